What follows belongs to an exercise in optimizing a design on an open flow for small area, a short achievable clock period and few clock cycles per item; a production flow would make more cautious choices.
RTL that was checked went through simulation tests only; none was proved equivalent to the original.
Runs are listed by start time; runs that overlapped did not see each other's results, and the first one shown may already differ from the original design.
Some runs may be left out. An edit can pass the tests and still lose a function that they never use.
No functional check of the RTL was part of runs 2 to 5.

File: design/flow/config.mk
export PLATFORM = sky130hd
export DESIGN_NAME = level_meter
export DESIGN_NICKNAME = level_meter
export VERILOG_FILES = /design/flow/design.v
export SDC_FILE = /design/flow/constraint.sdc
export NUM_CORES = 4
export LEC_CHECK = 0
export CAP_MARGIN = 20
export CORE_MARGIN = 2
export CORE_UTILIZATION = 40
export SLEW_MARGIN = 20
File: design/flow/constraint.sdc
create_clock -name core_clock -period 75.0 [get_ports {clk}]
set_input_delay 15.0000 -clock core_clock [delete_from_list [all_inputs] [get_ports {clk}]]
set_output_delay 15.0000 -clock core_clock [all_outputs]
set_load 0.01 [all_outputs]
File: design/flow/design.v
module fp32_add (
    input  wire [31:0] a,
    input  wire [31:0] b,
    output reg  [31:0] y
);
    wire        a_ge = (a[30:0] >= b[30:0]);
    wire [31:0] x = a_ge ? a : b;
    wire [31:0] z = a_ge ? b : a;
    wire [7:0]  ex = (x[30:23] == 8'd0) ? 8'd1 : x[30:23];
    wire [7:0]  ez = (z[30:23] == 8'd0) ? 8'd1 : z[30:23];
    wire [23:0] mx = {x[30:23] != 8'd0, x[22:0]};
    wire [23:0] mz = {z[30:23] != 8'd0, z[22:0]};
    wire [7:0]  d  = ex - ez;
    wire        sub = x[31] ^ z[31];
    wire [26:0] big   = {mx, 3'b000};
    wire [26:0] zext  = {mz, 3'b000};
    reg  [26:0] sml;
    reg  [26:0] lost_mask;
    always @* begin
        lost_mask = (27'd1 << d[4:0]) - 27'd1;
        if (d >= 8'd27) begin
            sml = {26'd0, |mz};
        end else begin
            sml = zext >> d;
            sml[0] = sml[0] | (|(zext & lost_mask));
        end
    end
    wire [27:0] s = sub ? ({1'b0, big} - {1'b0, sml}) : ({1'b0, big} + {1'b0, sml});
    reg [4:0] lz;
    integer i;
    always @* begin
        lz = 5'd27;
        for (i = 0; i <= 26; i = i + 1)
            if (s[i]) lz = 26 - i;
    end
    reg  [26:0] m;
    reg  [8:0]  e;
    reg  [4:0]  sh;
    reg         rnd;
    reg  [31:0] res;
    always @* begin
        m = 27'd0;
        e = 9'd0;
        sh = 5'd0;
        if (s[27]) begin
            m = {s[27:2], s[1] | s[0]};
            e = {1'b0, ex} + 9'd1;
        end else begin
            if ({3'b000, lz} < ex)
                sh = lz;
            else
                sh = ex[4:0] - 5'd1;
            m = s[26:0] << sh;
            e = {1'b0, ex} - {4'd0, sh};
            if (!m[26])
                e = 9'd0;
        end
        rnd = m[2] & (m[1] | m[0] | m[3]);
        res = {x[31], e[7:0], m[25:3]} + {31'd0, rnd};
        if (s == 28'd0)
            y = sub ? 32'd0 : {x[31], 31'd0};
        else if (e >= 9'd255)
            y = {x[31], 8'hff, 23'd0};
        else
            y = res;
    end
endmodule
module fp32_mul (
    input  wire [31:0] a,
    input  wire [31:0] b,
    output reg  [31:0] y
);
    wire        sign = a[31] ^ b[31];
    wire [7:0]  ea = (a[30:23] == 8'd0) ? 8'd1 : a[30:23];
    wire [7:0]  eb = (b[30:23] == 8'd0) ? 8'd1 : b[30:23];
    wire [23:0] ma = {a[30:23] != 8'd0, a[22:0]};
    wire [23:0] mb = {b[30:23] != 8'd0, b[22:0]};
    wire [47:0] p  = ma * mb;
    reg [5:0] lz;
    integer i;
    always @* begin
        lz = 6'd48;
        for (i = 0; i <= 47; i = i + 1)
            if (p[i]) lz = 47 - i;
    end
    reg  signed [10:0] e;
    reg         [47:0] pn;
    reg         [10:0] rsh;
    reg                sticky;
    reg                rnd;
    reg         [31:0] res;
    always @* begin
        pn = p << lz;
        e  = $signed({3'b000, ea}) + $signed({3'b000, eb}) - 11'sd126 - $signed({5'd0, lz});
        sticky = 1'b0;
        rsh = 11'd0;
        if (e <= 0) begin
            rsh = 11'd1 - e;
            if (rsh >= 11'd48) begin
                sticky = |pn;
                pn = 48'd0;
            end else begin
                sticky = |(pn & ((48'd1 << rsh) - 48'd1));
                pn = pn >> rsh;
            end
            e = 11'sd0;
        end
        rnd = pn[23] & ((|pn[22:0]) | sticky | pn[24]);
        res = {sign, e[7:0], pn[46:24]} + {31'd0, rnd};
        if (a[30:0] == 31'd0 || b[30:0] == 31'd0)
            y = {sign, 31'd0};
        else if (e >= 11'sd255)
            y = {sign, 8'hff, 23'd0};
        else
            y = res;
    end
endmodule
module fp32_lt (
    input  wire [31:0] a,
    input  wire [31:0] b,
    output reg         lt
);
    always @* begin
        if (a[30:0] == 31'd0 && b[30:0] == 31'd0)
            lt = 1'b0;
        else if (a[31] != b[31])
            lt = a[31];
        else if (!a[31])
            lt = a[30:0] < b[30:0];
        else
            lt = a[30:0] > b[30:0];
    end
endmodule
module level_meter (
    input  wire        clk,
    input  wire        rst,
    input  wire        in_valid,
    output wire        in_ready,
    input  wire [31:0] in_sample,
    input  wire [31:0] cfg_attack,
    input  wire [31:0] cfg_decay,
    input  wire [31:0] cfg_min,
    input  wire [31:0] cfg_max,
    output reg         out_valid,
    output reg  [31:0] level
);
    assign in_ready = 1'b1;
    wire [31:0] instant = {1'b0, in_sample[30:0]};
    wire rising;
    fp32_lt u_cmp (.a(level), .b(instant), .lt(rising));
    wire [31:0] alpha = rising ? cfg_attack : cfg_decay;
    wire [31:0] diff;
    wire [31:0] step;
    wire [31:0] next;
    fp32_add u_sub (.a(instant), .b({~level[31], level[30:0]}), .y(diff));
    fp32_mul u_mul (.a(alpha), .b(diff), .y(step));
    fp32_add u_add (.a(level), .b(step), .y(next));
    wire below, above;
    fp32_lt u_lo (.a(next), .b(cfg_min), .lt(below));
    fp32_lt u_hi (.a(cfg_max), .b(next), .lt(above));
    wire [31:0] clamped = below ? cfg_min : (above ? cfg_max : next);
    always @(posedge clk) begin
        if (rst) begin
            out_valid <= 1'b0;
            level     <= cfg_min;
        end else begin
            out_valid <= in_valid;
            if (in_valid)
                level <= clamped;
        end
    end
endmodule
File: design/flow/run.sh
#!/bin/bash
# synth_recipe.tcl (not shown) runs the flow's synth.tcl, then flattens the netlist and writes it again
# the make line also repeats each setting of config.mk as NAME=value (left out here)
make -C /OpenROAD-flow-scripts/flow DESIGN_CONFIG=/design/flow/config.mk WORK_HOME=/design/flow/orfs CLKGATE_MAP_FILE= SYNTH_SCRIPT=/design/flow/synth_recipe.tcl finish
==> results of run 1 <==
[kinds of logic (layout without fill, tap and decap cells)]
family,count (synthesis),after routing
flip-flops,33,33
AO/OA/AOI/OAI,2423,2424
adder cells (fa/ha/maj),949,949
other,1,5
buffers and inverters,1190,1231
multiplexers,328,328
AND/OR/NAND/NOR,3406,3406
XOR/XNOR,226,226
[metal layers]
metal	global-route usage (%)	vias to the layer above
met2	57.5	4052
met1	50.6	34471
met5	0	-
li1	-	31146
met4	16.0	10
met3	7.17	766
[layout make-up]
class	count	share of cell area (%)
Timing Repair inverter	1	0.00761
Sequential cell	33	1.49
Timing Repair Buffer	552	7.11
Clock inverter	1	0.00571
Inverter	671	3.85
Tap cell	2016	3.84
Antenna cell	4	0.0152
Multi-Input combinational cell	7334	83.5
Clock buffer	6	0.196
[sequential cells by signal, summed over array words and instances (netlist names)]
signal,flops
level,32
out_valid,1
[final timing paths]
path | to | slack (ps)
setup / recovery | level[11]$_DFFE_PP_ | 3550
hold / removal | level[31]$_DFFE_PP_ | 1660
setup reg to reg | level[11]$_DFFE_PP_ | 18300
hold reg to reg | level[31]$_DFFE_PP_ | 1660
[per-stage QoR]
stage	hold slack [ps]	cell area, sq um	setup TNS [ps]
after detailed placement	1590	65100	0
after global placement	1580	65100	0
after global routing	1710	65700	-16.1
final	1660	65700	0
after floorplan	1060	60300	0
after CTS	1610	65300	0
[worst max-delay path, delay by kind of cell]
| kind | cells | cell delay [ps] |
|---|---|---|
| XOR/XNOR | 3 | 640 |
| multiplexers | 2 | 600 |
| adder cells (fa/ha/maj) | 25 | 9690 |
| AND/OR/NAND/NOR | 108 | 19610 |
| AO/OA/AOI/OAI | 96 | 19980 |
| buffers and inverters | 27 | 5700 |
[layout by cell type, fill, tap and decap left out, drive strengths merged, types with 48 or more instances in the layout]
| cell | n |
|---|---|
| nand2 | 1223 |
| nor2 | 810 |
| inv | 663 |
| o21ai | 519 |
| fa | 490 |
| a21oi | 488 |
| ha | 459 |
| buf | 357 |
| nand3 | 253 |
| nor3 | 249 |
| mux2i | 226 |
| clkdlybuf4s50 | 194 |
| xnor2 | 158 |
| nand4 | 148 |
| a211oi | 129 |
| a31oi | 126 |
| a21o | 103 |
| nand2b | 101 |
| nor4 | 100 |
| o211ai | 96 |
| and3 | 94 |
| and2 | 88 |
| o22ai | 83 |
| or3 | 74 |
| mux2 | 71 |
| xor2 | 68 |
| nor2b | 66 |
| a22oi | 66 |
| o31ai | 60 |
| or2 | 58 |
| a221oi | 51 |
| o21bai | 48 |
| o221ai | 48 |
[what timing repair did]
item,in CTS,in global routing
hold buffers,0,0
setup endpoints to repair,0,32
setup buffers,0,20
gates resized for setup,0,59
==> flow_summary_export.csv, run 1 <==
group,metric,value,unit
yosys,syn_inst,8556,
critical_path,r2r_cells,259,
die,floorplan.core_area,150000,sq um
hold_path,min-delay-path-class,"flip-flop to flip-flop",
critical_path,crit_fanout,26,
timing,worstMarginPinSlew,1220,ps
clock_network,clock_pin_slew_on_the_worst_setup_and_hold_paths,60,ps
yosys,syn-cell-area,60300,sq um
route,viasPerCell,6.63,
hold_path,min_from,"level[31]$_DFFE_PP_",
yosys,synthesis.nets,9668,
clock_network,clk-insertion-delay-late,290,ps
final_layout,fillCellCount,15710,
flow_run,maxCapViolCount,0,
yosys,netlist_top_cells_count,"sky130_fd_sc_hd__nand2_1, sky130_fd_sc_hd__nor2_1, sky130_fd_sc_hd__inv_1, sky130_fd_sc_hd__fa_1, sky130_fd_sc_hd__a21oi_1",
yosys,yosys.cell_types.count,155,
clock_network,cts_buffers,5,
status,run_status,"complete, no violations",
route,remaining_drc_errors,0,
route,met3_wirelength,29400,um
critical_path,r2r_start,"level[28]$_DFFE_PP_",
route,wire_per_inst,28.0,um
yosys,synth.yosys.warnings,4,
route,routed-via-count,70445,
die,rows,142,
placement,gp_congestion,1.04,
critical_path,worstSetupStartpointType,"input pin",
die,die_height,392,um
final_layout,final_cell_count_no_fill,10618,
critical_path,path_common_cell,"sky130_fd_sc_hd__nor2_1",
hold_path,worstHoldPathCells,5,
yosys,synth_comb_area_leader,"compound AO/OA/AOI/OAI gates",
die,die_width,392,um
timing,finalCritPeriodShare,95.3,%
global_route,grt_max_degree,78,
timing,timing.clock.skew,13.7,ps
global_route,wire_length_of_the_first_global_routing_pass,441000,um
route,detail_route.first_pass.iterations,6,
final_layout,multiInputGateArea,54900,sq um
clock_network,tritoncts,"done",
die,dieArea,154000,sq um
global_route,overflow_after_grt,0,
yosys,synth_ff_type,"sky130_fd_sc_hd__edfxtp_1",
route,met2_length,128000,um
final_layout,drive_gt1_share,9.13,%
timing,finalSetupViolations,0,
yosys,postSynth.asyncResetShare,0,%
critical_path,crit_arrival,71440,ps
critical_path,critical_path.endpoint_type,"flip-flop",
timing,finalCriticalPeriod,71450,ps
yosys,compound_gate_portion_of_the_synthesized_area,28.0,%
placement,pre_cts_slack,946,ps
yosys,ys_ff_latch,33,
yosys,sequential_area_share_after_synthesis,1.63,%
global_route,antenna_found_initial,9,
critical_path,worstSetupStartpoint,"in_sample[14]",
final_layout,final_core_utilization,43.9,%
yosys,synth-adder-area-share,25.8,%
timing,worst_slack,3550,ps
global_route,grt_pass1_vias,67093,
route,m1WireLength,124000,um
clock_network,root_buffer,"sky130_fd_sc_hd__clkbuf_16",
clock_network,clock_tree.buffer_depth,2,
critical_path,kind_of_critical_path,"input pin to flip-flop",
final_layout,final_nets,9710,
yosys,library_cell_with_the_highest_instance_count_after_synthesis,"sky130_fd_sc_hd__nand2_1",
die,num_io_pins,197,
route,drt_iter0_drc,8464,
yosys,edff_count_synth,32,
yosys,synth_simple_gate_area_share,26.8,%
yosys,netlist.area_leader.share,16.3,%
yosys,synthXorXnorAreaFrac,3.32,%
yosys,synth.area.top_cells,"sky130_fd_sc_hd__fa_1, sky130_fd_sc_hd__ha_1, sky130_fd_sc_hd__nand2_1",
timing,count_of_final_max_slew_check_failures,0,
critical_path,cpPeakStageDelay,1050,ps
final_layout,area.sequential,981,sq um
timing,finalHoldViolations,0,
yosys,synth_mux_area_share,6.27,%
placement,numPlacedInstances,10584,
placement,place_hpwl,239000,um
yosys,avgSynthCellArea,7.05,sq um
clock_network,cts.sink_count,33,
critical_path,cpMaxStageDelayCell,"sky130_fd_sc_hd__fa_1",
route,routed.top_layer,"met5",
timing,fmaxAchievable,14.0,MHz
yosys,synth_area_leader_cell,"sky130_fd_sc_hd__fa_1",
critical_path,cp.required,74990,ps
route,totalWireLength,297000,um
final_layout,synthToLayoutAreaGrowth,8.96,%
die,start_util,40.3,%
clock_network,htree_levels,2,
global_route,grt_usage,37.3,%
timing,max_slew_margin,16.7,%
route,ant_nets,0,
placement,port_buffers,194,
Testbench counts, summed over its fixed seeds: cycles 16,000, items 16,000.
Power of run 1 is left out: the tool's default activity adds up to more than one toggle a clock period on the data nets, which glitch-free logic cannot reach.
==> run 2: too many edits to list; what changed since run 1 <==
design/flow/design.v: 172 -> 1878 lines; modules unchanged: 0
  lm_sub: new, 46 lines
  lm_add: new, 50 lines
  lm_mul: new, 31 lines
  lm_mul24: new, 1663 lines, shown in part
  lm_lzc32: new, 16 lines
  lm_rsh_sticky: new, 19 lines
  level_meter: edited, 39 -> 53 lines
  removed: fp32_add, fp32_mul, fp32_lt
==> module lm_sub as of run 2 <==
module lm_sub (
    input  wire [30:0]       I,
    input  wire [30:0]       L,
    output wire              s,
    output wire signed [9:0] ed,
    output wire [23:0]       md,
    output wire              rd
);
    assign s = I > L;
    wire        nI = |I[30:23];
    wire        nL = |L[30:23];
    wire [7:0]  eI = {I[30:24], I[23] | ~nI};
    wire [7:0]  eL = {L[30:24], L[23] | ~nL};
    wire [23:0] mI = {nI, I[22:0]};
    wire [23:0] mL = {nL, L[22:0]};
    wire [7:0]  eB = s ? eI : eL;
    wire [7:0]  dIL = eI - eL;
    wire [7:0]  dLI = eL - eI;
    wire [7:0]  dl = s ? dIL : dLI;
    wire        near = ~|dl[7:1];
    wire        odd = eI[0] ^ eL[0];
    wire [24:0] rn1 = {mI, 1'b0} - (odd ? {1'b0, mL} : {mL, 1'b0});
    wire [24:0] rn2 = {mL, 1'b0} - (odd ? {1'b0, mI} : {mI, 1'b0});
    wire [24:0] rn = s ? rn1 : rn2;
    wire [5:0]  lzn;
    lm_lzc32 u_lz (.x({rn[23:0], 8'hff}), .lz(lzn));
    wire [23:0] nn = rn[23:0] << lzn[4:0];
    wire [23:0] mn = rn[24] ? rn[24:1] : nn;
    wire        rdn = rn[24] & rn[1] & rn[0];
    wire [9:0]  en = rn[24] ? {2'b00, eB} : {2'b00, eB} - 10'd1 - {5'd0, lzn[4:0]};
    wire [23:0] mB = s ? mI : mL;
    wire [23:0] mS = s ? mL : mI;
    wire [26:0] sa0;
    lm_rsh_sticky #(27) u_al (.x({mS, 3'b000}), .sh(dl[4:0]), .y(sa0));
    wire        far = |dl[7:5];
    wire [26:0] sa = far ? {26'd0, |mS} : sa0;
    wire [26:0] rf = {mB, 3'b000} - sa;
    wire [23:0] mf = rf[26] ? rf[26:3] : rf[25:2];
    wire        gf = rf[26] ? rf[2] : rf[1];
    wire        tf = rf[26] ? (rf[1] | rf[0]) : rf[0];
    wire        rdf = gf & (tf | mf[0]);
    wire [7:0]  ef = rf[26] ? eB : eB - 8'd1;
    assign md = near ? mn : mf;
    assign rd = near ? rdn : rdf;
    assign ed = near ? en : {2'b00, ef};
endmodule
==> module lm_add as of run 2 <==
module lm_add (
    input  wire [30:0] L,
    input  wire        s,
    input  wire [7:0]  pe,
    input  wire [22:0] pf,
    output wire [30:0] t,
    output wire        rnd
);
    wire        nL = |L[30:23];
    wire        nP = |pe;
    wire [7:0]  eL = {L[30:24], L[23] | ~nL};
    wire [7:0]  eP = {pe[7:1], pe[0] | ~nP};
    wire [23:0] mL = {nL, L[22:0]};
    wire [23:0] mP = {nP, pf};
    wire [8:0]  dPL = {1'b0, eP} - {1'b0, eL};
    wire [7:0]  dLP = eL - eP;
    wire        swap = s & ~dPL[8] & (|dPL[7:0]);
    wire [7:0]  dl = swap ? dPL[7:0] : dLP;
    wire        near = ~s & ~|dLP[7:1];
    wire        odd = eL[0] ^ eP[0];
    wire [24:0] rn = {mL, 1'b0} - (odd ? {1'b0, mP} : {mP, 1'b0});
    wire        sub1 = ~|eL[7:1];                  
    wire [7:0]  lim = eL - 8'd2;                   
    wire [31:0] mark = (lim < 8'd24) ? (32'h80000000 >> lim) : 32'd0;
    wire [5:0]  lzn;
    lm_lzc32 u_lz (.x({rn[23:0], 8'h00} | mark), .lz(lzn));
    wire [23:0] nn = rn[23:0] << lzn[4:0];
    wire        wide = rn[24] | sub1;
    wire [23:0] mn = wide ? rn[24:1] : nn;
    wire [7:0]  en = wide ? (rn[24] ? eL : 8'd0) : (nn[23] ? eL - 8'd1 - {3'd0, lzn[4:0]} : 8'd0);
    wire        rnn = wide & rn[1] & rn[0];
    wire [23:0] mX = swap ? mP : mL;
    wire [23:0] mZ = swap ? mL : mP;
    wire [7:0]  eX = swap ? eP : eL;
    wire [26:0] za0;
    lm_rsh_sticky #(27) u_al (.x({mZ, 3'b000}), .sh(dl[4:0]), .y(za0));
    wire        far = |dl[7:5];
    wire [26:0] za = far ? {26'd0, |mZ} : za0;
    wire [27:0] ra = {1'b0, mX, 3'b000} + {1'b0, za};
    wire [26:0] rs = {mX, 3'b000} - za;
    wire [26:0] ma = ra[27] ? {ra[27:2], ra[1] | ra[0]} : ra[26:0];
    wire [7:0]  ea = ra[27] ? eX + 8'd1 : (ra[26] ? eX : 8'd0);
    wire [26:0] ms = rs[26] ? rs : {rs[25:0], 1'b0};
    wire [7:0]  es = rs[26] ? eX : eX - 8'd1;
    wire [26:0] mf = s ? ma : ms;
    wire [7:0]  ef = s ? ea : es;
    wire        rnf = mf[2] & (mf[3] | mf[1] | mf[0]);
    assign t   = near ? {en, mn[22:0]} : {ef, mf[25:3]};
    assign rnd = near ? rnn : rnf;
endmodule
==> module lm_mul as of run 2 <==
module lm_mul (
    input  wire [30:0]       A,
    input  wire signed [9:0] ed,
    input  wire [23:0]       md,
    input  wire              rd,
    output wire [7:0]        pe,
    output wire [22:0]       pf
);
    wire        nA = |A[30:23];
    wire [5:0]  lzA;
    lm_lzc32 u_lz (.x({nA, A[22:0], 8'hff}), .lz(lzA));
    wire [23:0] mA = {nA, A[22:0]} << lzA[4:0];
    wire signed [9:0] eA = $signed({2'b00, A[30:24], A[23] | ~nA}) - $signed({5'd0, lzA[4:0]});
    wire [47:0] P;
    lm_mul24 u_m (.a(mA), .b(md), .c(rd), .p(P));
    wire signed [10:0] E0 = $signed({eA[9], eA}) + $signed({ed[9], ed}) - 11'sd127;
    wire        tiny = (E0 < 11'sd1);
    wire signed [10:0] k = 11'sd1 - E0;
    wire [4:0]  ks = tiny ? ((k > 11'sd27) ? 5'd27 : k[4:0]) : 5'd0;
    wire        st0 = |P[21:0];
    wire [26:0] W;
    lm_rsh_sticky #(27) u_sh (.x({P[47:22], st0}), .sh(ks), .y(W));
    wire [24:0] M  = tiny ? W[25:1] : (P[47] ? P[47:23] : P[46:22]);
    wire        st = tiny ? W[0] : (P[47] ? (P[22] | st0) : st0);
    wire [7:0]  Ef = md[23] ? (P[47] ? E0[7:0] + 8'd1 : E0[7:0]) : 8'd0;
    wire        rnd = M[0] & (M[1] | st);
    wire [31:0] res = tiny ? ({8'd0, M[24:1]} + {31'd0, rnd})
                           : ({1'b0, Ef, M[23:1]} + {31'd0, rnd});
    assign pe = res[30:23];
    assign pf = res[22:0];
endmodule
==> module lm_mul24 as of run 2, first 65 of 1663 lines <==
module lm_mul24 (input wire [23:0] a, input wire [23:0] b, input wire c, output wire [47:0] p);
  wire pc1 = a[0] & c;
  wire pc2 = a[1] & c;
  wire pc3 = a[2] & c;
  wire pc4 = a[3] & c;
  wire pc5 = a[4] & c;
  wire pc6 = a[5] & c;
  wire pc7 = a[6] & c;
  wire pc8 = a[7] & c;
  wire pc9 = a[8] & c;
  wire pc10 = a[9] & c;
  wire pc11 = a[10] & c;
  wire pc12 = a[11] & c;
  wire pc13 = a[12] & c;
  wire pc14 = a[13] & c;
  wire pc15 = a[14] & c;
  wire pc16 = a[15] & c;
  wire pc17 = a[16] & c;
  wire pc18 = a[17] & c;
  wire pc19 = a[18] & c;
  wire pc20 = a[19] & c;
  wire pc21 = a[20] & c;
  wire pc22 = a[21] & c;
  wire pc23 = a[22] & c;
  wire pc24 = a[23] & c;
  wire pp25 = a[0] & b[0];
  wire pp26 = a[1] & b[0];
  wire pp27 = a[2] & b[0];
  wire pp28 = a[3] & b[0];
  wire pp29 = a[4] & b[0];
  wire pp30 = a[5] & b[0];
  wire pp31 = a[6] & b[0];
  wire pp32 = a[7] & b[0];
  wire pp33 = a[8] & b[0];
  wire pp34 = a[9] & b[0];
  wire pp35 = a[10] & b[0];
  wire pp36 = a[11] & b[0];
  wire pp37 = a[12] & b[0];
  wire pp38 = a[13] & b[0];
  wire pp39 = a[14] & b[0];
  wire pp40 = a[15] & b[0];
  wire pp41 = a[16] & b[0];
  wire pp42 = a[17] & b[0];
  wire pp43 = a[18] & b[0];
  wire pp44 = a[19] & b[0];
  wire pp45 = a[20] & b[0];
  wire pp46 = a[21] & b[0];
  wire pp47 = a[22] & b[0];
  wire pp48 = a[23] & b[0];
  wire pp49 = a[0] & b[1];
  wire pp50 = a[1] & b[1];
  wire pp51 = a[2] & b[1];
  wire pp52 = a[3] & b[1];
  wire pp53 = a[4] & b[1];
  wire pp54 = a[5] & b[1];
  wire pp55 = a[6] & b[1];
  wire pp56 = a[7] & b[1];
  wire pp57 = a[8] & b[1];
  wire pp58 = a[9] & b[1];
  wire pp59 = a[10] & b[1];
  wire pp60 = a[11] & b[1];
  wire pp61 = a[12] & b[1];
  wire pp62 = a[13] & b[1];
  wire pp63 = a[14] & b[1];
  wire pp64 = a[15] & b[1];
==> module lm_lzc32 as of run 2 <==
module lm_lzc32 (
    input  wire [31:0] x,
    output wire [5:0]  lz
);
    wire        z16 = ~|x[31:16];
    wire [15:0] x1  = z16 ? x[15:0] : x[31:16];
    wire        z8  = ~|x1[15:8];
    wire [7:0]  x2  = z8 ? x1[7:0] : x1[15:8];
    wire        z4  = ~|x2[7:4];
    wire [3:0]  x3  = z4 ? x2[3:0] : x2[7:4];
    wire        z2  = ~|x3[3:2];
    wire [1:0]  x4  = z2 ? x3[1:0] : x3[3:2];
    wire        z1  = ~x4[1];
    wire        z0  = ~x4[0];
    assign lz = (z16 & z8 & z4 & z2 & z1 & z0) ? 6'd32 : {1'b0, z16, z8, z4, z2, z1};
endmodule
==> module lm_rsh_sticky as of run 2 <==
module lm_rsh_sticky #(parameter W = 27) (
    input  wire [W-1:0] x,
    input  wire [4:0]   sh,
    output wire [W-1:0] y
);
    wire [W-1:0] s0, s1, s2, s3, s4;
    wire t0, t1, t2, t3, t4;
    assign t0 = sh[0] & x[0];
    assign s0 = sh[0] ? (x >> 1) : x;
    assign t1 = sh[1] & (|s0[1:0]);
    assign s1 = sh[1] ? (s0 >> 2) : s0;
    assign t2 = sh[2] & (|s1[3:0]);
    assign s2 = sh[2] ? (s1 >> 4) : s1;
    assign t3 = sh[3] & (|s2[7:0]);
    assign s3 = sh[3] ? (s2 >> 8) : s2;
    assign t4 = sh[4] & (|s3[15:0]);
    assign s4 = sh[4] ? (s3 >> 16) : s3;
    assign y = {s4[W-1:1], s4[0] | t0 | t1 | t2 | t3 | t4};
endmodule
==> module level_meter as of run 2 <==
module level_meter (
    input  wire        clk,
    input  wire        rst,
    input  wire        in_valid,
    output wire        in_ready,
    input  wire [31:0] in_sample,
    input  wire [31:0] cfg_attack,
    input  wire [31:0] cfg_decay,
    input  wire [31:0] cfg_min,
    input  wire [31:0] cfg_max,
    output reg         out_valid,
    output wire [31:0] level
);
    assign in_ready = 1'b1;
    reg        busy;
    reg [30:0] x_r;
    reg [30:0] att_r;
    reg [30:0] dec_r;
    reg [30:0] lvl;
    assign level = {1'b0, lvl};
    wire              s;
    wire signed [9:0] ed;
    wire [23:0]       md;
    wire              rd;
    lm_sub u_sub (.I(x_r), .L(lvl), .s(s), .ed(ed), .md(md), .rd(rd));
    wire [7:0]  pe;
    wire [22:0] pf;
    lm_mul u_mul (.A(s ? att_r : dec_r), .ed(ed), .md(md), .rd(rd), .pe(pe), .pf(pf));
    wire [30:0] t;
    wire        rnd;
    lm_add u_add (.L(lvl), .s(s), .pe(pe), .pf(pf), .t(t), .rnd(rnd));
    wire [30:0] mn    = cfg_min[30:0];
    wire [30:0] mx    = cfg_max[30:0];
    wire        below = t < mn;
    wire        above = ~(t < mx);
    wire [30:0] l     = t + {30'd0, rnd};
    wire [30:0] nxt   = below ? mn : (above ? mx : l);
    always @(posedge clk) begin
        x_r   <= in_sample[30:0];
        att_r <= cfg_attack[30:0];
        dec_r <= cfg_decay[30:0];
        if (rst) begin
            busy      <= 1'b0;
            out_valid <= 1'b0;
            lvl       <= cfg_min[30:0];
        end else begin
            busy      <= in_valid;
            out_valid <= busy;
            if (busy)
                lvl <= nxt;
        end
    end
endmodule
removed: design/flow/run.sh
==> design/flow/flow/run.sh (new file) <==
#!/bin/bash
# Standard ORFS layout, with timing repair asked to leave 44 ns of setup slack,
# so that the resizer works on the loop's critical path. make's output goes to
# flow_make.log; each ORFS step keeps its own log under orfs/logs/.
set -euo pipefail
bash standard.sh SETUP_SLACK_MARGIN=44 finish > flow_make.log 2>&1
==> design/flow/standard.sh (new file) <==
#!/bin/bash
# synth_recipe.tcl (not shown) runs the flow's synth.tcl, then flattens the netlist and writes it again
# the make line also repeats each setting of config.mk as NAME=value (left out here)
make -C /OpenROAD-flow-scripts/flow DESIGN_CONFIG=/design/flow/config.mk WORK_HOME=/design/flow/orfs CLKGATE_MAP_FILE= SYNTH_SCRIPT=/design/flow/synth_recipe.tcl "${@:-finish}"
--- a/design/flow/config.mk
+++ b/design/flow/config.mk
@@ -5,7 +5,8 @@
 export SDC_FILE = /design/flow/constraint.sdc
 export NUM_CORES = 4
 export LEC_CHECK = 0
+export ABC_AREA = 1
 export CAP_MARGIN = 20
 export CORE_MARGIN = 2
-export CORE_UTILIZATION = 40
+export CORE_UTILIZATION = 50
 export SLEW_MARGIN = 20
==> run 2 against run 1 <==
Synthesized cell count decreased by 1.0%. Utilization rose by 11 points. Flip-flop and latch count up 93. Register-to-register slack gained 28000 ps. Cell count is 6.3% lower. Global-route usage rose by 2.9 points. First-iteration DRC count fell by 24%. Clock skew increased by 12 ps. Critical path type is now flip-flop to flip-flop. Routed wire length down 25%. Non-clock buffer count fell by 196. Sequential share of layout area rose by 3.5 points. Clock-buffer cell count increased by 13.
==> flow_summary_export.csv, run 2 <==
group,metric,value,unit
status,run_status,"complete, no violations",
final_layout,commonest_cells_after_routing_fill_and_taps_aside,"sky130_fd_sc_hd__nand2_1, sky130_fd_sc_hd__inv_1, sky130_fd_sc_hd__nor2_1",
timing,finalCriticalPeriod,29080,ps
yosys,netlist_top_cells_count,"sky130_fd_sc_hd__nand2_1, sky130_fd_sc_hd__inv_1, sky130_fd_sc_hd__nor2_1, sky130_fd_sc_hd__nand3_1, sky130_fd_sc_hd__fa_1",
placement,gp_congestion,1.04,
yosys,synth-adder-area-share,28.5,%
critical_path,crit_arrival,29320,ps
critical_path,kind_of_critical_path,"flip-flop to flip-flop",
clock_network,htree_levels,4,
yosys,synth_comb_area_leader,"simple AND/OR/NAND/NOR gates",
timing,finalCritPeriodShare,38.8,%
final_layout,final_cell_count_no_fill,9945,
flow_run,maxCapViolCount,0,
final_layout,drive_gt1_share,7.15,%
critical_path,critical_path.endpoint_type,"flip-flop",
timing,timing.clock.skew,25.9,ps
placement,port_buffers,189,
final_layout,post_route_design_area,57200,sq um
yosys,compound_gate_portion_of_the_synthesized_area,13.4,%
yosys,synth_mux_area_share,0.380,%
critical_path,timing.reg2reg.setup_slack,45920,ps
route,drt_iter0_drc,6425,
yosys,synth_ff_type,"sky130_fd_sc_hd__dfxtp_1",
clock_network,cts.sink_count,126,
yosys,netlist.area_leader.share,19.7,%
yosys,synth.yosys.warnings,1,
critical_path,r2r_start,"lvl[27]$_DFFE_PP_",
final_layout,final_common_cell,"sky130_fd_sc_hd__nand2_1",
final_layout,final_nets,9590,
route,remaining_drc_errors,0,
yosys,synth_area_leader_cell,"sky130_fd_sc_hd__fa_1",
timing,finalSetupViolations,0,
die,rows,119,
timing,finalHoldViolations,0,
yosys,edff_count_synth,31,
yosys,synth_simple_gate_area_share,36.3,%
die,die_height,329,um
die,dieArea,108000,sq um
timing,max_slew_margin,14.0,%
clock_network,clock_pin_slew_on_the_worst_setup_and_hold_paths,70,ps
final_layout,final_core_utilization,54.5,%
hold_path,min-delay-path-class,"flip-flop to flip-flop",
global_route,grt_max_degree,78,
yosys,syn-cell-area,52700,sq um
clock_network,root_buffer,"sky130_fd_sc_hd__clkbuf_16",
die,start_util,50.2,%
route,viasPerCell,5.89,
timing,worstMarginPinSlew,1290,ps
critical_path,setup.worst_path.end,"lvl[10]$_DFFE_PP_",
global_route,grt_usage,40.2,%
timing,setup_tns,0,ps
yosys,postSynth.asyncResetShare,0,%
timing,count_of_final_max_slew_check_failures,0,
yosys,syn_inst,8467,
yosys,avgSynthCellArea,6.23,sq um
placement,placed_cell_area,55500,sq um
yosys,yosys.cell_types.count,87,
yosys,sequential_area_share_after_synthesis,5.37,%
die,num_io_pins,197,
yosys,synth.area.top_cells,"sky130_fd_sc_hd__fa_1, sky130_fd_sc_hd__nand2_1, sky130_fd_sc_hd__ha_1",
critical_path,reg2reg_to,"lvl[10]$_DFFE_PP_",
critical_path,worstSetupStartpoint,"lvl[27]$_DFFE_PP_",
critical_path,cpPeakStageDelay,770,ps
global_route,antenna_found_initial,5,
critical_path,path_common_cell,"sky130_fd_sc_hd__nand2_1",
timing,fmaxAchievable,34.4,MHz
route,detail_route.first_pass.iterations,10,
critical_path,r2r_cells,148,
route,totalWireLength,223000,um
yosys,synthXorXnorAreaFrac,3.34,%
die,die_width,329,um
route,routed-via-count,58592,
critical_path,cpMaxStageDelayCell,"sky130_fd_sc_hd__o21ai_0",
global_route,grt_pass1_vias,55507,
die,floorplan.core_area,105000,sq um
placement,place_hpwl,175000,um
timing,grt_setup_unrepaired,"no",
yosys,synthesis.nets,9520,
clock_network,tritoncts,"done",
critical_path,cp.required,75240,ps
global_route,wire_length_of_the_first_global_routing_pass,332000,um
clock_network,clock_tree.buffer_depth,2,
placement,numPlacedInstances,9834,
clock_network,cts_buffers,17,
final_layout,synthToLayoutAreaGrowth,8.43,%
critical_path,worstSetupStartpointType,"flip-flop",
yosys,ys_ff_latch,126,
final_layout,fillCellCount,10910,
route,wire_per_inst,22.4,um
global_route,overflow_after_grt,0,
yosys,library_cell_with_the_highest_instance_count_after_synthesis,"sky130_fd_sc_hd__nand2_1",
clock_network,clk-insertion-delay-late,490,ps
critical_path,crit_fanout,57,
route,ant_nets,0,
[run 2: changes by cell type after synthesis, sizes merged, moves of 89 or more]
cell / before / now
xnor2: 158 / 58
nand2: 1223 / 2241
nand2b: 101 / 0
inv: 664 / 1286
clkbuf: 333 / 190
mux2i: 226 / 20
nor2: 810 / 928
dfxtp: 1 / 95
nand3: 253 / 889
and3: 94 / 2
a31oi: 126 / 37
a211oi: 129 / 15
nor3: 249 / 64
[run 2: logic make-up (layout without fill, tap and decap cells)]
group                    Yosys count  in the layout
XOR/XNOR                         201            201
other                              2              7
AO/OA/AOI/OAI                   1261           1262
flip-flops                       126            126
multiplexers                      20             20
adder cells (fa/ha/maj)          890            890
AND/OR/NAND/NOR                 4333           4337
buffers and inverters           1634           1711
[run 2: critical path, delay by kind of cell, from the launching register on]
kind            cells  cell delay, ps
simple gates       85           12320
fa+ha+maj          13            5700
buf+inv            28            5090
xor+xnor            1             150
flops               1             530
compound gates     21            4790
[run 2: layout make-up]
| type | count | area [sq um] | share of cell area, % |
|---|---|---|---|
| tap | 1391 | 1740 | 3.04 |
| timing repair buffer | 356 | 3310 | 5.79 |
| multi-input combinational | 6712 | 43500 | 76.1 |
| timing repair inverter | 5 | 25.0 | 0.0438 |
| clock buffer | 19 | 464 | 0.812 |
| sequential | 126 | 2830 | 4.96 |
| inverter | 1319 | 5120 | 8.96 |
| clock inverter | 12 | 146 | 0.256 |
| antenna | 5 | 12.5 | 0.0219 |
[run 2: worst min-delay path by stage]
stage | start | to | slack [ps] | depth (start not counted)
floorplan | busy$_SDFF_PP0_ | out_valid$_SDFF_PP0_ | 410 | 2
global placement | busy$_SDFF_PP0_ | out_valid$_SDFF_PP0_ | 480 | 2
detailed placement | busy$_SDFF_PP0_ | out_valid$_SDFF_PP0_ | 480 | 2
CTS | busy$_SDFF_PP0_ | out_valid$_SDFF_PP0_ | 500 | 2
global route | busy$_SDFF_PP0_ | out_valid$_SDFF_PP0_ | 530 | 2
finish | busy$_SDFF_PP0_ | out_valid$_SDFF_PP0_ | 480 | 2
[run 2: per-stage QoR]
| step | setup slack (ps) | hold slack, ps |
|---|---|---|
| floorplan | 50600 | 410 |
| global placement | 40600 | 477 |
| detailed placement | 40540 | 482 |
| CTS | 44050 | 498 |
| global route | 43920 | 534 |
| finish | 45920 | 483 |
[run 2: repair_timing]
item | 4_1_cts | 5_1_grt
gates resized for setup | 39 | 102
pin swaps | 0 | 10
setup endpoints to repair | 31 | 31
cloned | 1 | 12
setup buffers | 6 | 56
endpoints found under the hold margin | 0 | 0
hold buffers | 0 | 0
[run 2: layer usage]
| metal | global-route usage, % | part of all wire (%) |
|---|---|---|
| met5 | 0 | 0 |
| met4 | 26.4 | 7.7 |
| met3 | 6.90 | 9.7 |
| met2 | 63.5 | 44 |
| met1 | 50.5 | 39 |
Power of run 2 is left out for the same reason.
==> inputs of run 3 (changes only) <==
==> design/flow/flow/run.sh (replaced) <==
#!/bin/bash
# Standard ORFS layout, with timing repair asked to leave 48 ns of setup slack,
# so that the resizer works on the loop's critical path. make's output goes to
# flow_make.log; each ORFS step keeps its own log under orfs/logs/.
set -euo pipefail
bash standard.sh SETUP_SLACK_MARGIN=48 finish > flow_make.log 2>&1
==> run 3 against run 2 <==
Worst hold slack better by 2.1 ps. Synthesized area unchanged. Final area up 5.8%. Flip-flop and latch count unchanged. Register-to-register slack better by 3100 ps. First-iteration DRC count up 7.9%. Clock skew up 4.8 ps. Critical endpoint unchanged.
==> flow_summary_export.csv, run 3 <==
group,metric,value,unit
route,viasPerCell,5.96,
timing,setup_tns,0,ps
hold_path,timing.hold.worst_endpoint,"out_valid$_SDFF_PP0_",
global_route,antenna_found_initial,2,
timing,grt_setup_unrepaired,"no",
timing,count_of_final_max_slew_check_failures,0,
timing,max_slew_margin,24.1,%
flow_run,maxCapViolCount,0,
critical_path,kind_of_critical_path,"flip-flop to flip-flop",
global_route,grt_pass1_vias,56220,
yosys,synth.yosys.warnings,1,
yosys,ys_ff_latch,126,
critical_path,crit_fanout,51,
clock_network,cts_buffers,17,
timing,worstMarginPinSlew,1130,ps
clock_network,clock_tree.buffer_depth,2,
placement,port_buffers,189,
timing,fmaxAchievable,38.5,MHz
final_layout,final_common_cell,"sky130_fd_sc_hd__nand2_1",
hold_path,min-delay-path-class,"flip-flop to flip-flop",
route,detail_route.first_pass.iterations,10,
route,routed-via-count,60215,
yosys,synth_ff_type,"sky130_fd_sc_hd__dfxtp_1",
yosys,edff_count_synth,31,
critical_path,cpPeakStageDelay,770,ps
die,die_width,329,um
route,totalWireLength,231000,um
critical_path,r2r_cells,159,
timing,finalSetupViolations,0,
die,floorplan.core_area,105000,sq um
timing,timing.clock.skew,30.7,ps
route,wire_per_inst,22.9,um
yosys,syn_inst,8467,
final_layout,commonest_cells_after_routing_fill_and_taps_aside,"sky130_fd_sc_hd__nand2_1, sky130_fd_sc_hd__inv_1, sky130_fd_sc_hd__nor2_1",
yosys,library_cell_with_the_highest_instance_count_after_synthesis,"sky130_fd_sc_hd__nand2_1",
status,run_status,"complete, no violations",
final_layout,fillCellCount,10625,
final_layout,synthToLayoutAreaGrowth,14.7,%
global_route,wire_length_of_the_first_global_routing_pass,338000,um
yosys,synth_area_leader_cell,"sky130_fd_sc_hd__fa_1",
final_layout,final_nets,9747,
die,rows,119,
hold_path,min_from,"busy$_SDFF_PP0_",
yosys,yosys.cell_types.count,87,
timing,finalCritPeriodShare,34.6,%
die,die_height,329,um
die,dieArea,108000,sq um
clock_network,tritoncts,"done",
placement,gp_congestion,1.04,
clock_network,clk-insertion-delay-late,500,ps
global_route,overflow_after_grt,0,
yosys,syn-cell-area,52700,sq um
yosys,synth.area.top_cells,"sky130_fd_sc_hd__fa_1, sky130_fd_sc_hd__nand2_1, sky130_fd_sc_hd__ha_1",
critical_path,r2r_start,"lvl[30]$_DFFE_PP_",
yosys,netlist.area_leader.share,19.7,%
global_route,grt_max_degree,78,
die,num_io_pins,197,
critical_path,critical_path.endpoint_type,"flip-flop",
timing,finalHoldViolations,0,
clock_network,htree_levels,4,
critical_path,timing.reg2reg.setup_slack,49050,ps
clock_network,root_buffer,"sky130_fd_sc_hd__clkbuf_16",
final_layout,drive_gt1_share,11.8,%
yosys,netlist_top_cells_count,"sky130_fd_sc_hd__nand2_1, sky130_fd_sc_hd__inv_1, sky130_fd_sc_hd__nor2_1, sky130_fd_sc_hd__nand3_1, sky130_fd_sc_hd__fa_1",
timing,finalCriticalPeriod,25950,ps
placement,place_hpwl,175000,um
route,drt_iter0_drc,6933,
die,start_util,50.2,%
yosys,avgSynthCellArea,6.23,sq um
yosys,sequential_area_share_after_synthesis,5.37,%
hold_path,worstHoldPathCells,2,
critical_path,cp.required,75240,ps
critical_path,worstSetupStartpointType,"flip-flop",
critical_path,path_common_cell,"sky130_fd_sc_hd__nand2_1",
critical_path,cpMaxStageDelayCell,"sky130_fd_sc_hd__fa_1",
route,ant_nets,0,
critical_path,reg2reg_to,"lvl[10]$_DFFE_PP_",
yosys,synthesis.nets,9520,
yosys,postSynth.asyncResetShare,0,%
route,remaining_drc_errors,0,
clock_network,clock_pin_slew_on_the_worst_setup_and_hold_paths,80,ps
critical_path,crit_arrival,26190,ps
clock_network,cts.sink_count,126,
global_route,grt_usage,41.1,%
run 3: changes by cell type in the layout (fill, tap and decap cells not counted), moves of 28 or more:
cell and delta:
sky130_fd_sc_hd__buf_4 +88, sky130_fd_sc_hd__nand2_2 +36, sky130_fd_sc_hd__nand2_1 -47, sky130_fd_sc_hd__o21ai_0 -51, sky130_fd_sc_hd__buf_12 +28
run 3: through the flow:
step	instances	instance area, sq um	utilization (%)	hold WS [ps]	worst slack (ps)
after detailed placement	9834	55500	52.8	482	40540
after floorplan	8467	52700	-	410	50600
after global routing	10097	60500	57.6	534	47850
after global placement	9833	55400	52.8	477	40600
final	10098	60500	57.6	486	49050
after CTS	9963	57800	55.1	498	48010
run 3: worst max-delay path by stage:
stage | startpoint | slack (ps) | endpoint
finish | lvl[30]$_DFFE_PP_ | 49050 | lvl[10]$_DFFE_PP_
global route | lvl[30]$_DFFE_PP_ | 47850 | lvl[2]$_DFFE_PP_
CTS | lvl[29]$_DFFE_PP_ | 48010 | lvl[10]$_DFFE_PP_
detailed placement | lvl[28]$_DFFE_PP_ | 40540 | lvl[10]$_DFFE_PP_
global placement | lvl[28]$_DFFE_PP_ | 40600 | lvl[10]$_DFFE_PP_
floorplan | lvl[24]$_DFFE_PP_ | 50600 | lvl[3]$_DFFE_PP_
run 3: what timing repair did:
action	in CTS	in global routing
hold buffers	0	0
setup buffers	81	111
setup endpoints to repair	31	31
gates resized for setup	260	368
pin swaps	27	104
cloned	17	22
run 3: kinds of logic after synthesis:
group | share of synthesized area (%)
other | 0.0142
buffers and inverters | 12.7
AOI/OAI and AO/OA | 13.4
adders and majority gates | 28.5
and+or+nand+nor | 36.3
muxes | 0.380
xor gates and xnor gates | 3.34
DFF | 5.37
run 3: layout make-up:
| cell class | count | area (sq um) | share of cell area, % |
|---|---|---|---|
| multi-input combinational | 6720 | 44900 | 74.3 |
| inverter | 1319 | 5270 | 8.71 |
| timing repair buffer | 500 | 5030 | 8.31 |
| sequential | 126 | 2840 | 4.69 |
| tap | 1391 | 1740 | 2.88 |
| clock buffer | 19 | 464 | 0.768 |
| clock inverter | 12 | 146 | 0.242 |
| timing repair inverter | 10 | 68.8 | 0.114 |
| antenna | 1 | 2.50 | 0.00414 |
run 3: worst max-delay path: cells and delay by family, from the launching register on:
kind	cells	cell delay, ps
AO/OA/AOI/OAI	35	5560
adder cells (fa/ha/maj)	13	5330
flip-flops	1	390
multiplexers	1	250
AND/OR/NAND/NOR	82	9970
XOR/XNOR	3	630
buffers and inverters	25	3330
run 3: routing by layer:
metal | vias up | wire (um) | GRT usage [%]
met4 | 0 | 19400 | 26.7
met3 | 860 | 23000 | 6.99
li1 | 27622 | - | -
met5 | - | 0 | 0
met2 | 3345 | 101000 | 65.2
met1 | 28388 | 87900 | 51.6
Power of run 3 is left out for the same reason.
==> inputs of run 4 (changes only) <==
==> design/flow/design.v (replaced) <==
module lm_sub (
    input  wire [30:0]       I,
    input  wire [30:0]       L,
    output wire              s,
    output wire signed [9:0] ed,
    output wire [23:0]       md,
    output wire              rd
);
    assign s = I > L;
    wire [30:0] B = s ? I : L;
    wire [30:0] S = s ? L : I;
    wire        nB = |B[30:23];
    wire        nS = |S[30:23];
    wire [7:0]  eB = {B[30:24], B[23] | ~nB};
    wire [7:0]  eS = {S[30:24], S[23] | ~nS};
    wire [7:0]  dl = eB - eS;
    wire [26:0] sa0;
    lm_rsh_sticky #(27) u_al (.x({nS, S[22:0], 3'b000}), .sh(dl[4:0]), .y(sa0));
    wire        far = |dl[7:5];
    wire [26:0] sa = far ? {26'd0, nS | (|S[22:0])} : sa0;
    wire [26:0] r = {nB, B[22:0], 3'b000} - sa;
    wire [5:0]  lz;
    lm_lzc32 u_lz (.x({r, 5'b11111}), .lz(lz));
    wire [26:0] n = r << lz[4:0];
    assign rd = n[2] & (n[3] | n[1] | n[0]);
    assign ed = {2'b00, eB} - {5'd0, lz[4:0]};
    assign md = n[26:3];
endmodule
module lm_add (
    input  wire [30:0] L,
    input  wire        s,
    input  wire [7:0]  pe,
    input  wire [22:0] pf,
    output wire [30:0] t,
    output wire        rnd
);
    wire        swap = s & (pe > L[30:23]);
    wire [30:0] X = swap ? {pe, pf} : L;
    wire [30:0] Z = swap ? L : {pe, pf};
    wire        nX = |X[30:23];
    wire        nZ = |Z[30:23];
    wire [7:0]  eX = {X[30:24], X[23] | ~nX};
    wire [7:0]  eZ = {Z[30:24], Z[23] | ~nZ};
    wire [7:0]  dl = eX - eZ;
    wire [26:0] za0;
    lm_rsh_sticky #(27) u_al (.x({nZ, Z[22:0], 3'b000}), .sh(dl[4:0]), .y(za0));
    wire        far = |dl[7:5];
    wire [26:0] za = far ? {26'd0, nZ | (|Z[22:0])} : za0;
    wire [27:0] r = {1'b0, nX, X[22:0], 3'b000} + {1'b0, za ^ {27{~s}}} + {27'd0, ~s};
    wire        co = s & r[27];
    wire [7:0]  lim = eX - 8'd1;
    wire [31:0] mark = (lim < 8'd27) ? (32'h80000000 >> lim) : 32'd0;
    wire [5:0]  lz;
    lm_lzc32 u_lz (.x({r[26:0], 5'b00000} | mark), .lz(lz));
    wire [26:0] nl = r[26:0] << lz[4:0];
    wire [26:0] m = co ? {r[27:2], r[1] | r[0]} : nl;
    wire [8:0]  e = co ? {1'b0, eX} + 9'd1 : (nl[26] ? {1'b0, eX} - {3'd0, lz} : 9'd0);
    assign rnd = m[2] & (m[3] | m[1] | m[0]);
    assign t   = {e[7:0], m[25:3]};
endmodule
module lm_mul (
    input  wire [30:0]       A,
    input  wire signed [9:0] ed,
    input  wire [23:0]       md,
    input  wire              rd,
    output wire [7:0]        pe,
    output wire [22:0]       pf
);
    wire        nA = |A[30:23];
    wire [5:0]  lzA;
    lm_lzc32 u_lz (.x({nA, A[22:0], 8'hff}), .lz(lzA));
    wire [23:0] mA = {nA, A[22:0]} << lzA[4:0];
    wire signed [9:0] eA = $signed({2'b00, A[30:24], A[23] | ~nA}) - $signed({5'd0, lzA[4:0]});
    wire [47:0] P;
    wire [25:0] mA3 = {2'b00, mA} + {1'b0, mA, 1'b0};
    lm_mul24 u_m (.a(mA), .a3(mA3), .b(md), .c(rd), .p(P));
    wire signed [10:0] E0 = $signed({eA[9], eA}) + $signed({ed[9], ed}) - 11'sd127;
    wire        tiny = (E0 < 11'sd1);
    wire signed [10:0] k = 11'sd1 - E0;
    wire [4:0]  ks = tiny ? ((k > 11'sd27) ? 5'd27 : k[4:0]) : 5'd0;
    wire        st0 = |P[21:0];
    wire [26:0] W;
    lm_rsh_sticky #(27) u_sh (.x({P[47:22], st0}), .sh(ks), .y(W));
    wire [24:0] M  = tiny ? W[25:1] : (P[47] ? P[47:23] : P[46:22]);
    wire        st = tiny ? W[0] : (P[47] ? (P[22] | st0) : st0);
    wire [7:0]  Ef = md[23] ? (P[47] ? E0[7:0] + 8'd1 : E0[7:0]) : 8'd0;
    wire        rnd = M[0] & (M[1] | st);
    wire [31:0] res = tiny ? ({8'd0, M[24:1]} + {31'd0, rnd})
                           : ({1'b0, Ef, M[23:1]} + {31'd0, rnd});
    assign pe = res[30:23];
    assign pf = res[22:0];
endmodule
module lm_mul24 (input wire [23:0] a, input wire [25:0] a3, input wire [23:0] b, input wire c, output wire [47:0] p);
  wire pc1 = a[0] & c;
  wire pc2 = a[1] & c;
  wire pc3 = a[2] & c;
  wire pc4 = a[3] & c;
  wire pc5 = a[4] & c;
  wire pc6 = a[5] & c;
  wire pc7 = a[6] & c;
  wire pc8 = a[7] & c;
  wire pc9 = a[8] & c;
  wire pc10 = a[9] & c;
  wire pc11 = a[10] & c;
  wire pc12 = a[11] & c;
  wire pc13 = a[12] & c;
  wire pc14 = a[13] & c;
  wire pc15 = a[14] & c;
  wire pc16 = a[15] & c;
  wire pc17 = a[16] & c;
  wire pc18 = a[17] & c;
  wire pc19 = a[18] & c;
  wire pc20 = a[19] & c;
  wire pc21 = a[20] & c;
  wire pc22 = a[21] & c;
  wire pc23 = a[22] & c;
  wire pc24 = a[23] & c;
  wire d1_25 = ~b[1] & b[0];
  wire d2_26 = b[1] & ~b[0];
  wire d3_27 = b[1] & b[0];
  wire pp28 = (d1_25 & a[0]) | (d3_27 & a3[0]);
  wire pp29 = (d1_25 & a[1]) | (d2_26 & a[0]) | (d3_27 & a3[1]);
  wire pp30 = (d1_25 & a[2]) | (d2_26 & a[1]) | (d3_27 & a3[2]);
  wire pp31 = (d1_25 & a[3]) | (d2_26 & a[2]) | (d3_27 & a3[3]);
  wire pp32 = (d1_25 & a[4]) | (d2_26 & a[3]) | (d3_27 & a3[4]);
  wire pp33 = (d1_25 & a[5]) | (d2_26 & a[4]) | (d3_27 & a3[5]);
  wire pp34 = (d1_25 & a[6]) | (d2_26 & a[5]) | (d3_27 & a3[6]);
  wire pp35 = (d1_25 & a[7]) | (d2_26 & a[6]) | (d3_27 & a3[7]);
  wire pp36 = (d1_25 & a[8]) | (d2_26 & a[7]) | (d3_27 & a3[8]);
  wire pp37 = (d1_25 & a[9]) | (d2_26 & a[8]) | (d3_27 & a3[9]);
  wire pp38 = (d1_25 & a[10]) | (d2_26 & a[9]) | (d3_27 & a3[10]);
  wire pp39 = (d1_25 & a[11]) | (d2_26 & a[10]) | (d3_27 & a3[11]);
  wire pp40 = (d1_25 & a[12]) | (d2_26 & a[11]) | (d3_27 & a3[12]);
  wire pp41 = (d1_25 & a[13]) | (d2_26 & a[12]) | (d3_27 & a3[13]);
  wire pp42 = (d1_25 & a[14]) | (d2_26 & a[13]) | (d3_27 & a3[14]);
  wire pp43 = (d1_25 & a[15]) | (d2_26 & a[14]) | (d3_27 & a3[15]);
  wire pp44 = (d1_25 & a[16]) | (d2_26 & a[15]) | (d3_27 & a3[16]);
  wire pp45 = (d1_25 & a[17]) | (d2_26 & a[16]) | (d3_27 & a3[17]);
  wire pp46 = (d1_25 & a[18]) | (d2_26 & a[17]) | (d3_27 & a3[18]);
  wire pp47 = (d1_25 & a[19]) | (d2_26 & a[18]) | (d3_27 & a3[19]);
  wire pp48 = (d1_25 & a[20]) | (d2_26 & a[19]) | (d3_27 & a3[20]);
  wire pp49 = (d1_25 & a[21]) | (d2_26 & a[20]) | (d3_27 & a3[21]);
  wire pp50 = (d1_25 & a[22]) | (d2_26 & a[21]) | (d3_27 & a3[22]);
  wire pp51 = (d1_25 & a[23]) | (d2_26 & a[22]) | (d3_27 & a3[23]);
  wire pp52 = (d2_26 & a[23]) | (d3_27 & a3[24]);
  wire pp53 = (d3_27 & a3[25]);
  wire d1_54 = ~b[3] & b[2];
  wire d2_55 = b[3] & ~b[2];
  wire d3_56 = b[3] & b[2];
  wire pp57 = (d1_54 & a[0]) | (d3_56 & a3[0]);
  wire pp58 = (d1_54 & a[1]) | (d2_55 & a[0]) | (d3_56 & a3[1]);
  wire pp59 = (d1_54 & a[2]) | (d2_55 & a[1]) | (d3_56 & a3[2]);
  wire pp60 = (d1_54 & a[3]) | (d2_55 & a[2]) | (d3_56 & a3[3]);
  wire pp61 = (d1_54 & a[4]) | (d2_55 & a[3]) | (d3_56 & a3[4]);
  wire pp62 = (d1_54 & a[5]) | (d2_55 & a[4]) | (d3_56 & a3[5]);
  wire pp63 = (d1_54 & a[6]) | (d2_55 & a[5]) | (d3_56 & a3[6]);
  wire pp64 = (d1_54 & a[7]) | (d2_55 & a[6]) | (d3_56 & a3[7]);
  wire pp65 = (d1_54 & a[8]) | (d2_55 & a[7]) | (d3_56 & a3[8]);
  wire pp66 = (d1_54 & a[9]) | (d2_55 & a[8]) | (d3_56 & a3[9]);
  wire pp67 = (d1_54 & a[10]) | (d2_55 & a[9]) | (d3_56 & a3[10]);
  wire pp68 = (d1_54 & a[11]) | (d2_55 & a[10]) | (d3_56 & a3[11]);
  wire pp69 = (d1_54 & a[12]) | (d2_55 & a[11]) | (d3_56 & a3[12]);
  wire pp70 = (d1_54 & a[13]) | (d2_55 & a[12]) | (d3_56 & a3[13]);
  wire pp71 = (d1_54 & a[14]) | (d2_55 & a[13]) | (d3_56 & a3[14]);
  wire pp72 = (d1_54 & a[15]) | (d2_55 & a[14]) | (d3_56 & a3[15]);
  wire pp73 = (d1_54 & a[16]) | (d2_55 & a[15]) | (d3_56 & a3[16]);
  wire pp74 = (d1_54 & a[17]) | (d2_55 & a[16]) | (d3_56 & a3[17]);
  wire pp75 = (d1_54 & a[18]) | (d2_55 & a[17]) | (d3_56 & a3[18]);
  wire pp76 = (d1_54 & a[19]) | (d2_55 & a[18]) | (d3_56 & a3[19]);
  wire pp77 = (d1_54 & a[20]) | (d2_55 & a[19]) | (d3_56 & a3[20]);
  wire pp78 = (d1_54 & a[21]) | (d2_55 & a[20]) | (d3_56 & a3[21]);
  wire pp79 = (d1_54 & a[22]) | (d2_55 & a[21]) | (d3_56 & a3[22]);
  wire pp80 = (d1_54 & a[23]) | (d2_55 & a[22]) | (d3_56 & a3[23]);
  wire pp81 = (d2_55 & a[23]) | (d3_56 & a3[24]);
  wire pp82 = (d3_56 & a3[25]);
  wire d1_83 = ~b[5] & b[4];
  wire d2_84 = b[5] & ~b[4];
  wire d3_85 = b[5] & b[4];
  wire pp86 = (d1_83 & a[0]) | (d3_85 & a3[0]);
  wire pp87 = (d1_83 & a[1]) | (d2_84 & a[0]) | (d3_85 & a3[1]);
  wire pp88 = (d1_83 & a[2]) | (d2_84 & a[1]) | (d3_85 & a3[2]);
  wire pp89 = (d1_83 & a[3]) | (d2_84 & a[2]) | (d3_85 & a3[3]);
  wire pp90 = (d1_83 & a[4]) | (d2_84 & a[3]) | (d3_85 & a3[4]);
  wire pp91 = (d1_83 & a[5]) | (d2_84 & a[4]) | (d3_85 & a3[5]);
  wire pp92 = (d1_83 & a[6]) | (d2_84 & a[5]) | (d3_85 & a3[6]);
  wire pp93 = (d1_83 & a[7]) | (d2_84 & a[6]) | (d3_85 & a3[7]);
  wire pp94 = (d1_83 & a[8]) | (d2_84 & a[7]) | (d3_85 & a3[8]);
  wire pp95 = (d1_83 & a[9]) | (d2_84 & a[8]) | (d3_85 & a3[9]);
  wire pp96 = (d1_83 & a[10]) | (d2_84 & a[9]) | (d3_85 & a3[10]);
  wire pp97 = (d1_83 & a[11]) | (d2_84 & a[10]) | (d3_85 & a3[11]);
  wire pp98 = (d1_83 & a[12]) | (d2_84 & a[11]) | (d3_85 & a3[12]);
  wire pp99 = (d1_83 & a[13]) | (d2_84 & a[12]) | (d3_85 & a3[13]);
  wire pp100 = (d1_83 & a[14]) | (d2_84 & a[13]) | (d3_85 & a3[14]);
  wire pp101 = (d1_83 & a[15]) | (d2_84 & a[14]) | (d3_85 & a3[15]);
  wire pp102 = (d1_83 & a[16]) | (d2_84 & a[15]) | (d3_85 & a3[16]);
  wire pp103 = (d1_83 & a[17]) | (d2_84 & a[16]) | (d3_85 & a3[17]);
  wire pp104 = (d1_83 & a[18]) | (d2_84 & a[17]) | (d3_85 & a3[18]);
  wire pp105 = (d1_83 & a[19]) | (d2_84 & a[18]) | (d3_85 & a3[19]);
  wire pp106 = (d1_83 & a[20]) | (d2_84 & a[19]) | (d3_85 & a3[20]);
  wire pp107 = (d1_83 & a[21]) | (d2_84 & a[20]) | (d3_85 & a3[21]);
  wire pp108 = (d1_83 & a[22]) | (d2_84 & a[21]) | (d3_85 & a3[22]);
  wire pp109 = (d1_83 & a[23]) | (d2_84 & a[22]) | (d3_85 & a3[23]);
  wire pp110 = (d2_84 & a[23]) | (d3_85 & a3[24]);
  wire pp111 = (d3_85 & a3[25]);
  wire d1_112 = ~b[7] & b[6];
  wire d2_113 = b[7] & ~b[6];
  wire d3_114 = b[7] & b[6];
  wire pp115 = (d1_112 & a[0]) | (d3_114 & a3[0]);
  wire pp116 = (d1_112 & a[1]) | (d2_113 & a[0]) | (d3_114 & a3[1]);
  wire pp117 = (d1_112 & a[2]) | (d2_113 & a[1]) | (d3_114 & a3[2]);
  wire pp118 = (d1_112 & a[3]) | (d2_113 & a[2]) | (d3_114 & a3[3]);
  wire pp119 = (d1_112 & a[4]) | (d2_113 & a[3]) | (d3_114 & a3[4]);
  wire pp120 = (d1_112 & a[5]) | (d2_113 & a[4]) | (d3_114 & a3[5]);
  wire pp121 = (d1_112 & a[6]) | (d2_113 & a[5]) | (d3_114 & a3[6]);
  wire pp122 = (d1_112 & a[7]) | (d2_113 & a[6]) | (d3_114 & a3[7]);
  wire pp123 = (d1_112 & a[8]) | (d2_113 & a[7]) | (d3_114 & a3[8]);
  wire pp124 = (d1_112 & a[9]) | (d2_113 & a[8]) | (d3_114 & a3[9]);
  wire pp125 = (d1_112 & a[10]) | (d2_113 & a[9]) | (d3_114 & a3[10]);
  wire pp126 = (d1_112 & a[11]) | (d2_113 & a[10]) | (d3_114 & a3[11]);
  wire pp127 = (d1_112 & a[12]) | (d2_113 & a[11]) | (d3_114 & a3[12]);
  wire pp128 = (d1_112 & a[13]) | (d2_113 & a[12]) | (d3_114 & a3[13]);
  wire pp129 = (d1_112 & a[14]) | (d2_113 & a[13]) | (d3_114 & a3[14]);
  wire pp130 = (d1_112 & a[15]) | (d2_113 & a[14]) | (d3_114 & a3[15]);
  wire pp131 = (d1_112 & a[16]) | (d2_113 & a[15]) | (d3_114 & a3[16]);
  wire pp132 = (d1_112 & a[17]) | (d2_113 & a[16]) | (d3_114 & a3[17]);
  wire pp133 = (d1_112 & a[18]) | (d2_113 & a[17]) | (d3_114 & a3[18]);
  wire pp134 = (d1_112 & a[19]) | (d2_113 & a[18]) | (d3_114 & a3[19]);
  wire pp135 = (d1_112 & a[20]) | (d2_113 & a[19]) | (d3_114 & a3[20]);
  wire pp136 = (d1_112 & a[21]) | (d2_113 & a[20]) | (d3_114 & a3[21]);
  wire pp137 = (d1_112 & a[22]) | (d2_113 & a[21]) | (d3_114 & a3[22]);
  wire pp138 = (d1_112 & a[23]) | (d2_113 & a[22]) | (d3_114 & a3[23]);
  wire pp139 = (d2_113 & a[23]) | (d3_114 & a3[24]);
  wire pp140 = (d3_114 & a3[25]);
  wire d1_141 = ~b[9] & b[8];
  wire d2_142 = b[9] & ~b[8];
  wire d3_143 = b[9] & b[8];
  wire pp144 = (d1_141 & a[0]) | (d3_143 & a3[0]);
  wire pp145 = (d1_141 & a[1]) | (d2_142 & a[0]) | (d3_143 & a3[1]);
  wire pp146 = (d1_141 & a[2]) | (d2_142 & a[1]) | (d3_143 & a3[2]);
  wire pp147 = (d1_141 & a[3]) | (d2_142 & a[2]) | (d3_143 & a3[3]);
  wire pp148 = (d1_141 & a[4]) | (d2_142 & a[3]) | (d3_143 & a3[4]);
  wire pp149 = (d1_141 & a[5]) | (d2_142 & a[4]) | (d3_143 & a3[5]);
  wire pp150 = (d1_141 & a[6]) | (d2_142 & a[5]) | (d3_143 & a3[6]);
  wire pp151 = (d1_141 & a[7]) | (d2_142 & a[6]) | (d3_143 & a3[7]);
  wire pp152 = (d1_141 & a[8]) | (d2_142 & a[7]) | (d3_143 & a3[8]);
  wire pp153 = (d1_141 & a[9]) | (d2_142 & a[8]) | (d3_143 & a3[9]);
  wire pp154 = (d1_141 & a[10]) | (d2_142 & a[9]) | (d3_143 & a3[10]);
  wire pp155 = (d1_141 & a[11]) | (d2_142 & a[10]) | (d3_143 & a3[11]);
  wire pp156 = (d1_141 & a[12]) | (d2_142 & a[11]) | (d3_143 & a3[12]);
  wire pp157 = (d1_141 & a[13]) | (d2_142 & a[12]) | (d3_143 & a3[13]);
  wire pp158 = (d1_141 & a[14]) | (d2_142 & a[13]) | (d3_143 & a3[14]);
  wire pp159 = (d1_141 & a[15]) | (d2_142 & a[14]) | (d3_143 & a3[15]);
  wire pp160 = (d1_141 & a[16]) | (d2_142 & a[15]) | (d3_143 & a3[16]);
  wire pp161 = (d1_141 & a[17]) | (d2_142 & a[16]) | (d3_143 & a3[17]);
  wire pp162 = (d1_141 & a[18]) | (d2_142 & a[17]) | (d3_143 & a3[18]);
  wire pp163 = (d1_141 & a[19]) | (d2_142 & a[18]) | (d3_143 & a3[19]);
  wire pp164 = (d1_141 & a[20]) | (d2_142 & a[19]) | (d3_143 & a3[20]);
  wire pp165 = (d1_141 & a[21]) | (d2_142 & a[20]) | (d3_143 & a3[21]);
  wire pp166 = (d1_141 & a[22]) | (d2_142 & a[21]) | (d3_143 & a3[22]);
  wire pp167 = (d1_141 & a[23]) | (d2_142 & a[22]) | (d3_143 & a3[23]);
  wire pp168 = (d2_142 & a[23]) | (d3_143 & a3[24]);
  wire pp169 = (d3_143 & a3[25]);
  wire d1_170 = ~b[11] & b[10];
  wire d2_171 = b[11] & ~b[10];
  wire d3_172 = b[11] & b[10];
  wire pp173 = (d1_170 & a[0]) | (d3_172 & a3[0]);
  wire pp174 = (d1_170 & a[1]) | (d2_171 & a[0]) | (d3_172 & a3[1]);
  wire pp175 = (d1_170 & a[2]) | (d2_171 & a[1]) | (d3_172 & a3[2]);
  wire pp176 = (d1_170 & a[3]) | (d2_171 & a[2]) | (d3_172 & a3[3]);
  wire pp177 = (d1_170 & a[4]) | (d2_171 & a[3]) | (d3_172 & a3[4]);
  wire pp178 = (d1_170 & a[5]) | (d2_171 & a[4]) | (d3_172 & a3[5]);
  wire pp179 = (d1_170 & a[6]) | (d2_171 & a[5]) | (d3_172 & a3[6]);
  wire pp180 = (d1_170 & a[7]) | (d2_171 & a[6]) | (d3_172 & a3[7]);
  wire pp181 = (d1_170 & a[8]) | (d2_171 & a[7]) | (d3_172 & a3[8]);
  wire pp182 = (d1_170 & a[9]) | (d2_171 & a[8]) | (d3_172 & a3[9]);
  wire pp183 = (d1_170 & a[10]) | (d2_171 & a[9]) | (d3_172 & a3[10]);
  wire pp184 = (d1_170 & a[11]) | (d2_171 & a[10]) | (d3_172 & a3[11]);
  wire pp185 = (d1_170 & a[12]) | (d2_171 & a[11]) | (d3_172 & a3[12]);
  wire pp186 = (d1_170 & a[13]) | (d2_171 & a[12]) | (d3_172 & a3[13]);
  wire pp187 = (d1_170 & a[14]) | (d2_171 & a[13]) | (d3_172 & a3[14]);
  wire pp188 = (d1_170 & a[15]) | (d2_171 & a[14]) | (d3_172 & a3[15]);
  wire pp189 = (d1_170 & a[16]) | (d2_171 & a[15]) | (d3_172 & a3[16]);
  wire pp190 = (d1_170 & a[17]) | (d2_171 & a[16]) | (d3_172 & a3[17]);
  wire pp191 = (d1_170 & a[18]) | (d2_171 & a[17]) | (d3_172 & a3[18]);
  wire pp192 = (d1_170 & a[19]) | (d2_171 & a[18]) | (d3_172 & a3[19]);
  wire pp193 = (d1_170 & a[20]) | (d2_171 & a[19]) | (d3_172 & a3[20]);
  wire pp194 = (d1_170 & a[21]) | (d2_171 & a[20]) | (d3_172 & a3[21]);
  wire pp195 = (d1_170 & a[22]) | (d2_171 & a[21]) | (d3_172 & a3[22]);
  wire pp196 = (d1_170 & a[23]) | (d2_171 & a[22]) | (d3_172 & a3[23]);
  wire pp197 = (d2_171 & a[23]) | (d3_172 & a3[24]);
  wire pp198 = (d3_172 & a3[25]);
  wire d1_199 = ~b[13] & b[12];
  wire d2_200 = b[13] & ~b[12];
  wire d3_201 = b[13] & b[12];
  wire pp202 = (d1_199 & a[0]) | (d3_201 & a3[0]);
  wire pp203 = (d1_199 & a[1]) | (d2_200 & a[0]) | (d3_201 & a3[1]);
  wire pp204 = (d1_199 & a[2]) | (d2_200 & a[1]) | (d3_201 & a3[2]);
  wire pp205 = (d1_199 & a[3]) | (d2_200 & a[2]) | (d3_201 & a3[3]);
  wire pp206 = (d1_199 & a[4]) | (d2_200 & a[3]) | (d3_201 & a3[4]);
  wire pp207 = (d1_199 & a[5]) | (d2_200 & a[4]) | (d3_201 & a3[5]);
  wire pp208 = (d1_199 & a[6]) | (d2_200 & a[5]) | (d3_201 & a3[6]);
  wire pp209 = (d1_199 & a[7]) | (d2_200 & a[6]) | (d3_201 & a3[7]);
  wire pp210 = (d1_199 & a[8]) | (d2_200 & a[7]) | (d3_201 & a3[8]);
  wire pp211 = (d1_199 & a[9]) | (d2_200 & a[8]) | (d3_201 & a3[9]);
  wire pp212 = (d1_199 & a[10]) | (d2_200 & a[9]) | (d3_201 & a3[10]);
  wire pp213 = (d1_199 & a[11]) | (d2_200 & a[10]) | (d3_201 & a3[11]);
  wire pp214 = (d1_199 & a[12]) | (d2_200 & a[11]) | (d3_201 & a3[12]);
  wire pp215 = (d1_199 & a[13]) | (d2_200 & a[12]) | (d3_201 & a3[13]);
  wire pp216 = (d1_199 & a[14]) | (d2_200 & a[13]) | (d3_201 & a3[14]);
  wire pp217 = (d1_199 & a[15]) | (d2_200 & a[14]) | (d3_201 & a3[15]);
  wire pp218 = (d1_199 & a[16]) | (d2_200 & a[15]) | (d3_201 & a3[16]);
  wire pp219 = (d1_199 & a[17]) | (d2_200 & a[16]) | (d3_201 & a3[17]);
  wire pp220 = (d1_199 & a[18]) | (d2_200 & a[17]) | (d3_201 & a3[18]);
  wire pp221 = (d1_199 & a[19]) | (d2_200 & a[18]) | (d3_201 & a3[19]);
  wire pp222 = (d1_199 & a[20]) | (d2_200 & a[19]) | (d3_201 & a3[20]);
  wire pp223 = (d1_199 & a[21]) | (d2_200 & a[20]) | (d3_201 & a3[21]);
  wire pp224 = (d1_199 & a[22]) | (d2_200 & a[21]) | (d3_201 & a3[22]);
  wire pp225 = (d1_199 & a[23]) | (d2_200 & a[22]) | (d3_201 & a3[23]);
  wire pp226 = (d2_200 & a[23]) | (d3_201 & a3[24]);
  wire pp227 = (d3_201 & a3[25]);
  wire d1_228 = ~b[15] & b[14];
  wire d2_229 = b[15] & ~b[14];
  wire d3_230 = b[15] & b[14];
  wire pp231 = (d1_228 & a[0]) | (d3_230 & a3[0]);
  wire pp232 = (d1_228 & a[1]) | (d2_229 & a[0]) | (d3_230 & a3[1]);
  wire pp233 = (d1_228 & a[2]) | (d2_229 & a[1]) | (d3_230 & a3[2]);
  wire pp234 = (d1_228 & a[3]) | (d2_229 & a[2]) | (d3_230 & a3[3]);
  wire pp235 = (d1_228 & a[4]) | (d2_229 & a[3]) | (d3_230 & a3[4]);
  wire pp236 = (d1_228 & a[5]) | (d2_229 & a[4]) | (d3_230 & a3[5]);
  wire pp237 = (d1_228 & a[6]) | (d2_229 & a[5]) | (d3_230 & a3[6]);
  wire pp238 = (d1_228 & a[7]) | (d2_229 & a[6]) | (d3_230 & a3[7]);
  wire pp239 = (d1_228 & a[8]) | (d2_229 & a[7]) | (d3_230 & a3[8]);
  wire pp240 = (d1_228 & a[9]) | (d2_229 & a[8]) | (d3_230 & a3[9]);
  wire pp241 = (d1_228 & a[10]) | (d2_229 & a[9]) | (d3_230 & a3[10]);
  wire pp242 = (d1_228 & a[11]) | (d2_229 & a[10]) | (d3_230 & a3[11]);
  wire pp243 = (d1_228 & a[12]) | (d2_229 & a[11]) | (d3_230 & a3[12]);
  wire pp244 = (d1_228 & a[13]) | (d2_229 & a[12]) | (d3_230 & a3[13]);
  wire pp245 = (d1_228 & a[14]) | (d2_229 & a[13]) | (d3_230 & a3[14]);
  wire pp246 = (d1_228 & a[15]) | (d2_229 & a[14]) | (d3_230 & a3[15]);
  wire pp247 = (d1_228 & a[16]) | (d2_229 & a[15]) | (d3_230 & a3[16]);
  wire pp248 = (d1_228 & a[17]) | (d2_229 & a[16]) | (d3_230 & a3[17]);
  wire pp249 = (d1_228 & a[18]) | (d2_229 & a[17]) | (d3_230 & a3[18]);
  wire pp250 = (d1_228 & a[19]) | (d2_229 & a[18]) | (d3_230 & a3[19]);
  wire pp251 = (d1_228 & a[20]) | (d2_229 & a[19]) | (d3_230 & a3[20]);
  wire pp252 = (d1_228 & a[21]) | (d2_229 & a[20]) | (d3_230 & a3[21]);
  wire pp253 = (d1_228 & a[22]) | (d2_229 & a[21]) | (d3_230 & a3[22]);
  wire pp254 = (d1_228 & a[23]) | (d2_229 & a[22]) | (d3_230 & a3[23]);
  wire pp255 = (d2_229 & a[23]) | (d3_230 & a3[24]);
  wire pp256 = (d3_230 & a3[25]);
  wire d1_257 = ~b[17] & b[16];
  wire d2_258 = b[17] & ~b[16];
  wire d3_259 = b[17] & b[16];
  wire pp260 = (d1_257 & a[0]) | (d3_259 & a3[0]);
  wire pp261 = (d1_257 & a[1]) | (d2_258 & a[0]) | (d3_259 & a3[1]);
  wire pp262 = (d1_257 & a[2]) | (d2_258 & a[1]) | (d3_259 & a3[2]);
  wire pp263 = (d1_257 & a[3]) | (d2_258 & a[2]) | (d3_259 & a3[3]);
  wire pp264 = (d1_257 & a[4]) | (d2_258 & a[3]) | (d3_259 & a3[4]);
  wire pp265 = (d1_257 & a[5]) | (d2_258 & a[4]) | (d3_259 & a3[5]);
  wire pp266 = (d1_257 & a[6]) | (d2_258 & a[5]) | (d3_259 & a3[6]);
  wire pp267 = (d1_257 & a[7]) | (d2_258 & a[6]) | (d3_259 & a3[7]);
  wire pp268 = (d1_257 & a[8]) | (d2_258 & a[7]) | (d3_259 & a3[8]);
  wire pp269 = (d1_257 & a[9]) | (d2_258 & a[8]) | (d3_259 & a3[9]);
  wire pp270 = (d1_257 & a[10]) | (d2_258 & a[9]) | (d3_259 & a3[10]);
  wire pp271 = (d1_257 & a[11]) | (d2_258 & a[10]) | (d3_259 & a3[11]);
  wire pp272 = (d1_257 & a[12]) | (d2_258 & a[11]) | (d3_259 & a3[12]);
  wire pp273 = (d1_257 & a[13]) | (d2_258 & a[12]) | (d3_259 & a3[13]);
  wire pp274 = (d1_257 & a[14]) | (d2_258 & a[13]) | (d3_259 & a3[14]);
  wire pp275 = (d1_257 & a[15]) | (d2_258 & a[14]) | (d3_259 & a3[15]);
  wire pp276 = (d1_257 & a[16]) | (d2_258 & a[15]) | (d3_259 & a3[16]);
  wire pp277 = (d1_257 & a[17]) | (d2_258 & a[16]) | (d3_259 & a3[17]);
  wire pp278 = (d1_257 & a[18]) | (d2_258 & a[17]) | (d3_259 & a3[18]);
  wire pp279 = (d1_257 & a[19]) | (d2_258 & a[18]) | (d3_259 & a3[19]);
  wire pp280 = (d1_257 & a[20]) | (d2_258 & a[19]) | (d3_259 & a3[20]);
  wire pp281 = (d1_257 & a[21]) | (d2_258 & a[20]) | (d3_259 & a3[21]);
  wire pp282 = (d1_257 & a[22]) | (d2_258 & a[21]) | (d3_259 & a3[22]);
  wire pp283 = (d1_257 & a[23]) | (d2_258 & a[22]) | (d3_259 & a3[23]);
  wire pp284 = (d2_258 & a[23]) | (d3_259 & a3[24]);
  wire pp285 = (d3_259 & a3[25]);
  wire d1_286 = ~b[19] & b[18];
  wire d2_287 = b[19] & ~b[18];
  wire d3_288 = b[19] & b[18];
  wire pp289 = (d1_286 & a[0]) | (d3_288 & a3[0]);
  wire pp290 = (d1_286 & a[1]) | (d2_287 & a[0]) | (d3_288 & a3[1]);
  wire pp291 = (d1_286 & a[2]) | (d2_287 & a[1]) | (d3_288 & a3[2]);
  wire pp292 = (d1_286 & a[3]) | (d2_287 & a[2]) | (d3_288 & a3[3]);
  wire pp293 = (d1_286 & a[4]) | (d2_287 & a[3]) | (d3_288 & a3[4]);
  wire pp294 = (d1_286 & a[5]) | (d2_287 & a[4]) | (d3_288 & a3[5]);
  wire pp295 = (d1_286 & a[6]) | (d2_287 & a[5]) | (d3_288 & a3[6]);
  wire pp296 = (d1_286 & a[7]) | (d2_287 & a[6]) | (d3_288 & a3[7]);
  wire pp297 = (d1_286 & a[8]) | (d2_287 & a[7]) | (d3_288 & a3[8]);
  wire pp298 = (d1_286 & a[9]) | (d2_287 & a[8]) | (d3_288 & a3[9]);
  wire pp299 = (d1_286 & a[10]) | (d2_287 & a[9]) | (d3_288 & a3[10]);
  wire pp300 = (d1_286 & a[11]) | (d2_287 & a[10]) | (d3_288 & a3[11]);
  wire pp301 = (d1_286 & a[12]) | (d2_287 & a[11]) | (d3_288 & a3[12]);
  wire pp302 = (d1_286 & a[13]) | (d2_287 & a[12]) | (d3_288 & a3[13]);
  wire pp303 = (d1_286 & a[14]) | (d2_287 & a[13]) | (d3_288 & a3[14]);
  wire pp304 = (d1_286 & a[15]) | (d2_287 & a[14]) | (d3_288 & a3[15]);
  wire pp305 = (d1_286 & a[16]) | (d2_287 & a[15]) | (d3_288 & a3[16]);
  wire pp306 = (d1_286 & a[17]) | (d2_287 & a[16]) | (d3_288 & a3[17]);
  wire pp307 = (d1_286 & a[18]) | (d2_287 & a[17]) | (d3_288 & a3[18]);
  wire pp308 = (d1_286 & a[19]) | (d2_287 & a[18]) | (d3_288 & a3[19]);
  wire pp309 = (d1_286 & a[20]) | (d2_287 & a[19]) | (d3_288 & a3[20]);
  wire pp310 = (d1_286 & a[21]) | (d2_287 & a[20]) | (d3_288 & a3[21]);
  wire pp311 = (d1_286 & a[22]) | (d2_287 & a[21]) | (d3_288 & a3[22]);
  wire pp312 = (d1_286 & a[23]) | (d2_287 & a[22]) | (d3_288 & a3[23]);
  wire pp313 = (d2_287 & a[23]) | (d3_288 & a3[24]);
  wire pp314 = (d3_288 & a3[25]);
  wire d1_315 = ~b[21] & b[20];
  wire d2_316 = b[21] & ~b[20];
  wire d3_317 = b[21] & b[20];
  wire pp318 = (d1_315 & a[0]) | (d3_317 & a3[0]);
  wire pp319 = (d1_315 & a[1]) | (d2_316 & a[0]) | (d3_317 & a3[1]);
  wire pp320 = (d1_315 & a[2]) | (d2_316 & a[1]) | (d3_317 & a3[2]);
  wire pp321 = (d1_315 & a[3]) | (d2_316 & a[2]) | (d3_317 & a3[3]);
  wire pp322 = (d1_315 & a[4]) | (d2_316 & a[3]) | (d3_317 & a3[4]);
  wire pp323 = (d1_315 & a[5]) | (d2_316 & a[4]) | (d3_317 & a3[5]);
  wire pp324 = (d1_315 & a[6]) | (d2_316 & a[5]) | (d3_317 & a3[6]);
  wire pp325 = (d1_315 & a[7]) | (d2_316 & a[6]) | (d3_317 & a3[7]);
  wire pp326 = (d1_315 & a[8]) | (d2_316 & a[7]) | (d3_317 & a3[8]);
  wire pp327 = (d1_315 & a[9]) | (d2_316 & a[8]) | (d3_317 & a3[9]);
  wire pp328 = (d1_315 & a[10]) | (d2_316 & a[9]) | (d3_317 & a3[10]);
  wire pp329 = (d1_315 & a[11]) | (d2_316 & a[10]) | (d3_317 & a3[11]);
  wire pp330 = (d1_315 & a[12]) | (d2_316 & a[11]) | (d3_317 & a3[12]);
  wire pp331 = (d1_315 & a[13]) | (d2_316 & a[12]) | (d3_317 & a3[13]);
  wire pp332 = (d1_315 & a[14]) | (d2_316 & a[13]) | (d3_317 & a3[14]);
  wire pp333 = (d1_315 & a[15]) | (d2_316 & a[14]) | (d3_317 & a3[15]);
  wire pp334 = (d1_315 & a[16]) | (d2_316 & a[15]) | (d3_317 & a3[16]);
  wire pp335 = (d1_315 & a[17]) | (d2_316 & a[16]) | (d3_317 & a3[17]);
  wire pp336 = (d1_315 & a[18]) | (d2_316 & a[17]) | (d3_317 & a3[18]);
  wire pp337 = (d1_315 & a[19]) | (d2_316 & a[18]) | (d3_317 & a3[19]);
  wire pp338 = (d1_315 & a[20]) | (d2_316 & a[19]) | (d3_317 & a3[20]);
  wire pp339 = (d1_315 & a[21]) | (d2_316 & a[20]) | (d3_317 & a3[21]);
  wire pp340 = (d1_315 & a[22]) | (d2_316 & a[21]) | (d3_317 & a3[22]);
  wire pp341 = (d1_315 & a[23]) | (d2_316 & a[22]) | (d3_317 & a3[23]);
  wire pp342 = (d2_316 & a[23]) | (d3_317 & a3[24]);
  wire pp343 = (d3_317 & a3[25]);
  wire d1_344 = ~b[23] & b[22];
  wire d2_345 = b[23] & ~b[22];
  wire d3_346 = b[23] & b[22];
  wire pp347 = (d1_344 & a[0]) | (d3_346 & a3[0]);
  wire pp348 = (d1_344 & a[1]) | (d2_345 & a[0]) | (d3_346 & a3[1]);
  wire pp349 = (d1_344 & a[2]) | (d2_345 & a[1]) | (d3_346 & a3[2]);
  wire pp350 = (d1_344 & a[3]) | (d2_345 & a[2]) | (d3_346 & a3[3]);
  wire pp351 = (d1_344 & a[4]) | (d2_345 & a[3]) | (d3_346 & a3[4]);
  wire pp352 = (d1_344 & a[5]) | (d2_345 & a[4]) | (d3_346 & a3[5]);
  wire pp353 = (d1_344 & a[6]) | (d2_345 & a[5]) | (d3_346 & a3[6]);
  wire pp354 = (d1_344 & a[7]) | (d2_345 & a[6]) | (d3_346 & a3[7]);
  wire pp355 = (d1_344 & a[8]) | (d2_345 & a[7]) | (d3_346 & a3[8]);
  wire pp356 = (d1_344 & a[9]) | (d2_345 & a[8]) | (d3_346 & a3[9]);
  wire pp357 = (d1_344 & a[10]) | (d2_345 & a[9]) | (d3_346 & a3[10]);
  wire pp358 = (d1_344 & a[11]) | (d2_345 & a[10]) | (d3_346 & a3[11]);
  wire pp359 = (d1_344 & a[12]) | (d2_345 & a[11]) | (d3_346 & a3[12]);
  wire pp360 = (d1_344 & a[13]) | (d2_345 & a[12]) | (d3_346 & a3[13]);
  wire pp361 = (d1_344 & a[14]) | (d2_345 & a[13]) | (d3_346 & a3[14]);
  wire pp362 = (d1_344 & a[15]) | (d2_345 & a[14]) | (d3_346 & a3[15]);
  wire pp363 = (d1_344 & a[16]) | (d2_345 & a[15]) | (d3_346 & a3[16]);
  wire pp364 = (d1_344 & a[17]) | (d2_345 & a[16]) | (d3_346 & a3[17]);
  wire pp365 = (d1_344 & a[18]) | (d2_345 & a[17]) | (d3_346 & a3[18]);
  wire pp366 = (d1_344 & a[19]) | (d2_345 & a[18]) | (d3_346 & a3[19]);
  wire pp367 = (d1_344 & a[20]) | (d2_345 & a[19]) | (d3_346 & a3[20]);
  wire pp368 = (d1_344 & a[21]) | (d2_345 & a[20]) | (d3_346 & a3[21]);
  wire pp369 = (d1_344 & a[22]) | (d2_345 & a[21]) | (d3_346 & a3[22]);
  wire pp370 = (d1_344 & a[23]) | (d2_345 & a[22]) | (d3_346 & a3[23]);
  wire pp371 = (d2_345 & a[23]) | (d3_346 & a3[24]);
  wire pp372 = (d3_346 & a3[25]);
  wire s373 = pc17 ^ pp44;
  wire c374 = pc17 & pp44;
  wire s375 = pc18 ^ pp45 ^ pp72;
  wire c376 = (pc18 & pp45) | (pc18 & pp72) | (pp45 & pp72);
  wire s377 = pc19 ^ pp46 ^ pp73;
  wire c378 = (pc19 & pp46) | (pc19 & pp73) | (pp46 & pp73);
  wire s379 = pp100 ^ pp127;
  wire c380 = pp100 & pp127;
  wire s381 = pc20 ^ pp47 ^ pp74;
  wire c382 = (pc20 & pp47) | (pc20 & pp74) | (pp47 & pp74);
  wire s383 = pp101 ^ pp128 ^ pp155;
  wire c384 = (pp101 & pp128) | (pp101 & pp155) | (pp128 & pp155);
  wire s385 = pc21 ^ pp48 ^ pp75;
  wire c386 = (pc21 & pp48) | (pc21 & pp75) | (pp48 & pp75);
  wire s387 = pp102 ^ pp129 ^ pp156;
  wire c388 = (pp102 & pp129) | (pp102 & pp156) | (pp129 & pp156);
  wire s389 = pp183 ^ pp210;
  wire c390 = pp183 & pp210;
  wire s391 = pc22 ^ pp49 ^ pp76;
  wire c392 = (pc22 & pp49) | (pc22 & pp76) | (pp49 & pp76);
  wire s393 = pp103 ^ pp130 ^ pp157;
  wire c394 = (pp103 & pp130) | (pp103 & pp157) | (pp130 & pp157);
  wire s395 = pp184 ^ pp211 ^ pp238;
  wire c396 = (pp184 & pp211) | (pp184 & pp238) | (pp211 & pp238);
  wire s397 = pc23 ^ pp50 ^ pp77;
  wire c398 = (pc23 & pp50) | (pc23 & pp77) | (pp50 & pp77);
  wire s399 = pp104 ^ pp131 ^ pp158;
  wire c400 = (pp104 & pp131) | (pp104 & pp158) | (pp131 & pp158);
  wire s401 = pp185 ^ pp212 ^ pp239;
  wire c402 = (pp185 & pp212) | (pp185 & pp239) | (pp212 & pp239);
  wire s403 = pp266 ^ pp293;
  wire c404 = pp266 & pp293;
  wire s405 = pc24 ^ pp51 ^ pp78;
  wire c406 = (pc24 & pp51) | (pc24 & pp78) | (pp51 & pp78);
  wire s407 = pp105 ^ pp132 ^ pp159;
  wire c408 = (pp105 & pp132) | (pp105 & pp159) | (pp132 & pp159);
  wire s409 = pp186 ^ pp213 ^ pp240;
  wire c410 = (pp186 & pp213) | (pp186 & pp240) | (pp213 & pp240);
  wire s411 = pp267 ^ pp294 ^ pp321;
  wire c412 = (pp267 & pp294) | (pp267 & pp321) | (pp294 & pp321);
  wire s413 = pp52 ^ pp79 ^ pp106;
  wire c414 = (pp52 & pp79) | (pp52 & pp106) | (pp79 & pp106);
  wire s415 = pp133 ^ pp160 ^ pp187;
  wire c416 = (pp133 & pp160) | (pp133 & pp187) | (pp160 & pp187);
  wire s417 = pp214 ^ pp241 ^ pp268;
  wire c418 = (pp214 & pp241) | (pp214 & pp268) | (pp241 & pp268);
  wire s419 = pp295 ^ pp322;
  wire c420 = pp295 & pp322;
  wire s421 = pp53 ^ pp80 ^ pp107;
  wire c422 = (pp53 & pp80) | (pp53 & pp107) | (pp80 & pp107);
  wire s423 = pp134 ^ pp161 ^ pp188;
  wire c424 = (pp134 & pp161) | (pp134 & pp188) | (pp161 & pp188);
  wire s425 = pp215 ^ pp242 ^ pp269;
  wire c426 = (pp215 & pp242) | (pp215 & pp269) | (pp242 & pp269);
  wire s427 = pp296 ^ pp323;
  wire c428 = pp296 & pp323;
  wire s429 = pp81 ^ pp108 ^ pp135;
  wire c430 = (pp81 & pp108) | (pp81 & pp135) | (pp108 & pp135);
  wire s431 = pp162 ^ pp189 ^ pp216;
  wire c432 = (pp162 & pp189) | (pp162 & pp216) | (pp189 & pp216);
  wire s433 = pp243 ^ pp270 ^ pp297;
  wire c434 = (pp243 & pp270) | (pp243 & pp297) | (pp270 & pp297);
  wire s435 = pp82 ^ pp109 ^ pp136;
  wire c436 = (pp82 & pp109) | (pp82 & pp136) | (pp109 & pp136);
  wire s437 = pp163 ^ pp190 ^ pp217;
  wire c438 = (pp163 & pp190) | (pp163 & pp217) | (pp190 & pp217);
  wire s439 = pp244 ^ pp271;
  wire c440 = pp244 & pp271;
  wire s441 = pp110 ^ pp137 ^ pp164;
  wire c442 = (pp110 & pp137) | (pp110 & pp164) | (pp137 & pp164);
  wire s443 = pp191 ^ pp218 ^ pp245;
  wire c444 = (pp191 & pp218) | (pp191 & pp245) | (pp218 & pp245);
  wire s445 = pp111 ^ pp138 ^ pp165;
  wire c446 = (pp111 & pp138) | (pp111 & pp165) | (pp138 & pp165);
  wire s447 = pp192 ^ pp219;
  wire c448 = pp192 & pp219;
  wire s449 = pp139 ^ pp166 ^ pp193;
  wire c450 = (pp139 & pp166) | (pp139 & pp193) | (pp166 & pp193);
  wire s451 = pp140 ^ pp167;
  wire c452 = pp140 & pp167;
  wire s453 = pc11 ^ pp38;
  wire c454 = pc11 & pp38;
  wire s455 = pc12 ^ pp39 ^ pp66;
  wire c456 = (pc12 & pp39) | (pc12 & pp66) | (pp39 & pp66);
  wire s457 = pc13 ^ pp40 ^ pp67;
  wire c458 = (pc13 & pp40) | (pc13 & pp67) | (pp40 & pp67);
  wire s459 = pp94 ^ pp121;
  wire c460 = pp94 & pp121;
  wire s461 = pc14 ^ pp41 ^ pp68;
  wire c462 = (pc14 & pp41) | (pc14 & pp68) | (pp41 & pp68);
  wire s463 = pp95 ^ pp122 ^ pp149;
  wire c464 = (pp95 & pp122) | (pp95 & pp149) | (pp122 & pp149);
  wire s465 = pc15 ^ pp42 ^ pp69;
  wire c466 = (pc15 & pp42) | (pc15 & pp69) | (pp42 & pp69);
  wire s467 = pp96 ^ pp123 ^ pp150;
  wire c468 = (pp96 & pp123) | (pp96 & pp150) | (pp123 & pp150);
  wire s469 = pp177 ^ pp204;
  wire c470 = pp177 & pp204;
  wire s471 = pc16 ^ pp43 ^ pp70;
  wire c472 = (pc16 & pp43) | (pc16 & pp70) | (pp43 & pp70);
  wire s473 = pp97 ^ pp124 ^ pp151;
  wire c474 = (pp97 & pp124) | (pp97 & pp151) | (pp124 & pp151);
  wire s475 = pp178 ^ pp205 ^ pp232;
  wire c476 = (pp178 & pp205) | (pp178 & pp232) | (pp205 & pp232);
  wire s477 = pp71 ^ pp98 ^ pp125;
  wire c478 = (pp71 & pp98) | (pp71 & pp125) | (pp98 & pp125);
  wire s479 = pp152 ^ pp179 ^ pp206;
  wire c480 = (pp152 & pp179) | (pp152 & pp206) | (pp179 & pp206);
  wire s481 = pp233 ^ pp260 ^ s373;
  wire c482 = (pp233 & pp260) | (pp233 & s373) | (pp260 & s373);
  wire s483 = pp99 ^ pp126 ^ pp153;
  wire c484 = (pp99 & pp126) | (pp99 & pp153) | (pp126 & pp153);
  wire s485 = pp180 ^ pp207 ^ pp234;
  wire c486 = (pp180 & pp207) | (pp180 & pp234) | (pp207 & pp234);
  wire s487 = pp261 ^ c374 ^ s375;
  wire c488 = (pp261 & c374) | (pp261 & s375) | (c374 & s375);
  wire s489 = pp154 ^ pp181 ^ pp208;
  wire c490 = (pp154 & pp181) | (pp154 & pp208) | (pp181 & pp208);
  wire s491 = pp235 ^ pp262 ^ pp289;
  wire c492 = (pp235 & pp262) | (pp235 & pp289) | (pp262 & pp289);
  wire s493 = c376 ^ s377 ^ s379;
  wire c494 = (c376 & s377) | (c376 & s379) | (s377 & s379);
  wire s495 = pp182 ^ pp209 ^ pp236;
  wire c496 = (pp182 & pp209) | (pp182 & pp236) | (pp209 & pp236);
  wire s497 = pp263 ^ pp290 ^ c378;
  wire c498 = (pp263 & pp290) | (pp263 & c378) | (pp290 & c378);
  wire s499 = c380 ^ s381 ^ s383;
  wire c500 = (c380 & s381) | (c380 & s383) | (s381 & s383);
  wire s501 = pp237 ^ pp264 ^ pp291;
  wire c502 = (pp237 & pp264) | (pp237 & pp291) | (pp264 & pp291);
  wire s503 = pp318 ^ c382 ^ c384;
  wire c504 = (pp318 & c382) | (pp318 & c384) | (c382 & c384);
  wire s505 = s385 ^ s387 ^ s389;
  wire c506 = (s385 & s387) | (s385 & s389) | (s387 & s389);
  wire s507 = pp265 ^ pp292 ^ pp319;
  wire c508 = (pp265 & pp292) | (pp265 & pp319) | (pp292 & pp319);
  wire s509 = c386 ^ c388 ^ c390;
  wire c510 = (c386 & c388) | (c386 & c390) | (c388 & c390);
  wire s511 = s391 ^ s393 ^ s395;
  wire c512 = (s391 & s393) | (s391 & s395) | (s393 & s395);
  wire s513 = pp320 ^ pp347 ^ c392;
  wire c514 = (pp320 & pp347) | (pp320 & c392) | (pp347 & c392);
  wire s515 = c394 ^ c396 ^ s397;
  wire c516 = (c394 & c396) | (c394 & s397) | (c396 & s397);
  wire s517 = s399 ^ s401 ^ s403;
  wire c518 = (s399 & s401) | (s399 & s403) | (s401 & s403);
  wire s519 = pp348 ^ c398 ^ c400;
  wire c520 = (pp348 & c398) | (pp348 & c400) | (c398 & c400);
  wire s521 = c402 ^ c404 ^ s405;
  wire c522 = (c402 & c404) | (c402 & s405) | (c404 & s405);
  wire s523 = s407 ^ s409 ^ s411;
  wire c524 = (s407 & s409) | (s407 & s411) | (s409 & s411);
  wire s525 = pp349 ^ c406 ^ c408;
  wire c526 = (pp349 & c406) | (pp349 & c408) | (c406 & c408);
  wire s527 = c410 ^ c412 ^ s413;
  wire c528 = (c410 & c412) | (c410 & s413) | (c412 & s413);
  wire s529 = s415 ^ s417 ^ s419;
  wire c530 = (s415 & s417) | (s415 & s419) | (s417 & s419);
  wire s531 = pp350 ^ c414 ^ c416;
  wire c532 = (pp350 & c414) | (pp350 & c416) | (c414 & c416);
  wire s533 = c418 ^ c420 ^ s421;
  wire c534 = (c418 & c420) | (c418 & s421) | (c420 & s421);
  wire s535 = s423 ^ s425 ^ s427;
  wire c536 = (s423 & s425) | (s423 & s427) | (s425 & s427);
  wire s537 = pp324 ^ pp351 ^ c422;
  wire c538 = (pp324 & pp351) | (pp324 & c422) | (pp351 & c422);
  wire s539 = c424 ^ c426 ^ c428;
  wire c540 = (c424 & c426) | (c424 & c428) | (c426 & c428);
  wire s541 = s429 ^ s431 ^ s433;
  wire c542 = (s429 & s431) | (s429 & s433) | (s431 & s433);
  wire s543 = pp298 ^ pp325 ^ pp352;
  wire c544 = (pp298 & pp325) | (pp298 & pp352) | (pp325 & pp352);
  wire s545 = c430 ^ c432 ^ c434;
  wire c546 = (c430 & c432) | (c430 & c434) | (c432 & c434);
  wire s547 = s435 ^ s437 ^ s439;
  wire c548 = (s435 & s437) | (s435 & s439) | (s437 & s439);
  wire s549 = pp272 ^ pp299 ^ pp326;
  wire c550 = (pp272 & pp299) | (pp272 & pp326) | (pp299 & pp326);
  wire s551 = pp353 ^ c436 ^ c438;
  wire c552 = (pp353 & c436) | (pp353 & c438) | (c436 & c438);
  wire s553 = c440 ^ s441 ^ s443;
  wire c554 = (c440 & s441) | (c440 & s443) | (s441 & s443);
  wire s555 = pp246 ^ pp273 ^ pp300;
  wire c556 = (pp246 & pp273) | (pp246 & pp300) | (pp273 & pp300);
  wire s557 = pp327 ^ pp354 ^ c442;
  wire c558 = (pp327 & pp354) | (pp327 & c442) | (pp354 & c442);
  wire s559 = c444 ^ s445 ^ s447;
  wire c560 = (c444 & s445) | (c444 & s447) | (s445 & s447);
  wire s561 = pp220 ^ pp247 ^ pp274;
  wire c562 = (pp220 & pp247) | (pp220 & pp274) | (pp247 & pp274);
  wire s563 = pp301 ^ pp328 ^ pp355;
  wire c564 = (pp301 & pp328) | (pp301 & pp355) | (pp328 & pp355);
  wire s565 = c446 ^ c448 ^ s449;
  wire c566 = (c446 & c448) | (c446 & s449) | (c448 & s449);
  wire s567 = pp194 ^ pp221 ^ pp248;
  wire c568 = (pp194 & pp221) | (pp194 & pp248) | (pp221 & pp248);
  wire s569 = pp275 ^ pp302 ^ pp329;
  wire c570 = (pp275 & pp302) | (pp275 & pp329) | (pp302 & pp329);
  wire s571 = pp356 ^ c450 ^ s451;
  wire c572 = (pp356 & c450) | (pp356 & s451) | (c450 & s451);
  wire s573 = pp168 ^ pp195 ^ pp222;
  wire c574 = (pp168 & pp195) | (pp168 & pp222) | (pp195 & pp222);
  wire s575 = pp249 ^ pp276 ^ pp303;
  wire c576 = (pp249 & pp276) | (pp249 & pp303) | (pp276 & pp303);
  wire s577 = pp330 ^ pp357 ^ c452;
  wire c578 = (pp330 & pp357) | (pp330 & c452) | (pp357 & c452);
  wire s579 = pp169 ^ pp196 ^ pp223;
  wire c580 = (pp169 & pp196) | (pp169 & pp223) | (pp196 & pp223);
  wire s581 = pp250 ^ pp277 ^ pp304;
  wire c582 = (pp250 & pp277) | (pp250 & pp304) | (pp277 & pp304);
  wire s583 = pp331 ^ pp358;
  wire c584 = pp331 & pp358;
  wire s585 = pp197 ^ pp224 ^ pp251;
  wire c586 = (pp197 & pp224) | (pp197 & pp251) | (pp224 & pp251);
  wire s587 = pp278 ^ pp305 ^ pp332;
  wire c588 = (pp278 & pp305) | (pp278 & pp332) | (pp305 & pp332);
  wire s589 = pp198 ^ pp225 ^ pp252;
  wire c590 = (pp198 & pp225) | (pp198 & pp252) | (pp225 & pp252);
  wire s591 = pp279 ^ pp306;
  wire c592 = pp279 & pp306;
  wire s593 = pp226 ^ pp253 ^ pp280;
  wire c594 = (pp226 & pp253) | (pp226 & pp280) | (pp253 & pp280);
  wire s595 = pp227 ^ pp254;
  wire c596 = pp227 & pp254;
  wire s597 = pc7 ^ pp34;
  wire c598 = pc7 & pp34;
  wire s599 = pc8 ^ pp35 ^ pp62;
  wire c600 = (pc8 & pp35) | (pc8 & pp62) | (pp35 & pp62);
  wire s601 = pc9 ^ pp36 ^ pp63;
  wire c602 = (pc9 & pp36) | (pc9 & pp63) | (pp36 & pp63);
  wire s603 = pp90 ^ pp117;
  wire c604 = pp90 & pp117;
  wire s605 = pc10 ^ pp37 ^ pp64;
  wire c606 = (pc10 & pp37) | (pc10 & pp64) | (pp37 & pp64);
  wire s607 = pp91 ^ pp118 ^ pp145;
  wire c608 = (pp91 & pp118) | (pp91 & pp145) | (pp118 & pp145);
  wire s609 = pp65 ^ pp92 ^ pp119;
  wire c610 = (pp65 & pp92) | (pp65 & pp119) | (pp92 & pp119);
  wire s611 = pp146 ^ pp173 ^ s453;
  wire c612 = (pp146 & pp173) | (pp146 & s453) | (pp173 & s453);
  wire s613 = pp93 ^ pp120 ^ pp147;
  wire c614 = (pp93 & pp120) | (pp93 & pp147) | (pp120 & pp147);
  wire s615 = pp174 ^ c454 ^ s455;
  wire c616 = (pp174 & c454) | (pp174 & s455) | (c454 & s455);
  wire s617 = pp148 ^ pp175 ^ pp202;
  wire c618 = (pp148 & pp175) | (pp148 & pp202) | (pp175 & pp202);
  wire s619 = c456 ^ s457 ^ s459;
  wire c620 = (c456 & s457) | (c456 & s459) | (s457 & s459);
  wire s621 = pp176 ^ pp203 ^ c458;
  wire c622 = (pp176 & pp203) | (pp176 & c458) | (pp203 & c458);
  wire s623 = c460 ^ s461 ^ s463;
  wire c624 = (c460 & s461) | (c460 & s463) | (s461 & s463);
  wire s625 = pp231 ^ c462 ^ c464;
  wire c626 = (pp231 & c462) | (pp231 & c464) | (c462 & c464);
  wire s627 = s465 ^ s467 ^ s469;
  wire c628 = (s465 & s467) | (s465 & s469) | (s467 & s469);
  wire s629 = c466 ^ c468 ^ c470;
  wire c630 = (c466 & c468) | (c466 & c470) | (c468 & c470);
  wire s631 = s471 ^ s473 ^ s475;
  wire c632 = (s471 & s473) | (s471 & s475) | (s473 & s475);
  wire s633 = c472 ^ c474 ^ c476;
  wire c634 = (c472 & c474) | (c472 & c476) | (c474 & c476);
  wire s635 = s477 ^ s479 ^ s481;
  wire c636 = (s477 & s479) | (s477 & s481) | (s479 & s481);
  wire s637 = c478 ^ c480 ^ c482;
  wire c638 = (c478 & c480) | (c478 & c482) | (c480 & c482);
  wire s639 = s483 ^ s485 ^ s487;
  wire c640 = (s483 & s485) | (s483 & s487) | (s485 & s487);
  wire s641 = c484 ^ c486 ^ c488;
  wire c642 = (c484 & c486) | (c484 & c488) | (c486 & c488);
  wire s643 = s489 ^ s491 ^ s493;
  wire c644 = (s489 & s491) | (s489 & s493) | (s491 & s493);
  wire s645 = c490 ^ c492 ^ c494;
  wire c646 = (c490 & c492) | (c490 & c494) | (c492 & c494);
  wire s647 = s495 ^ s497 ^ s499;
  wire c648 = (s495 & s497) | (s495 & s499) | (s497 & s499);
  wire s649 = c496 ^ c498 ^ c500;
  wire c650 = (c496 & c498) | (c496 & c500) | (c498 & c500);
  wire s651 = s501 ^ s503 ^ s505;
  wire c652 = (s501 & s503) | (s501 & s505) | (s503 & s505);
  wire s653 = c502 ^ c504 ^ c506;
  wire c654 = (c502 & c504) | (c502 & c506) | (c504 & c506);
  wire s655 = s507 ^ s509 ^ s511;
  wire c656 = (s507 & s509) | (s507 & s511) | (s509 & s511);
  wire s657 = c508 ^ c510 ^ c512;
  wire c658 = (c508 & c510) | (c508 & c512) | (c510 & c512);
  wire s659 = s513 ^ s515 ^ s517;
  wire c660 = (s513 & s515) | (s513 & s517) | (s515 & s517);
  wire s661 = c514 ^ c516 ^ c518;
  wire c662 = (c514 & c516) | (c514 & c518) | (c516 & c518);
  wire s663 = s519 ^ s521 ^ s523;
  wire c664 = (s519 & s521) | (s519 & s523) | (s521 & s523);
  wire s665 = c520 ^ c522 ^ c524;
  wire c666 = (c520 & c522) | (c520 & c524) | (c522 & c524);
  wire s667 = s525 ^ s527 ^ s529;
  wire c668 = (s525 & s527) | (s525 & s529) | (s527 & s529);
  wire s669 = c526 ^ c528 ^ c530;
  wire c670 = (c526 & c528) | (c526 & c530) | (c528 & c530);
  wire s671 = s531 ^ s533 ^ s535;
  wire c672 = (s531 & s533) | (s531 & s535) | (s533 & s535);
  wire s673 = c532 ^ c534 ^ c536;
  wire c674 = (c532 & c534) | (c532 & c536) | (c534 & c536);
  wire s675 = s537 ^ s539 ^ s541;
  wire c676 = (s537 & s539) | (s537 & s541) | (s539 & s541);
  wire s677 = c538 ^ c540 ^ c542;
  wire c678 = (c538 & c540) | (c538 & c542) | (c540 & c542);
  wire s679 = s543 ^ s545 ^ s547;
  wire c680 = (s543 & s545) | (s543 & s547) | (s545 & s547);
  wire s681 = c544 ^ c546 ^ c548;
  wire c682 = (c544 & c546) | (c544 & c548) | (c546 & c548);
  wire s683 = s549 ^ s551 ^ s553;
  wire c684 = (s549 & s551) | (s549 & s553) | (s551 & s553);
  wire s685 = c550 ^ c552 ^ c554;
  wire c686 = (c550 & c552) | (c550 & c554) | (c552 & c554);
  wire s687 = s555 ^ s557 ^ s559;
  wire c688 = (s555 & s557) | (s555 & s559) | (s557 & s559);
  wire s689 = c556 ^ c558 ^ c560;
  wire c690 = (c556 & c558) | (c556 & c560) | (c558 & c560);
  wire s691 = s561 ^ s563 ^ s565;
  wire c692 = (s561 & s563) | (s561 & s565) | (s563 & s565);
  wire s693 = c562 ^ c564 ^ c566;
  wire c694 = (c562 & c564) | (c562 & c566) | (c564 & c566);
  wire s695 = s567 ^ s569 ^ s571;
  wire c696 = (s567 & s569) | (s567 & s571) | (s569 & s571);
  wire s697 = c568 ^ c570 ^ c572;
  wire c698 = (c568 & c570) | (c568 & c572) | (c570 & c572);
  wire s699 = s573 ^ s575 ^ s577;
  wire c700 = (s573 & s575) | (s573 & s577) | (s575 & s577);
  wire s701 = c574 ^ c576 ^ c578;
  wire c702 = (c574 & c576) | (c574 & c578) | (c576 & c578);
  wire s703 = s579 ^ s581 ^ s583;
  wire c704 = (s579 & s581) | (s579 & s583) | (s581 & s583);
  wire s705 = pp359 ^ c580 ^ c582;
  wire c706 = (pp359 & c580) | (pp359 & c582) | (c580 & c582);
  wire s707 = c584 ^ s585 ^ s587;
  wire c708 = (c584 & s585) | (c584 & s587) | (s585 & s587);
  wire s709 = pp333 ^ pp360 ^ c586;
  wire c710 = (pp333 & pp360) | (pp333 & c586) | (pp360 & c586);
  wire s711 = c588 ^ s589 ^ s591;
  wire c712 = (c588 & s589) | (c588 & s591) | (s589 & s591);
  wire s713 = pp307 ^ pp334 ^ pp361;
  wire c714 = (pp307 & pp334) | (pp307 & pp361) | (pp334 & pp361);
  wire s715 = c590 ^ c592 ^ s593;
  wire c716 = (c590 & c592) | (c590 & s593) | (c592 & s593);
  wire s717 = pp281 ^ pp308 ^ pp335;
  wire c718 = (pp281 & pp308) | (pp281 & pp335) | (pp308 & pp335);
  wire s719 = pp362 ^ c594 ^ s595;
  wire c720 = (pp362 & c594) | (pp362 & s595) | (c594 & s595);
  wire s721 = pp255 ^ pp282 ^ pp309;
  wire c722 = (pp255 & pp282) | (pp255 & pp309) | (pp282 & pp309);
  wire s723 = pp336 ^ pp363 ^ c596;
  wire c724 = (pp336 & pp363) | (pp336 & c596) | (pp363 & c596);
  wire s725 = pp256 ^ pp283 ^ pp310;
  wire c726 = (pp256 & pp283) | (pp256 & pp310) | (pp283 & pp310);
  wire s727 = pp337 ^ pp364;
  wire c728 = pp337 & pp364;
  wire s729 = pp284 ^ pp311 ^ pp338;
  wire c730 = (pp284 & pp311) | (pp284 & pp338) | (pp311 & pp338);
  wire s731 = pp285 ^ pp312;
  wire c732 = pp285 & pp312;
  wire s733 = pc5 ^ pp32;
  wire c734 = pc5 & pp32;
  wire s735 = pc6 ^ pp33 ^ pp60;
  wire c736 = (pc6 & pp33) | (pc6 & pp60) | (pp33 & pp60);
  wire s737 = pp61 ^ pp88 ^ pp115;
  wire c738 = (pp61 & pp88) | (pp61 & pp115) | (pp88 & pp115);
  wire s739 = pp89 ^ pp116 ^ c598;
  wire c740 = (pp89 & pp116) | (pp89 & c598) | (pp116 & c598);
  wire s741 = pp144 ^ c600 ^ s601;
  wire c742 = (pp144 & c600) | (pp144 & s601) | (c600 & s601);
  wire s743 = c602 ^ c604 ^ s605;
  wire c744 = (c602 & c604) | (c602 & s605) | (c604 & s605);
  wire s745 = c606 ^ c608 ^ s609;
  wire c746 = (c606 & c608) | (c606 & s609) | (c608 & s609);
  wire s747 = c610 ^ c612 ^ s613;
  wire c748 = (c610 & c612) | (c610 & s613) | (c612 & s613);
  wire s749 = c614 ^ c616 ^ s617;
  wire c750 = (c614 & c616) | (c614 & s617) | (c616 & s617);
  wire s751 = c618 ^ c620 ^ s621;
  wire c752 = (c618 & c620) | (c618 & s621) | (c620 & s621);
  wire s753 = c622 ^ c624 ^ s625;
  wire c754 = (c622 & c624) | (c622 & s625) | (c624 & s625);
  wire s755 = c626 ^ c628 ^ s629;
  wire c756 = (c626 & c628) | (c626 & s629) | (c628 & s629);
  wire s757 = c630 ^ c632 ^ s633;
  wire c758 = (c630 & c632) | (c630 & s633) | (c632 & s633);
  wire s759 = c634 ^ c636 ^ s637;
  wire c760 = (c634 & c636) | (c634 & s637) | (c636 & s637);
  wire s761 = c638 ^ c640 ^ s641;
  wire c762 = (c638 & c640) | (c638 & s641) | (c640 & s641);
  wire s763 = c642 ^ c644 ^ s645;
  wire c764 = (c642 & c644) | (c642 & s645) | (c644 & s645);
  wire s765 = c646 ^ c648 ^ s649;
  wire c766 = (c646 & c648) | (c646 & s649) | (c648 & s649);
  wire s767 = c650 ^ c652 ^ s653;
  wire c768 = (c650 & c652) | (c650 & s653) | (c652 & s653);
  wire s769 = c654 ^ c656 ^ s657;
  wire c770 = (c654 & c656) | (c654 & s657) | (c656 & s657);
  wire s771 = c658 ^ c660 ^ s661;
  wire c772 = (c658 & c660) | (c658 & s661) | (c660 & s661);
  wire s773 = c662 ^ c664 ^ s665;
  wire c774 = (c662 & c664) | (c662 & s665) | (c664 & s665);
  wire s775 = c666 ^ c668 ^ s669;
  wire c776 = (c666 & c668) | (c666 & s669) | (c668 & s669);
  wire s777 = c670 ^ c672 ^ s673;
  wire c778 = (c670 & c672) | (c670 & s673) | (c672 & s673);
  wire s779 = c674 ^ c676 ^ s677;
  wire c780 = (c674 & c676) | (c674 & s677) | (c676 & s677);
  wire s781 = c678 ^ c680 ^ s681;
  wire c782 = (c678 & c680) | (c678 & s681) | (c680 & s681);
  wire s783 = c682 ^ c684 ^ s685;
  wire c784 = (c682 & c684) | (c682 & s685) | (c684 & s685);
  wire s785 = c686 ^ c688 ^ s689;
  wire c786 = (c686 & c688) | (c686 & s689) | (c688 & s689);
  wire s787 = c690 ^ c692 ^ s693;
  wire c788 = (c690 & c692) | (c690 & s693) | (c692 & s693);
  wire s789 = c694 ^ c696 ^ s697;
  wire c790 = (c694 & c696) | (c694 & s697) | (c696 & s697);
  wire s791 = c698 ^ c700 ^ s701;
  wire c792 = (c698 & c700) | (c698 & s701) | (c700 & s701);
  wire s793 = c702 ^ c704 ^ s705;
  wire c794 = (c702 & c704) | (c702 & s705) | (c704 & s705);
  wire s795 = c706 ^ c708 ^ s709;
  wire c796 = (c706 & c708) | (c706 & s709) | (c708 & s709);
  wire s797 = c710 ^ c712 ^ s713;
  wire c798 = (c710 & c712) | (c710 & s713) | (c712 & s713);
  wire s799 = c714 ^ c716 ^ s717;
  wire c800 = (c714 & c716) | (c714 & s717) | (c716 & s717);
  wire s801 = c718 ^ c720 ^ s721;
  wire c802 = (c718 & c720) | (c718 & s721) | (c720 & s721);
  wire s803 = c722 ^ c724 ^ s725;
  wire c804 = (c722 & c724) | (c722 & s725) | (c724 & s725);
  wire s805 = pp365 ^ c726 ^ c728;
  wire c806 = (pp365 & c726) | (pp365 & c728) | (c726 & c728);
  wire s807 = pp339 ^ pp366 ^ c730;
  wire c808 = (pp339 & pp366) | (pp339 & c730) | (pp366 & c730);
  wire s809 = pp313 ^ pp340 ^ pp367;
  wire c810 = (pp313 & pp340) | (pp313 & pp367) | (pp340 & pp367);
  wire s811 = pp314 ^ pp341;
  wire c812 = pp314 & pp341;
  wire s813 = pc3 ^ pp30;
  wire c814 = pc3 & pp30;
  wire s815 = pc4 ^ pp31 ^ pp58;
  wire c816 = (pc4 & pp31) | (pc4 & pp58) | (pp31 & pp58);
  wire s817 = pp59 ^ pp86 ^ s733;
  wire c818 = (pp59 & pp86) | (pp59 & s733) | (pp86 & s733);
  wire s819 = pp87 ^ c734 ^ s735;
  wire c820 = (pp87 & c734) | (pp87 & s735) | (c734 & s735);
  wire s821 = s597 ^ c736 ^ s737;
  wire c822 = (s597 & c736) | (s597 & s737) | (c736 & s737);
  wire s823 = s599 ^ c738 ^ s739;
  wire c824 = (s599 & c738) | (s599 & s739) | (c738 & s739);
  wire s825 = s603 ^ c740 ^ s741;
  wire c826 = (s603 & c740) | (s603 & s741) | (c740 & s741);
  wire s827 = s607 ^ c742 ^ s743;
  wire c828 = (s607 & c742) | (s607 & s743) | (c742 & s743);
  wire s829 = s611 ^ c744 ^ s745;
  wire c830 = (s611 & c744) | (s611 & s745) | (c744 & s745);
  wire s831 = s615 ^ c746 ^ s747;
  wire c832 = (s615 & c746) | (s615 & s747) | (c746 & s747);
  wire s833 = s619 ^ c748 ^ s749;
  wire c834 = (s619 & c748) | (s619 & s749) | (c748 & s749);
  wire s835 = s623 ^ c750 ^ s751;
  wire c836 = (s623 & c750) | (s623 & s751) | (c750 & s751);
  wire s837 = s627 ^ c752 ^ s753;
  wire c838 = (s627 & c752) | (s627 & s753) | (c752 & s753);
  wire s839 = s631 ^ c754 ^ s755;
  wire c840 = (s631 & c754) | (s631 & s755) | (c754 & s755);
  wire s841 = s635 ^ c756 ^ s757;
  wire c842 = (s635 & c756) | (s635 & s757) | (c756 & s757);
  wire s843 = s639 ^ c758 ^ s759;
  wire c844 = (s639 & c758) | (s639 & s759) | (c758 & s759);
  wire s845 = s643 ^ c760 ^ s761;
  wire c846 = (s643 & c760) | (s643 & s761) | (c760 & s761);
  wire s847 = s647 ^ c762 ^ s763;
  wire c848 = (s647 & c762) | (s647 & s763) | (c762 & s763);
  wire s849 = s651 ^ c764 ^ s765;
  wire c850 = (s651 & c764) | (s651 & s765) | (c764 & s765);
  wire s851 = s655 ^ c766 ^ s767;
  wire c852 = (s655 & c766) | (s655 & s767) | (c766 & s767);
  wire s853 = s659 ^ c768 ^ s769;
  wire c854 = (s659 & c768) | (s659 & s769) | (c768 & s769);
  wire s855 = s663 ^ c770 ^ s771;
  wire c856 = (s663 & c770) | (s663 & s771) | (c770 & s771);
  wire s857 = s667 ^ c772 ^ s773;
  wire c858 = (s667 & c772) | (s667 & s773) | (c772 & s773);
  wire s859 = s671 ^ c774 ^ s775;
  wire c860 = (s671 & c774) | (s671 & s775) | (c774 & s775);
  wire s861 = s675 ^ c776 ^ s777;
  wire c862 = (s675 & c776) | (s675 & s777) | (c776 & s777);
  wire s863 = s679 ^ c778 ^ s779;
  wire c864 = (s679 & c778) | (s679 & s779) | (c778 & s779);
  wire s865 = s683 ^ c780 ^ s781;
  wire c866 = (s683 & c780) | (s683 & s781) | (c780 & s781);
  wire s867 = s687 ^ c782 ^ s783;
  wire c868 = (s687 & c782) | (s687 & s783) | (c782 & s783);
  wire s869 = s691 ^ c784 ^ s785;
  wire c870 = (s691 & c784) | (s691 & s785) | (c784 & s785);
  wire s871 = s695 ^ c786 ^ s787;
  wire c872 = (s695 & c786) | (s695 & s787) | (c786 & s787);
  wire s873 = s699 ^ c788 ^ s789;
  wire c874 = (s699 & c788) | (s699 & s789) | (c788 & s789);
  wire s875 = s703 ^ c790 ^ s791;
  wire c876 = (s703 & c790) | (s703 & s791) | (c790 & s791);
  wire s877 = s707 ^ c792 ^ s793;
  wire c878 = (s707 & c792) | (s707 & s793) | (c792 & s793);
  wire s879 = s711 ^ c794 ^ s795;
  wire c880 = (s711 & c794) | (s711 & s795) | (c794 & s795);
  wire s881 = s715 ^ c796 ^ s797;
  wire c882 = (s715 & c796) | (s715 & s797) | (c796 & s797);
  wire s883 = s719 ^ c798 ^ s799;
  wire c884 = (s719 & c798) | (s719 & s799) | (c798 & s799);
  wire s885 = s723 ^ c800 ^ s801;
  wire c886 = (s723 & c800) | (s723 & s801) | (c800 & s801);
  wire s887 = s727 ^ c802 ^ s803;
  wire c888 = (s727 & c802) | (s727 & s803) | (c802 & s803);
  wire s889 = s729 ^ c804 ^ s805;
  wire c890 = (s729 & c804) | (s729 & s805) | (c804 & s805);
  wire s891 = s731 ^ c806 ^ s807;
  wire c892 = (s731 & c806) | (s731 & s807) | (c806 & s807);
  wire s893 = c732 ^ c808 ^ s809;
  wire c894 = (c732 & c808) | (c732 & s809) | (c808 & s809);
  wire s895 = pp368 ^ c810 ^ s811;
  wire c896 = (pp368 & c810) | (pp368 & s811) | (c810 & s811);
  wire s897 = pp342 ^ pp369 ^ c812;
  wire c898 = (pp342 & pp369) | (pp342 & c812) | (pp369 & c812);
  wire s899 = pp343 ^ pp370;
  wire c900 = pp343 & pp370;
  wire [47:0] r0 = {pp372, pp371, c898, c896, c894, c892, c890, c888, c886, c884, c882, c880, c878, c876, c874, c872, c870, c868, c866, c864, c862, c860, c858, c856, c854, c852, c850, c848, c846, c844, c842, c840, c838, c836, c834, c832, c830, c828, c826, c824, c822, c820, c818, c816, c814, pp57, pc2, pc1};
  wire [47:0] r1 = {1'b0, c900, s899, s897, s895, s893, s891, s889, s887, s885, s883, s881, s879, s877, s875, s873, s871, s869, s867, s865, s863, s861, s859, s857, s855, s853, s851, s849, s847, s845, s843, s841, s839, s837, s835, s833, s831, s829, s827, s825, s823, s821, s819, s817, s815, s813, pp29, pp28};
  assign p = r0 + r1;
endmodule
module lm_lzc32 (
    input  wire [31:0] x,
    output wire [5:0]  lz
);
    wire        z16 = ~|x[31:16];
    wire [15:0] x1  = z16 ? x[15:0] : x[31:16];
    wire        z8  = ~|x1[15:8];
    wire [7:0]  x2  = z8 ? x1[7:0] : x1[15:8];
    wire        z4  = ~|x2[7:4];
    wire [3:0]  x3  = z4 ? x2[3:0] : x2[7:4];
    wire        z2  = ~|x3[3:2];
    wire [1:0]  x4  = z2 ? x3[1:0] : x3[3:2];
    wire        z1  = ~x4[1];
    wire        z0  = ~x4[0];
    assign lz = (z16 & z8 & z4 & z2 & z1 & z0) ? 6'd32 : {1'b0, z16, z8, z4, z2, z1};
endmodule
module lm_rsh_sticky #(parameter W = 27) (
    input  wire [W-1:0] x,
    input  wire [4:0]   sh,
    output wire [W-1:0] y
);
    wire [W-1:0] s0, s1, s2, s3, s4;
    wire t0, t1, t2, t3, t4;
    assign t0 = sh[0] & x[0];
    assign s0 = sh[0] ? (x >> 1) : x;
    assign t1 = sh[1] & (|s0[1:0]);
    assign s1 = sh[1] ? (s0 >> 2) : s0;
    assign t2 = sh[2] & (|s1[3:0]);
    assign s2 = sh[2] ? (s1 >> 4) : s1;
    assign t3 = sh[3] & (|s2[7:0]);
    assign s3 = sh[3] ? (s2 >> 8) : s2;
    assign t4 = sh[4] & (|s3[15:0]);
    assign s4 = sh[4] ? (s3 >> 16) : s3;
    assign y = {s4[W-1:1], s4[0] | t0 | t1 | t2 | t3 | t4};
endmodule
module level_meter (
    input  wire        clk,
    input  wire        rst,
    input  wire        in_valid,
    output wire        in_ready,
    input  wire [31:0] in_sample,
    input  wire [31:0] cfg_attack,
    input  wire [31:0] cfg_decay,
    input  wire [31:0] cfg_min,
    input  wire [31:0] cfg_max,
    output reg         out_valid,
    output wire [31:0] level
);
    assign in_ready = 1'b1;
    reg        busy;
    reg [30:0] x_r;
    reg [30:0] att_r;
    reg [30:0] dec_r;
    reg [30:0] lvl;
    assign level = {1'b0, lvl};
    wire              s;
    wire signed [9:0] ed;
    wire [23:0]       md;
    wire              rd;
    lm_sub u_sub (.I(x_r), .L(lvl), .s(s), .ed(ed), .md(md), .rd(rd));
    wire [7:0]  pe;
    wire [22:0] pf;
    lm_mul u_mul (.A(s ? att_r : dec_r), .ed(ed), .md(md), .rd(rd), .pe(pe), .pf(pf));
    wire [30:0] t;
    wire        rnd;
    lm_add u_add (.L(lvl), .s(s), .pe(pe), .pf(pf), .t(t), .rnd(rnd));
    wire [30:0] mn    = cfg_min[30:0];
    wire [30:0] mx    = cfg_max[30:0];
    wire        below = t < mn;
    wire        above = ~(t < mx);
    wire [30:0] l     = t + {30'd0, rnd};
    wire [30:0] nxt   = below ? mn : (above ? mx : l);
    always @(posedge clk) begin
        x_r   <= in_sample[30:0];
        att_r <= cfg_attack[30:0];
        dec_r <= cfg_decay[30:0];
        if (rst) begin
            busy      <= 1'b0;
            out_valid <= 1'b0;
            lvl       <= cfg_min[30:0];
        end else begin
            busy      <= in_valid;
            out_valid <= busy;
            if (busy)
                lvl <= nxt;
        end
    end
endmodule
==> design/flow/flow/run.sh (replaced) <==
#!/bin/bash
# Standard ORFS layout, with timing repair asked to leave 45 ns of setup slack,
# so that the resizer works on the loop's critical path. make's output goes to
# flow_make.log; each ORFS step keeps its own log under orfs/logs/.
set -euo pipefail
bash standard.sh SETUP_SLACK_MARGIN=45 finish > flow_make.log 2>&1
==> run 4 against run 3 <==
Critical path depth grew 32. Clock-buffer cell count decreased by 2. Sequential share of layout area is 0.84 points higher. Highest routed layer is now met5. Fmax down 10%. Utilization rose by 2.3 points. Clock skew up 0.74 ps. Synthesized cell count is 17% lower. Critical endpoint is now lvl[15]$_DFFE_PP_.
==> flow_summary_export.csv, run 4 <==
group,metric,value,unit
clock_network,htree_levels,4,
yosys,synth_area_leader_cell,"sky130_fd_sc_hd__nand2_1",
route,totalWireLength,191000,um
critical_path,cpPeakStageDelay,560,ps
yosys,synth_ff_type,"sky130_fd_sc_hd__dfxtp_1",
clock_network,clock_tree.buffer_depth,2,
die,start_util,50.7,%
critical_path,worstSetupStartpoint,"lvl[6]$_DFFE_PP_",
yosys,synth.yosys.warnings,1,
yosys,netlist_top_cells_count,"sky130_fd_sc_hd__nand2_1, sky130_fd_sc_hd__inv_1, sky130_fd_sc_hd__nand3_1, sky130_fd_sc_hd__nor2_1, sky130_fd_sc_hd__o21ai_0",
timing,worstMarginPinSlew,1110,ps
yosys,postSynth.asyncResetShare,0,%
route,drt_iter0_drc,6499,
global_route,grt_usage,40.6,%
placement,place_hpwl,139000,um
die,num_io_pins,197,
yosys,netlist.area_leader.share,16.4,%
critical_path,critical_path.endpoint_type,"flip-flop",
die,die_height,298,um
route,ant_nets,0,
die,floorplan.core_area,85400,sq um
yosys,edff_count_synth,31,
critical_path,r2r_cells,191,
die,die_width,298,um
global_route,wire_length_of_the_first_global_routing_pass,280000,um
critical_path,path_common_cell,"sky130_fd_sc_hd__nand2_1",
critical_path,kind_of_critical_path,"flip-flop to flip-flop",
clock_network,cts.sink_count,126,
route,remaining_drc_errors,0,
clock_network,tritoncts,"done",
final_layout,drive_gt1_share,17.3,%
route,detail_route.first_pass.iterations,10,
timing,setup_tns,0,ps
yosys,syn-cell-area,43300,sq um
final_layout,synthToLayoutAreaGrowth,18.3,%
timing,count_of_final_max_slew_check_failures,0,
clock_network,clock_pin_slew_on_the_worst_setup_and_hold_paths,80,ps
final_layout,commonest_cells_after_routing_fill_and_taps_aside,"sky130_fd_sc_hd__nand2_1, sky130_fd_sc_hd__inv_1, sky130_fd_sc_hd__nand3_1",
status,run_status,"complete, no violations",
timing,timing.clock.skew,31.5,ps
critical_path,timing.reg2reg.setup_slack,46120,ps
clock_network,clk-insertion-delay-late,530,ps
die,rows,107,
critical_path,cpMaxStageDelayCell,"sky130_fd_sc_hd__fa_1",
final_layout,final_nets,7992,
timing,finalCritPeriodShare,38.5,%
critical_path,r2r_start,"lvl[6]$_DFFE_PP_",
final_layout,final_common_cell,"sky130_fd_sc_hd__nand2_1",
timing,grt_setup_unrepaired,"no",
clock_network,post_cts_hold_buffer_count,0,
placement,pre_cts_slack,35910,ps
clock_network,root_buffer,"sky130_fd_sc_hd__clkbuf_16",
global_route,overflow_after_grt,0,
critical_path,setup.worst_path.end,"lvl[15]$_DFFE_PP_",
yosys,synthesis.nets,7709,
yosys,yosys.cell_types.count,91,
timing,finalCriticalPeriod,28880,ps
clock_network,cts_buffers,17,
timing,fmaxAchievable,34.6,MHz
timing,finalSetupViolations,0,
route,viasPerCell,6.04,
global_route,grt_pass1_vias,46816,
timing,max_slew_margin,25.1,%
critical_path,worstSetupStartpointType,"flip-flop",
timing,worst_slack,46120,ps
die,dieArea,88900,sq um
global_route,antenna_found_initial,2,
yosys,avgSynthCellArea,6.17,sq um
yosys,ys_ff_latch,126,
yosys,synth.area.top_cells,"sky130_fd_sc_hd__nand2_1, sky130_fd_sc_hd__fa_1, sky130_fd_sc_hd__ha_1",
timing,finalHoldViolations,0,
yosys,library_cell_with_the_highest_instance_count_after_synthesis,"sky130_fd_sc_hd__nand2_1",
critical_path,crit_arrival,29140,ps
yosys,sequential_area_share_after_synthesis,6.55,%
critical_path,cp.required,75260,ps
yosys,syn_inst,7013,
flow_run,maxCapViolCount,0,
route,wire_per_inst,22.6,um
placement,gp_congestion,1.01,
critical_path,crit_fanout,13,
placement,port_buffers,189,
global_route,grt_max_degree,47,
critical_path,reg2reg_to,"lvl[15]$_DFFE_PP_",
hold_path,min-delay-path-class,"flip-flop to flip-flop",
route,routed-via-count,51097,
run 4: cell count changes after synthesis, moves of 127 or more:
cell / change
sky130_fd_sc_hd__fa_1: -272
sky130_fd_sc_hd__inv_1: -318
sky130_fd_sc_hd__nand2_1: -249
sky130_fd_sc_hd__nand3_1: -196
sky130_fd_sc_hd__nor2_1: -408
sky130_fd_sc_hd__o21ai_0: -127
sky130_fd_sc_hd__o221ai_1: +137
run 4: layout make-up:
class	count	area, sq um
Multi-Input combinational cell	5590	37000
Fill cell	8638	34200
Timing Repair Buffer	548	5160
Inverter	1002	4040
Sequential cell	126	2830
Tap cell	1144	1430
Clock buffer	17	425
Clock inverter	15	173
Timing Repair inverter	11	81.3
Antenna cell	8	20.0
run 4: worst max-delay path: cells and delay by family (launching register included):
kind	cells	cell delay (ps)
flops	1	360
fa+ha+maj	18	5740
xor+xnor	2	340
buf+inv	33	4030
compound gates	36	5430
simple gates	102	12680
run 4: per-stage QoR:
stage               hold WS [ps]  util (%)  cell area (sq um)  instances
floorplan                    410         -              43300       7013
global placement             426      53.1              45300       8125
detailed placement           441      53.1              45300       8125
CTS                          451      56.4              48200       8296
global route                 469      59.9              51200       8453
finish                       456      59.9              51200       8461
run 4: logic make-up after synthesis:
kind of cell	after synthesis	share of synthesized area, %
xor+xnor	177	3.70
other cells	2	0.0174
mux	12	0.278
flops	126	6.55
compound gates	1255	17.7
buf+inv	1314	13.3
simple gates	3594	38.7
fa+ha+maj	533	19.7
run 4: per-layer routing:
layer	global-route usage (%)	part of all wire, %	vias to the layer above
li1	-	-	23763
met1	51.5	38	23563
met2	62.4	43	3057
met3	8.17	11	712
met4	27.1	7.9	2
met5	0	0.0047	-
run 4: how the worst min path moves through the flow:
stage	endpoint	startpoint	cells after the start	slack (ps)
after global routing	out_valid$_SDFF_PP0_	busy$_SDFF_PP0_	2	470
after CTS	out_valid$_SDFF_PP0_	busy$_SDFF_PP0_	2	450
final	out_valid$_SDFF_PP0_	busy$_SDFF_PP0_	2	460
after floorplan	out_valid$_SDFF_PP0_	busy$_SDFF_PP0_	2	410
after detailed placement	out_valid$_SDFF_PP0_	busy$_SDFF_PP0_	2	440
after global placement	out_valid$_SDFF_PP0_	busy$_SDFF_PP0_	2	430
run 4: timing repair:
item                                    CTS  global route
endpoints found under the setup margin   31            31
pin swaps                                40           123
gates cloned                             23            16
resized for setup                       240           393
setup buffers                           116           141
Power of run 4 is left out for the same reason.
==> inputs of run 5 (changes only) <==
--- a/design/flow/design.v
+++ b/design/flow/design.v
@@ -7,18 +7,21 @@
     output wire              rd
 );
     assign s = I > L;
-    wire [30:0] B = s ? I : L;
-    wire [30:0] S = s ? L : I;
-    wire        nB = |B[30:23];
-    wire        nS = |S[30:23];
-    wire [7:0]  eB = {B[30:24], B[23] | ~nB};
-    wire [7:0]  eS = {S[30:24], S[23] | ~nS};
-    wire [7:0]  dl = eB - eS;
+    wire        nI = |I[30:23];
+    wire        nL = |L[30:23];
+    wire [7:0]  eI = {I[30:24], I[23] | ~nI};
+    wire [7:0]  eL = {L[30:24], L[23] | ~nL};
+    wire [7:0]  dIL = eI - eL;
+    wire [7:0]  dLI = eL - eI;
+    wire [7:0]  dl = s ? dIL : dLI;
+    wire [7:0]  eB = s ? eI : eL;
+    wire [23:0] mB = s ? {nI, I[22:0]} : {nL, L[22:0]};
+    wire [23:0] mS = s ? {nL, L[22:0]} : {nI, I[22:0]};
     wire [26:0] sa0;
-    lm_rsh_sticky #(27) u_al (.x({nS, S[22:0], 3'b000}), .sh(dl[4:0]), .y(sa0));
+    lm_rsh_sticky #(27) u_al (.x({mS, 3'b000}), .sh(dl[4:0]), .y(sa0));
     wire        far = |dl[7:5];
-    wire [26:0] sa = far ? {26'd0, nS | (|S[22:0])} : sa0;
-    wire [26:0] r = {nB, B[22:0], 3'b000} - sa;
+    wire [26:0] sa = far ? {26'd0, |mS} : sa0;
+    wire [26:0] r = {mB, 3'b000} - sa;
     wire [5:0]  lz;
     lm_lzc32 u_lz (.x({r, 5'b11111}), .lz(lz));
     wire [26:0] n = r << lz[4:0];
@@ -34,19 +37,23 @@
     output wire [30:0] t,
     output wire        rnd
 );
-    wire        swap = s & (pe > L[30:23]);
-    wire [30:0] X = swap ? {pe, pf} : L;
-    wire [30:0] Z = swap ? L : {pe, pf};
-    wire        nX = |X[30:23];
-    wire        nZ = |Z[30:23];
-    wire [7:0]  eX = {X[30:24], X[23] | ~nX};
-    wire [7:0]  eZ = {Z[30:24], Z[23] | ~nZ};
-    wire [7:0]  dl = eX - eZ;
+    wire        nL = |L[30:23];
+    wire        nP = |pe;
+    wire [7:0]  eL = {L[30:24], L[23] | ~nL};
+    wire [7:0]  eP = {pe[7:1], pe[0] | ~nP};
+    wire [8:0]  dPL = {1'b0, eP} - {1'b0, eL};
+    wire [7:0]  dLP = eL - eP;
+    wire        swap = s & ~dPL[8] & (|dPL[7:0]);
+    wire [7:0]  dl = swap ? dPL[7:0] : dLP;
+    wire [23:0] mX = swap ? {nP, pf} : {nL, L[22:0]};
+    wire [23:0] mZ = swap ? {nL, L[22:0]} : {nP, pf};
+    wire [7:0]  eX = swap ? eP : eL;
+    wire        nX = mX[23];
     wire [26:0] za0;
-    lm_rsh_sticky #(27) u_al (.x({nZ, Z[22:0], 3'b000}), .sh(dl[4:0]), .y(za0));
+    lm_rsh_sticky #(27) u_al (.x({mZ, 3'b000}), .sh(dl[4:0]), .y(za0));
     wire        far = |dl[7:5];
-    wire [26:0] za = far ? {26'd0, nZ | (|Z[22:0])} : za0;
-    wire [27:0] r = {1'b0, nX, X[22:0], 3'b000} + {1'b0, za ^ {27{~s}}} + {27'd0, ~s};
+    wire [26:0] za = far ? {26'd0, |mZ} : za0;
+    wire [27:0] r = {1'b0, mX, 3'b000} + {1'b0, za ^ {27{~s}}} + {27'd0, ~s};
     wire        co = s & r[27];
     wire [7:0]  lim = eX - 8'd1;
     wire [31:0] mark = (lim < 8'd27) ? (32'h80000000 >> lim) : 32'd0;
==> design/flow/flow/run.sh (replaced) <==
#!/bin/bash
# Standard ORFS layout, with timing repair asked to leave 46 ns of setup slack,
# so that the resizer works on the loop's critical path. make's output goes to
# flow_make.log; each ORFS step keeps its own log under orfs/logs/.
set -euo pipefail
bash standard.sh SETUP_SLACK_MARGIN=46 finish > flow_make.log 2>&1
==> run 5 against run 4 <==
Utilization increased by 0.50 points. First-iteration DRC count increased by 4.3%. Non-clock buffer count decreased by 6. Clock-buffer cell count increased by 3. Sequential share of layout area increased by 0.20 points. Register-to-register slack improved by 1000 ps. Critical path depth decreased by 17. Final area decreased by 3.5%. Via count decreased by 0.58%. Synthesized area decreased by 5.1%.
==> flow_summary_export.csv, run 5 <==
group,metric,value,unit
status,run_status,"complete, no violations",
final_layout,final_common_cell,"sky130_fd_sc_hd__nand2_1",
global_route,grt_pass1_vias,47536,
clock_network,tritoncts,"done",
clock_network,cts_buffers,17,
hold_path,min-delay-path-class,"flip-flop to flip-flop",
timing,finalSetupViolations,0,
yosys,synth_area_leader_cell,"sky130_fd_sc_hd__nand2_1",
route,remaining_drc_errors,0,
die,start_util,50.2,%
critical_path,cp.required,75190,ps
yosys,synth_ff_type,"sky130_fd_sc_hd__dfxtp_1",
route,viasPerCell,6.25,
die,num_io_pins,197,
critical_path,crit_arrival,28030,ps
placement,port_buffers,189,
yosys,sequential_area_share_after_synthesis,6.90,%
die,dieArea,84400,sq um
yosys,synth.yosys.warnings,1,
critical_path,worstSetupStartpointType,"flip-flop",
clock_network,cts.sink_count,126,
critical_path,r2r_start,"lvl[26]$_DFFE_PP_",
route,routed-via-count,50799,
timing,finalHoldViolations,0,
critical_path,cpPeakStageDelay,650,ps
final_layout,final_nets,7755,
critical_path,critical_path.endpoint_type,"flip-flop",
yosys,edff_count_synth,31,
timing,fmaxAchievable,35.9,MHz
final_layout,commonest_cells_after_routing_fill_and_taps_aside,"sky130_fd_sc_hd__nand2_1, sky130_fd_sc_hd__inv_1, sky130_fd_sc_hd__nand3_1",
route,drt_iter0_drc,6781,
yosys,syn_inst,6772,
timing,grt_setup_unrepaired,"no",
clock_network,clock_tree.buffer_depth,2,
critical_path,reg2reg_to,"lvl[3]$_DFFE_PP_",
route,wire_per_inst,23.4,um
yosys,netlist_top_cells_count,"sky130_fd_sc_hd__nand2_1, sky130_fd_sc_hd__inv_1, sky130_fd_sc_hd__nand3_1, sky130_fd_sc_hd__nor2_1, sky130_fd_sc_hd__o21ai_0",
yosys,synthesis.nets,7479,
yosys,synth.area.top_cells,"sky130_fd_sc_hd__nand2_1, sky130_fd_sc_hd__fa_1, sky130_fd_sc_hd__ha_1",
hold_path,timing.hold.worst_endpoint,"out_valid$_SDFF_PP0_",
yosys,syn-cell-area,41000,sq um
timing,worstMarginPinSlew,1090,ps
critical_path,cpMaxStageDelayCell,"sky130_fd_sc_hd__fa_1",
global_route,grt_max_degree,71,
final_layout,drive_gt1_share,15.7,%
yosys,yosys.cell_types.count,80,
timing,finalCriticalPeriod,27840,ps
global_route,antenna_found_initial,2,
die,die_height,291,um
global_route,wire_length_of_the_first_global_routing_pass,279000,um
hold_path,worstHoldPathCells,2,
critical_path,timing.reg2reg.setup_slack,47160,ps
final_layout,synthToLayoutAreaGrowth,20.3,%
timing,max_slew_margin,26.7,%
clock_network,clk-insertion-delay-late,440,ps
route,totalWireLength,190000,um
global_route,overflow_after_grt,0,
route,ant_nets,0,
route,detail_route.first_pass.iterations,21,
die,rows,105,
yosys,netlist.area_leader.share,15.4,%
timing,timing.clock.skew,18.0,ps
yosys,ys_ff_latch,126,
die,die_width,291,um
critical_path,r2r_cells,174,
yosys,avgSynthCellArea,6.06,sq um
clock_network,htree_levels,4,
critical_path,kind_of_critical_path,"flip-flop to flip-flop",
flow_run,maxCapViolCount,0,
placement,place_hpwl,137000,um
clock_network,clock_pin_slew_on_the_worst_setup_and_hold_paths,70,ps
hold_path,min_from,"busy$_SDFF_PP0_",
placement,gp_congestion,1.06,
critical_path,path_common_cell,"sky130_fd_sc_hd__nand2_2",
critical_path,crit_fanout,34,
yosys,library_cell_with_the_highest_instance_count_after_synthesis,"sky130_fd_sc_hd__nand2_1",
die,floorplan.core_area,81700,sq um
timing,count_of_final_max_slew_check_failures,0,
global_route,grt_usage,42.6,%
yosys,postSynth.asyncResetShare,0,%
clock_network,root_buffer,"sky130_fd_sc_hd__clkbuf_16",
timing,finalCritPeriodShare,37.1,%
timing,setup_tns,0,ps
-- run 5: cell count changes after synthesis, moves of 17 or more --
cell / change
sky130_fd_sc_hd__buf_2: +29
sky130_fd_sc_hd__clkbuf_1: +17
sky130_fd_sc_hd__clkbuf_8: -32
sky130_fd_sc_hd__inv_1: -22
sky130_fd_sc_hd__nand2_1: -199
sky130_fd_sc_hd__nand2_2: -64
sky130_fd_sc_hd__nand2_4: -41
sky130_fd_sc_hd__nand3_1: +72
sky130_fd_sc_hd__nand3_2: -58
sky130_fd_sc_hd__nor2_1: +41
sky130_fd_sc_hd__o21ai_1: +23
-- run 5: metal layers --
metal	routed length, um	global-route usage (%)
met2	84600	69.6
met1	67800	49.2
met5	51	0
met4	17500	30.2
met3	20300	10.1
-- run 5: how the worst max path moves through the flow --
| stage | cells after the start | to | from | slack, ps |
|---|---|---|---|---|
| 3_5_place_dp | 161 | lvl[1]$_DFFE_PP_ | lvl[24]$_DFFE_PP_ | 38040 |
| 2_1_floorplan | 186 | lvl[6]$_DFFE_PP_ | lvl[24]$_DFFE_PP_ | 48730 |
| 6_report | 174 | lvl[3]$_DFFE_PP_ | lvl[26]$_DFFE_PP_ | 47160 |
| 5_1_grt | 179 | lvl[10]$_DFFE_PP_ | lvl[26]$_DFFE_PP_ | 45600 |
| 3_3_place_gp | 161 | lvl[1]$_DFFE_PP_ | lvl[24]$_DFFE_PP_ | 38170 |
| 4_1_cts | 189 | lvl[1]$_DFFE_PP_ | lvl[22]$_DFFE_PP_ | 45960 |
-- run 5: worst max-delay path: cells and delay by family, from the launching register on --
kind / cells / cell delay [ps]
AND/OR/NAND/NOR: 94 / 11850
AO/OA/AOI/OAI: 36 / 5810
adder cells (fa/ha/maj): 15 / 5240
buffers and inverters: 27 / 3730
flip-flops: 1 / 440
XOR/XNOR: 2 / 370
-- run 5: final cells by class --
| class | instances | area [sq um] |
|---|---|---|
| Sequential cell | 126 | 2830 |
| Clock buffer | 20 | 479 |
| Timing Repair Buffer | 542 | 5150 |
| Multi-Input combinational cell | 5369 | 35500 |
| Inverter | 986 | 3890 |
| Antenna cell | 1 | 2.50 |
| Tap cell | 1070 | 1340 |
| Fill cell | 8110 | 32300 |
| Clock inverter | 12 | 170 |
| Timing Repair inverter | 6 | 37.5 |
-- run 5: per-stage QoR --
| stage | hold WS, ps | std cells | instance area, sq um | util, % | worst slack (ps) |
|---|---|---|---|---|---|
| after floorplan | 410 | 6772 | 41000 | - | 48730 |
| after global placement | 433 | 7812 | 43500 | 53.3 | 38170 |
| after detailed placement | 431 | 7812 | 43500 | 53.3 | 38040 |
| after CTS | 441 | 7964 | 46300 | 56.6 | 45960 |
| after global routing | 460 | 8131 | 49400 | 60.4 | 45600 |
| final | 438 | 8132 | 49400 | 60.4 | 47160 |
-- run 5: logic make-up after synthesis --
family	Yosys count	share of synthesized area (%)
AO/OA/AOI/OAI	1265	18.7
XOR/XNOR	194	4.16
adder cells (fa/ha/maj)	544	21.2
buffers and inverters	1297	12.6
flip-flops	126	6.90
multiplexers	21	0.512
other	2	0.0183
AND/OR/NAND/NOR	3323	35.9
-- run 5: repair_timing --
item / 4_1_cts / 5_1_grt
setup buffers: 96 / 152
hold buffers: 0 / 0
setup endpoints to repair: 31 / 31
pin swaps: 39 / 159
gates resized for setup: 269 / 429
gates cloned: 24 / 13
Power of run 5 is left out for the same reason.

-- what the ideal ports hide --
The flow's constraints put no driver on any port. The routed layouts listed below were extracted and timed again, unchanged, in two steps. Step 1, drivers: a clkbuf_16 drives clk and a buf_2 each remaining input, both assumed. Step 2 times the ports against the registers' clock, not the clock port: input delays grow and output delays shrink by t, the midpoint of the rising clock arrivals with the driver on. a / b / c = no drivers / after step 1 / after step 2; a / b = the first two.
run	shift t [ns]	slack for setup (ns)	worst setup path after step 2
run 1	0.312	3.554 / 3.438 / 3.126	input to register
run 2	0.546	45.923 / 45.923 / 45.923	register to register
run 3	0.549	49.052 / 49.052 / 49.052	register to register
run 4	0.583	46.117 / 46.117 / 46.117	register to register
run 5	0.496	47.159 / 47.159 / 47.159	register to register
After both steps setup and hold are still met in every run listed. The setup slack of run 1, which loses most, moves by -0.116 ns with the drivers and by -0.428 ns with both steps.
